This is an optimization exercise on Yosys and OpenROAD, whose aim is a short achievable clock period and few clock cycles per item, not a production implementation. In this exercise RTL edits were held to simulation tests only and were not proved equivalent to the original. Runs are listed by start time; runs that overlapped did not see each other's results, and the first one shown may already differ from the original design. Some runs may be left out. An edit can pass the tests and still lose a function that they never use. Power and IR drop assume default switching activity.

**flow/config.mk**
```make
export PLATFORM = sky130hd
export DESIGN_NAME = qse_pacer
export DESIGN_NICKNAME = qse_pacer
export VERILOG_FILES = /design/flow/design.v
export SDC_FILE = /design/flow/constraint.sdc
export NUM_CORES = 4
export LEC_CHECK = 0
export ABC_CLOCK_PERIOD_IN_PS = 2500
export CAP_MARGIN = 20
export CORE_MARGIN = 2
export CORE_UTILIZATION = 40
export PLACE_DENSITY = 0.6
export SETUP_SLACK_MARGIN = 5
export SLEW_MARGIN = 20
```
**flow/run.sh**
```bash
#!/bin/bash
# synth_recipe.tcl (not shown) runs the flow's synth.tcl, then flattens the netlist and writes it again
# the make line also repeats each setting of config.mk as NAME=value (left out here)
make -C /OpenROAD-flow-scripts/flow DESIGN_CONFIG=/design/flow/config.mk WORK_HOME=/design/flow/orfs CLKGATE_MAP_FILE= SYNTH_SCRIPT=/design/flow/synth_recipe.tcl finish
```
**flow/constraint.sdc**
```tcl
create_clock -name core_clock -period 8.0 [get_ports {clk}]
set_input_delay 1.6000 -clock core_clock [delete_from_list [all_inputs] [get_ports {clk}]]
set_output_delay 1.6000 -clock core_clock [all_outputs]
set_load 0.01 [all_outputs]
```
**flow/design.v**
```verilog
module qse_pacer (
    input  wire        clk,
    input  wire        rst,                
    input  wire [31:0] cfg_sample_rate,
    input  wire [31:0] cfg_carrier_freq,
    input  wire [31:0] cfg_bit_rate,
    input  wire [31:0] cfg_packet_size,
    input  wire [31:0] cfg_unit_size,
    input  wire [31:0] cfg_image_len,
    input  wire [31:0] cfg_strategy,
    input  wire [31:0] cfg_app_start,
    input  wire [31:0] cfg_sector_count,
    input  wire [31:0] cfg_pause_short_us,
    input  wire [31:0] cfg_pause_erase_us,
    input  wire [31:0] cfg_intro_us,
    input  wire [31:0] cfg_outro_us,
    input  wire        sect_we,
    input  wire [3:0]  sect_idx,
    input  wire [31:0] sect_data,
    input  wire        cmd_valid,
    output wire        cmd_ready,
    input  wire [1:0]  cmd_op,
    output reg         rsp_valid,
    output reg  [3:0]  rsp_err,
    output reg  [2:0]  rsp_kind,
    output reg  [31:0] rsp_addr,
    output reg  [47:0] rsp_nsym,
    output reg  [31:0] rsp_s,
    output reg  [31:0] rsp_p
);
    localparam [2:0] K_INTRO = 3'd1, K_PACKET = 3'd2, K_PAUSE_SHORT = 3'd3,
                     K_PAUSE_ERASE = 3'd4, K_OUTRO = 3'd5;
    reg [31:0] c_ps, c_u, c_len, c_app;
    reg        c_st0, c_sthi, c_scnt_big;
    reg [15:0] smask;            
    integer mi;
    always @(posedge clk) begin
        c_ps       <= cfg_packet_size;
        c_u        <= cfg_unit_size;
        c_len      <= cfg_image_len;
        c_app      <= cfg_app_start;
        c_st0      <= cfg_strategy[0];
        c_sthi     <= cfg_strategy[31:1] != 31'd0;
        c_scnt_big <= cfg_sector_count > 32'd16;
        for (mi = 0; mi < 16; mi = mi + 1)
            smask[mi] <= cfg_strategy[0] && (cfg_sector_count > mi);
    end
    reg        we_r, we_rr;
    reg [31:0] sect [0:15];
    always @(posedge clk) begin
        we_r  <= sect_we;
        we_rr <= we_r;
        if (sect_we)
            sect[sect_idx] <= sect_data;
    end
    wire [41:0] q_intro, q_outro, q_short, q_erase;
    qse_blank u_blank (.clk(clk), .rst(rst), .br(cfg_bit_rate),
                       .us_0(cfg_intro_us), .us_1(cfg_outro_us),
                       .us_2(cfg_pause_short_us), .us_3(cfg_pause_erase_us),
                       .q_0(q_intro), .q_1(q_outro), .q_2(q_short), .q_3(q_erase));
    reg [47:0] pkt_nsym;         
    always @(posedge clk) begin
        pkt_nsym <= {14'd0, c_ps + 32'd20, 2'b00};
    end
    localparam [2:0] CS_IDLE = 3'd0, CS_DIV = 3'd1, CS_FIN1 = 3'd2, CS_FIN2 = 3'd3,
                     CS_DONE = 3'd4;
    reg  [2:0] cs;
    reg        kick;             
    wire       dv_start = (we_r & ~we_rr) | kick;
    wire [32:0] fc2 = {cfg_carrier_freq, 1'b0};
    wire        br_ge = {1'b0, cfg_bit_rate} >= fc2;
    wire [32:0] c_n = br_ge ? {1'b0, cfg_bit_rate} : fc2;
    wire [32:0] c_d = br_ge ? fc2 : {1'b0, cfg_bit_rate};
    wire        dA, dB, dC, dD, dE;
    wire        zA, zB, zD, zE, nzA;    
    wire [32:0] qA, rA, qB, rB, qC, rC, qD, rD, qE, rE;
    qse_div u_div_a (.clk(clk), .rst(rst), .start(dv_start), .n({1'b0, cfg_sample_rate}), .d({1'b0, cfg_carrier_freq}),
                     .done(dA), .q(qA), .r(rA), .dz(zA), .nz(nzA));
    qse_div u_div_b (.clk(clk), .rst(rst), .start(dv_start), .n({1'b0, cfg_sample_rate}), .d({1'b0, cfg_bit_rate}),
                     .done(dB), .q(qB), .r(rB), .dz(zB), .nz());
    qse_div u_div_c (.clk(clk), .rst(rst), .start(dv_start), .n(c_n), .d(c_d),
                     .done(dC), .q(qC), .r(rC), .dz(), .nz());
    qse_div u_div_d (.clk(clk), .rst(rst), .start(dv_start), .n({1'b0, cfg_unit_size}), .d({1'b0, cfg_packet_size}),
                     .done(dD), .q(qD), .r(rD), .dz(zD), .nz());
    qse_div u_div_e (.clk(clk), .rst(rst), .start(dv_start), .n({1'b0, cfg_image_len}), .d({1'b0, cfg_unit_size}),
                     .done(dE), .q(qE), .r(rE), .dz(zE), .nz());
    wire all_done = dA & dB & dC & dD & dE;
    reg [31:0] ppu;
    reg        ppu_is1;
    reg [31:0] units;
    reg        units_is1, units_zero;
    reg [3:0]  chk_err;
    reg [10:0] f_err;            
    reg [32:0] f_umr;            
    reg        f_rnz;            
    reg [32:0] f_pl;             
    reg [32:0] nap;              
    always @(posedge clk)
        nap <= 33'h100000000 - {1'b0, c_app};
    integer ei;
    always @(posedge clk) begin
        if (rst)
            cs <= CS_IDLE;
        else if (dv_start)
            cs <= CS_DIV;
        else if (cs == CS_DIV && all_done)
            cs <= CS_FIN1;
        else if (cs == CS_FIN1)
            cs <= CS_FIN2;
        else if (cs == CS_FIN2)
            cs <= CS_DONE;
    end
    always @(posedge clk) begin
        if (cs == CS_DIV && all_done) begin
            f_err[0]  <= c_sthi;
            f_err[1]  <= nzA || zA || zB || zD || zE;
            f_err[2]  <= rA != 33'd0;
            f_err[3]  <= rB != 33'd0;
            f_err[4]  <= qB[31] || rC != 33'd0;
            f_err[5]  <= c_ps > 32'd4096;
            f_err[6]  <= c_ps > c_u;
            f_err[7]  <= rD != 33'd0;
            f_err[8]  <= 1'b0;
            f_err[9]  <= c_st0 && c_scnt_big;
            f_err[10] <= 1'b0;
            f_umr     <= {1'b0, c_u} - rE;
            f_rnz     <= rE != 33'd0;
            units     <= qE[31:0] + {31'd0, rE != 33'd0};
            rsp_s     <= {qB[30:0], 1'b0};
            rsp_p     <= qA[31:0];
            ppu       <= qD[31:0];
            ppu_is1   <= qD == 33'd1;
        end
        if (cs == CS_FIN1) begin
            f_pl       <= f_rnz ? {1'b0, c_len} + f_umr : {1'b0, c_len};
            units_is1  <= units == 32'd1;
            units_zero <= units == 32'd0;
        end
        if (cs == CS_FIN2) begin
            chk_err <= 4'd0;
            for (ei = 10; ei >= 0; ei = ei - 1) begin
                if (ei == 8) begin
                    if (f_pl[32]) chk_err <= 4'd9;
                end else if (ei == 10) begin
                    if (c_st0 && f_pl > nap)
                        chk_err <= 4'd11;
                end else if (f_err[ei]) begin
                    chk_err <= ei + 1;
                end
            end
        end
    end
    wire chk_done = (cs == CS_DONE);
    reg  pend;                   
    reg  rdy;                    
    assign cmd_ready = rdy;
    wire acc     = cmd_valid & rdy;
    wire acc_chk = acc & (cmd_op == 2'd0);
    wire acc_run = acc & (cmd_op == 2'd1);
    wire acc_pul = acc & cmd_op[1];
    wire chk_rsp = (acc_chk | pend) & chk_done;
    reg        nk_i, nk_k, nk_z, nk_o;    
    reg [31:0] pk_addr;          
    reg [31:0] jleft;            
    reg        jlast;
    reg [31:0] uleft;            
    reg        ulast;
    reg [31:0] ua;               
    reg        hit;              
    integer hi;
    reg hit_c;
    always @* begin
        hit_c = 1'b0;
        for (hi = 0; hi < 16; hi = hi + 1)
            if (smask[hi] && sect[hi] == ua) hit_c = 1'b1;
    end
    always @(posedge clk) begin
        hit <= hit_c;
        rsp_addr <= pk_addr;
        rsp_kind <= nk_i ? K_INTRO : nk_k ? K_PACKET : nk_z ? (hit ? K_PAUSE_ERASE : K_PAUSE_SHORT) :
                    K_OUTRO;
        rsp_nsym <= nk_i ? {4'd0, q_intro, 2'b00} : nk_k ? pkt_nsym :
                    nk_z ? (hit ? {4'd0, q_erase, 2'b00} : {4'd0, q_short, 2'b00}) :
                    {4'd0, q_outro, 2'b00};
    end
    always @(posedge clk) begin
        if (rst) begin
            rsp_valid <= 1'b0;
            rsp_err   <= 4'd0;
            pend      <= 1'b0;
            rdy       <= 1'b1;
            kick      <= 1'b0;
            nk_i <= 1'b0; nk_k <= 1'b0; nk_z <= 1'b0; nk_o <= 1'b0;
        end else begin
            rsp_valid <= acc_run | acc_pul | chk_rsp;
            rsp_err   <= chk_rsp ? chk_err : 4'd0;
            kick      <= acc_chk && cs == CS_IDLE;
            if (chk_rsp) begin
                pend <= 1'b0;
                rdy  <= 1'b1;
            end else if (acc_chk) begin
                pend <= 1'b1;
                rdy  <= 1'b0;
            end
            if (acc_run) begin
                nk_i <= 1'b1; nk_k <= 1'b0; nk_z <= 1'b0; nk_o <= 1'b0;
            end else if (acc_pul) begin
                if (nk_i) begin
                    nk_i <= 1'b0;
                    nk_k <= ~units_zero;
                    nk_o <= units_zero;
                end
                if (nk_k && jlast) begin
                    nk_k <= 1'b0;
                    nk_z <= 1'b1;
                end
                if (nk_z) begin
                    nk_z <= 1'b0;
                    nk_k <= ~ulast;
                    nk_o <= ulast;
                end
                if (nk_o)
                    nk_o <= 1'b0;
            end
        end
    end
    always @(posedge clk) begin
        if (acc_run) begin
            pk_addr <= 32'd0;
            jleft   <= ppu;
            jlast   <= ppu_is1;
            uleft   <= units;
            ulast   <= units_is1;
            ua      <= c_app;
        end else if (acc_pul) begin
            if (nk_k) begin
                pk_addr <= pk_addr + c_ps;
                if (jlast) begin
                    jleft <= ppu;
                    jlast <= ppu_is1;
                end else begin
                    jleft <= jleft - 32'd1;
                    jlast <= jleft == 32'd2;
                end
            end
            if (nk_z) begin
                uleft <= uleft - 32'd1;
                ulast <= uleft == 32'd2;
                ua    <= ua + c_u;
            end
        end
    end
endmodule
module qse_div (
    input  wire        clk,
    input  wire        rst,
    input  wire        start,
    input  wire [32:0] n,
    input  wire [32:0] d,
    output reg         done,
    output reg  [32:0] q,
    output reg  [32:0] r,
    output reg         dz,       
    output reg         nz        
);
    localparam [1:0] S_LZC = 2'd0, S_K = 2'd1, S_SHIFT = 2'd2, S_ITER = 2'd3;
    reg        busy;
    reg [1:0]  st;
    reg [32:0] ds;
    reg [5:0]  ln, ld, k;
    function [5:0] lzc;
        input [32:0] v;
        integer i;
        begin
            lzc = 6'd33;
            for (i = 0; i < 33; i = i + 1)
                if (v[i]) lzc = 6'd32 - i;
        end
    endfunction
    wire [33:0] trial = {1'b0, r} - {1'b0, ds};
    wire fin = busy && ((st == S_K && (dz || ld < ln)) || (st == S_ITER && k == 6'd0));
    always @(posedge clk) begin
        if (rst) begin
            busy <= 1'b0;
            done <= 1'b0;
        end else if (start) begin
            busy <= 1'b1;
            done <= 1'b0;
        end else if (fin) begin
            busy <= 1'b0;
            done <= 1'b1;
        end
    end
    always @(posedge clk) begin
        if (start) begin
            st <= S_LZC;
            r  <= n;
            ds <= d;
        end else begin
            case (st)
                S_LZC: begin
                    ln <= lzc(r);
                    ld <= lzc(ds);
                    dz <= ds == 33'd0;
                    nz <= r == 33'd0;
                    st <= S_K;
                end
                S_K: begin
                    q  <= 33'd0;
                    k  <= ld - ln;
                    st <= S_SHIFT;
                end
                S_SHIFT: begin
                    ds <= ds << k;
                    st <= S_ITER;
                end
                default: begin
                    if (busy) begin
                        if (!trial[33]) begin
                            r <= trial[32:0];
                            q <= {q[31:0], 1'b1};
                        end else begin
                            q <= {q[31:0], 1'b0};
                        end
                        ds <= ds >> 1;
                        k  <= k - 6'd1;
                    end
                end
            endcase
        end
    end
endmodule
module qse_blank (
    input  wire        clk,
    input  wire        rst,
    input  wire [31:0] br,
    input  wire [31:0] us_0,
    input  wire [31:0] us_1,
    input  wire [31:0] us_2,
    input  wire [31:0] us_3,
    output reg  [41:0] q_0,
    output reg  [41:0] q_1,
    output reg  [41:0] q_2,
    output reg  [41:0] q_3
);
    reg  [1:0] tg;
    reg [31:0] in_us, in_br;
    reg  [1:0] in_t;
    always @(posedge clk) begin
        tg    <= rst ? 2'd0 : tg + 2'd1;
        in_us <= tg[1] ? (tg[0] ? us_3 : us_2) : (tg[0] ? us_1 : us_0);
        in_br <= br;
        in_t  <= tg;
    end
    wire [63:0] pp0 = {32'd0, in_us & {32{in_br[0]}}};
    wire [63:0] pp1 = {31'd0, in_us & {32{in_br[1]}}, 1'd0};
    wire [63:0] pp2 = {30'd0, in_us & {32{in_br[2]}}, 2'd0};
    wire [63:0] pp3 = {29'd0, in_us & {32{in_br[3]}}, 3'd0};
    wire [63:0] pp4 = {28'd0, in_us & {32{in_br[4]}}, 4'd0};
    wire [63:0] pp5 = {27'd0, in_us & {32{in_br[5]}}, 5'd0};
    wire [63:0] pp6 = {26'd0, in_us & {32{in_br[6]}}, 6'd0};
    wire [63:0] pp7 = {25'd0, in_us & {32{in_br[7]}}, 7'd0};
    wire [63:0] pp8 = {24'd0, in_us & {32{in_br[8]}}, 8'd0};
    wire [63:0] pp9 = {23'd0, in_us & {32{in_br[9]}}, 9'd0};
    wire [63:0] pp10 = {22'd0, in_us & {32{in_br[10]}}, 10'd0};
    wire [63:0] pp11 = {21'd0, in_us & {32{in_br[11]}}, 11'd0};
    wire [63:0] pp12 = {20'd0, in_us & {32{in_br[12]}}, 12'd0};
    wire [63:0] pp13 = {19'd0, in_us & {32{in_br[13]}}, 13'd0};
    wire [63:0] pp14 = {18'd0, in_us & {32{in_br[14]}}, 14'd0};
    wire [63:0] pp15 = {17'd0, in_us & {32{in_br[15]}}, 15'd0};
    wire [63:0] pp16 = {16'd0, in_us & {32{in_br[16]}}, 16'd0};
    wire [63:0] pp17 = {15'd0, in_us & {32{in_br[17]}}, 17'd0};
    wire [63:0] pp18 = {14'd0, in_us & {32{in_br[18]}}, 18'd0};
    wire [63:0] pp19 = {13'd0, in_us & {32{in_br[19]}}, 19'd0};
    wire [63:0] pp20 = {12'd0, in_us & {32{in_br[20]}}, 20'd0};
    wire [63:0] pp21 = {11'd0, in_us & {32{in_br[21]}}, 21'd0};
    wire [63:0] pp22 = {10'd0, in_us & {32{in_br[22]}}, 22'd0};
    wire [63:0] pp23 = {9'd0, in_us & {32{in_br[23]}}, 23'd0};
    wire [63:0] pp24 = {8'd0, in_us & {32{in_br[24]}}, 24'd0};
    wire [63:0] pp25 = {7'd0, in_us & {32{in_br[25]}}, 25'd0};
    wire [63:0] pp26 = {6'd0, in_us & {32{in_br[26]}}, 26'd0};
    wire [63:0] pp27 = {5'd0, in_us & {32{in_br[27]}}, 27'd0};
    wire [63:0] pp28 = {4'd0, in_us & {32{in_br[28]}}, 28'd0};
    wire [63:0] pp29 = {3'd0, in_us & {32{in_br[29]}}, 29'd0};
    wire [63:0] pp30 = {2'd0, in_us & {32{in_br[30]}}, 30'd0};
    wire [63:0] pp31 = {1'd0, in_us & {32{in_br[31]}}, 31'd0};
    wire [63:0] al0s0 = pp0 ^ pp1 ^ pp2;
    wire [63:0] al0c0m = (pp0 & pp1) | (pp0 & pp2) | (pp1 & pp2);
    wire [63:0] al0c0 = {al0c0m[62:0], 1'b0};
    wire [63:0] al0s1 = pp3 ^ pp4 ^ pp5;
    wire [63:0] al0c1m = (pp3 & pp4) | (pp3 & pp5) | (pp4 & pp5);
    wire [63:0] al0c1 = {al0c1m[62:0], 1'b0};
    wire [63:0] al0s2 = pp6 ^ pp7 ^ pp8;
    wire [63:0] al0c2m = (pp6 & pp7) | (pp6 & pp8) | (pp7 & pp8);
    wire [63:0] al0c2 = {al0c2m[62:0], 1'b0};
    wire [63:0] al0s3 = pp9 ^ pp10 ^ pp11;
    wire [63:0] al0c3m = (pp9 & pp10) | (pp9 & pp11) | (pp10 & pp11);
    wire [63:0] al0c3 = {al0c3m[62:0], 1'b0};
    wire [63:0] al0s4 = pp12 ^ pp13 ^ pp14;
    wire [63:0] al0c4m = (pp12 & pp13) | (pp12 & pp14) | (pp13 & pp14);
    wire [63:0] al0c4 = {al0c4m[62:0], 1'b0};
    wire [63:0] al0s5 = pp15 ^ pp16 ^ pp17;
    wire [63:0] al0c5m = (pp15 & pp16) | (pp15 & pp17) | (pp16 & pp17);
    wire [63:0] al0c5 = {al0c5m[62:0], 1'b0};
    wire [63:0] al0s6 = pp18 ^ pp19 ^ pp20;
    wire [63:0] al0c6m = (pp18 & pp19) | (pp18 & pp20) | (pp19 & pp20);
    wire [63:0] al0c6 = {al0c6m[62:0], 1'b0};
    wire [63:0] al0s7 = pp21 ^ pp22 ^ pp23;
    wire [63:0] al0c7m = (pp21 & pp22) | (pp21 & pp23) | (pp22 & pp23);
    wire [63:0] al0c7 = {al0c7m[62:0], 1'b0};
    wire [63:0] al0s8 = pp24 ^ pp25 ^ pp26;
    wire [63:0] al0c8m = (pp24 & pp25) | (pp24 & pp26) | (pp25 & pp26);
    wire [63:0] al0c8 = {al0c8m[62:0], 1'b0};
    wire [63:0] al0s9 = pp27 ^ pp28 ^ pp29;
    wire [63:0] al0c9m = (pp27 & pp28) | (pp27 & pp29) | (pp28 & pp29);
    wire [63:0] al0c9 = {al0c9m[62:0], 1'b0};
    wire [63:0] al1s10 = al0s0 ^ al0c0 ^ al0s1;
    wire [63:0] al1c10m = (al0s0 & al0c0) | (al0s0 & al0s1) | (al0c0 & al0s1);
    wire [63:0] al1c10 = {al1c10m[62:0], 1'b0};
    wire [63:0] al1s11 = al0c1 ^ al0s2 ^ al0c2;
    wire [63:0] al1c11m = (al0c1 & al0s2) | (al0c1 & al0c2) | (al0s2 & al0c2);
    wire [63:0] al1c11 = {al1c11m[62:0], 1'b0};
    wire [63:0] al1s12 = al0s3 ^ al0c3 ^ al0s4;
    wire [63:0] al1c12m = (al0s3 & al0c3) | (al0s3 & al0s4) | (al0c3 & al0s4);
    wire [63:0] al1c12 = {al1c12m[62:0], 1'b0};
    wire [63:0] al1s13 = al0c4 ^ al0s5 ^ al0c5;
    wire [63:0] al1c13m = (al0c4 & al0s5) | (al0c4 & al0c5) | (al0s5 & al0c5);
    wire [63:0] al1c13 = {al1c13m[62:0], 1'b0};
    wire [63:0] al1s14 = al0s6 ^ al0c6 ^ al0s7;
    wire [63:0] al1c14m = (al0s6 & al0c6) | (al0s6 & al0s7) | (al0c6 & al0s7);
    wire [63:0] al1c14 = {al1c14m[62:0], 1'b0};
    wire [63:0] al1s15 = al0c7 ^ al0s8 ^ al0c8;
    wire [63:0] al1c15m = (al0c7 & al0s8) | (al0c7 & al0c8) | (al0s8 & al0c8);
    wire [63:0] al1c15 = {al1c15m[62:0], 1'b0};
    wire [63:0] al1s16 = al0s9 ^ al0c9 ^ pp30;
    wire [63:0] al1c16m = (al0s9 & al0c9) | (al0s9 & pp30) | (al0c9 & pp30);
    wire [63:0] al1c16 = {al1c16m[62:0], 1'b0};
    wire [63:0] al2s17 = al1s10 ^ al1c10 ^ al1s11;
    wire [63:0] al2c17m = (al1s10 & al1c10) | (al1s10 & al1s11) | (al1c10 & al1s11);
    wire [63:0] al2c17 = {al2c17m[62:0], 1'b0};
    wire [63:0] al2s18 = al1c11 ^ al1s12 ^ al1c12;
    wire [63:0] al2c18m = (al1c11 & al1s12) | (al1c11 & al1c12) | (al1s12 & al1c12);
    wire [63:0] al2c18 = {al2c18m[62:0], 1'b0};
    wire [63:0] al2s19 = al1s13 ^ al1c13 ^ al1s14;
    wire [63:0] al2c19m = (al1s13 & al1c13) | (al1s13 & al1s14) | (al1c13 & al1s14);
    wire [63:0] al2c19 = {al2c19m[62:0], 1'b0};
    wire [63:0] al2s20 = al1c14 ^ al1s15 ^ al1c15;
    wire [63:0] al2c20m = (al1c14 & al1s15) | (al1c14 & al1c15) | (al1s15 & al1c15);
    wire [63:0] al2c20 = {al2c20m[62:0], 1'b0};
    wire [63:0] al2s21 = al1s16 ^ al1c16 ^ pp31;
    wire [63:0] al2c21m = (al1s16 & al1c16) | (al1s16 & pp31) | (al1c16 & pp31);
    wire [63:0] al2c21 = {al2c21m[62:0], 1'b0};
    wire [63:0] al3s22 = al2s17 ^ al2c17 ^ al2s18;
    wire [63:0] al3c22m = (al2s17 & al2c17) | (al2s17 & al2s18) | (al2c17 & al2s18);
    wire [63:0] al3c22 = {al3c22m[62:0], 1'b0};
    wire [63:0] al3s23 = al2c18 ^ al2s19 ^ al2c19;
    wire [63:0] al3c23m = (al2c18 & al2s19) | (al2c18 & al2c19) | (al2s19 & al2c19);
    wire [63:0] al3c23 = {al3c23m[62:0], 1'b0};
    wire [63:0] al3s24 = al2s20 ^ al2c20 ^ al2s21;
    wire [63:0] al3c24m = (al2s20 & al2c20) | (al2s20 & al2s21) | (al2c20 & al2s21);
    wire [63:0] al3c24 = {al3c24m[62:0], 1'b0};
    reg [63:0] m1_0, m1_1, m1_2, m1_3, m1_4, m1_5, m1_6;
    reg  [1:0] m1_t;
    always @(posedge clk) begin
        m1_0 <= al3s22;
        m1_1 <= al3c22;
        m1_2 <= al3s23;
        m1_3 <= al3c23;
        m1_4 <= al3s24;
        m1_5 <= al3c24;
        m1_6 <= al2c21;
        m1_t <= in_t;
    end
    wire [63:0] bl0s0 = m1_0 ^ m1_1 ^ m1_2;
    wire [63:0] bl0c0m = (m1_0 & m1_1) | (m1_0 & m1_2) | (m1_1 & m1_2);
    wire [63:0] bl0c0 = {bl0c0m[62:0], 1'b0};
    wire [63:0] bl0s1 = m1_3 ^ m1_4 ^ m1_5;
    wire [63:0] bl0c1m = (m1_3 & m1_4) | (m1_3 & m1_5) | (m1_4 & m1_5);
    wire [63:0] bl0c1 = {bl0c1m[62:0], 1'b0};
    wire [63:0] bl1s2 = bl0s0 ^ bl0c0 ^ bl0s1;
    wire [63:0] bl1c2m = (bl0s0 & bl0c0) | (bl0s0 & bl0s1) | (bl0c0 & bl0s1);
    wire [63:0] bl1c2 = {bl1c2m[62:0], 1'b0};
    wire [63:0] bl2s3 = bl1s2 ^ bl1c2 ^ bl0c1;
    wire [63:0] bl2c3m = (bl1s2 & bl1c2) | (bl1s2 & bl0c1) | (bl1c2 & bl0c1);
    wire [63:0] bl2c3 = {bl2c3m[62:0], 1'b0};
    wire [63:0] bl3s4 = bl2s3 ^ bl2c3 ^ m1_6;
    wire [63:0] bl3c4m = (bl2s3 & bl2c3) | (bl2s3 & m1_6) | (bl2c3 & m1_6);
    wire [63:0] bl3c4 = {bl3c4m[62:0], 1'b0};
    reg [63:0] m2_s, m2_c;
    reg  [1:0] m2_t;
    always @(posedge clk) begin
        m2_s <= bl3s4;
        m2_c <= bl3c4;
        m2_t <= m1_t;
    end
    reg [22:0] m3_lo;        
    reg        m3_cy;
    reg [31:0] m3_hs, m3_hc;
    reg  [1:0] m3_t;
    wire [32:0] m3_sum = {1'b0, m2_s[31:0]} + {1'b0, m2_c[31:0]};
    always @(posedge clk) begin
        m3_lo <= m3_sum[31:9];
        m3_cy <= m3_sum[32];
        m3_hs <= m2_s[63:32];
        m3_hc <= m2_c[63:32];
        m3_t  <= m2_t;
    end
    reg [54:0] y;            
    reg  [1:0] y_t;
    always @(posedge clk) begin
        y   <= {m3_hs + m3_hc + {31'd0, m3_cy}, m3_lo};
        y_t <= m3_t;
    end
    wire [54:0] yn = ~y;
    wire [110:0] yr0 = {55'd0, y, 1'd0};
    wire [110:0] yr1 = {53'd0, y, 3'd0};
    wire [110:0] yr2 = {51'd0, yn, 5'd0};
    wire [110:0] yr3 = {49'd0, y, 7'd0};
    wire [110:0] yr4 = {46'd0, yn, 10'd0};
    wire [110:0] yr5 = {44'd0, yn, 12'd0};
    wire [110:0] yr6 = {41'd0, yn, 15'd0};
    wire [110:0] yr7 = {36'd0, yn, 20'd0};
    wire [110:0] yr8 = {34'd0, yn, 22'd0};
    wire [110:0] yr9 = {31'd0, yn, 25'd0};
    wire [110:0] yr10 = {29'd0, y, 27'd0};
    wire [110:0] yr11 = {24'd0, y, 32'd0};
    wire [110:0] yr12 = {22'd0, yn, 34'd0};
    wire [110:0] yr13 = {18'd0, yn, 38'd0};
    wire [110:0] yr14 = {13'd0, yn, 43'd0};
    wire [110:0] yr15 = {10'd0, y, 46'd0};
    wire [110:0] yr16 = {7'd0, yn, 49'd0};
    wire [110:0] yr17 = {5'd0, y, 51'd0};
    wire [110:0] yr18 = {1'd0, y, 55'd0};
    wire [110:0] yrc = 111'd2575538583124184470418254141101088;
    wire [110:0] cl0s0 = yr0 ^ yr1 ^ yr2;
    wire [110:0] cl0c0m = (yr0 & yr1) | (yr0 & yr2) | (yr1 & yr2);
    wire [110:0] cl0c0 = {cl0c0m[109:0], 1'b0};
    wire [110:0] cl0s1 = yr3 ^ yr4 ^ yr5;
    wire [110:0] cl0c1m = (yr3 & yr4) | (yr3 & yr5) | (yr4 & yr5);
    wire [110:0] cl0c1 = {cl0c1m[109:0], 1'b0};
    wire [110:0] cl0s2 = yr6 ^ yr7 ^ yr8;
    wire [110:0] cl0c2m = (yr6 & yr7) | (yr6 & yr8) | (yr7 & yr8);
    wire [110:0] cl0c2 = {cl0c2m[109:0], 1'b0};
    wire [110:0] cl0s3 = yr9 ^ yr10 ^ yr11;
    wire [110:0] cl0c3m = (yr9 & yr10) | (yr9 & yr11) | (yr10 & yr11);
    wire [110:0] cl0c3 = {cl0c3m[109:0], 1'b0};
    wire [110:0] cl0s4 = yr12 ^ yr13 ^ yr14;
    wire [110:0] cl0c4m = (yr12 & yr13) | (yr12 & yr14) | (yr13 & yr14);
    wire [110:0] cl0c4 = {cl0c4m[109:0], 1'b0};
    wire [110:0] cl0s5 = yr15 ^ yr16 ^ yr17;
    wire [110:0] cl0c5m = (yr15 & yr16) | (yr15 & yr17) | (yr16 & yr17);
    wire [110:0] cl0c5 = {cl0c5m[109:0], 1'b0};
    wire [110:0] cl1s6 = cl0s0 ^ cl0c0 ^ cl0s1;
    wire [110:0] cl1c6m = (cl0s0 & cl0c0) | (cl0s0 & cl0s1) | (cl0c0 & cl0s1);
    wire [110:0] cl1c6 = {cl1c6m[109:0], 1'b0};
    wire [110:0] cl1s7 = cl0c1 ^ cl0s2 ^ cl0c2;
    wire [110:0] cl1c7m = (cl0c1 & cl0s2) | (cl0c1 & cl0c2) | (cl0s2 & cl0c2);
    wire [110:0] cl1c7 = {cl1c7m[109:0], 1'b0};
    wire [110:0] cl1s8 = cl0s3 ^ cl0c3 ^ cl0s4;
    wire [110:0] cl1c8m = (cl0s3 & cl0c3) | (cl0s3 & cl0s4) | (cl0c3 & cl0s4);
    wire [110:0] cl1c8 = {cl1c8m[109:0], 1'b0};
    wire [110:0] cl1s9 = cl0c4 ^ cl0s5 ^ cl0c5;
    wire [110:0] cl1c9m = (cl0c4 & cl0s5) | (cl0c4 & cl0c5) | (cl0s5 & cl0c5);
    wire [110:0] cl1c9 = {cl1c9m[109:0], 1'b0};
    wire [110:0] cl2s10 = cl1s6 ^ cl1c6 ^ cl1s7;
    wire [110:0] cl2c10m = (cl1s6 & cl1c6) | (cl1s6 & cl1s7) | (cl1c6 & cl1s7);
    wire [110:0] cl2c10 = {cl2c10m[109:0], 1'b0};
    wire [110:0] cl2s11 = cl1c7 ^ cl1s8 ^ cl1c8;
    wire [110:0] cl2c11m = (cl1c7 & cl1s8) | (cl1c7 & cl1c8) | (cl1s8 & cl1c8);
    wire [110:0] cl2c11 = {cl2c11m[109:0], 1'b0};
    wire [110:0] cl2s12 = cl1s9 ^ cl1c9 ^ yr18;
    wire [110:0] cl2c12m = (cl1s9 & cl1c9) | (cl1s9 & yr18) | (cl1c9 & yr18);
    wire [110:0] cl2c12 = {cl2c12m[109:0], 1'b0};
    reg [110:0] n1_0, n1_1, n1_2, n1_3, n1_4, n1_5, n1_6;
    reg  [1:0] n1_t;
    always @(posedge clk) begin
        n1_0 <= cl2s10;
        n1_1 <= cl2c10;
        n1_2 <= cl2s11;
        n1_3 <= cl2c11;
        n1_4 <= cl2s12;
        n1_5 <= cl2c12;
        n1_6 <= yrc;
        n1_t <= y_t;
    end
    wire [110:0] dl0s0 = n1_0 ^ n1_1 ^ n1_2;
    wire [110:0] dl0c0m = (n1_0 & n1_1) | (n1_0 & n1_2) | (n1_1 & n1_2);
    wire [110:0] dl0c0 = {dl0c0m[109:0], 1'b0};
    wire [110:0] dl0s1 = n1_3 ^ n1_4 ^ n1_5;
    wire [110:0] dl0c1m = (n1_3 & n1_4) | (n1_3 & n1_5) | (n1_4 & n1_5);
    wire [110:0] dl0c1 = {dl0c1m[109:0], 1'b0};
    wire [110:0] dl1s2 = dl0s0 ^ dl0c0 ^ dl0s1;
    wire [110:0] dl1c2m = (dl0s0 & dl0c0) | (dl0s0 & dl0s1) | (dl0c0 & dl0s1);
    wire [110:0] dl1c2 = {dl1c2m[109:0], 1'b0};
    wire [110:0] dl2s3 = dl1s2 ^ dl1c2 ^ dl0c1;
    wire [110:0] dl2c3m = (dl1s2 & dl1c2) | (dl1s2 & dl0c1) | (dl1c2 & dl0c1);
    wire [110:0] dl2c3 = {dl2c3m[109:0], 1'b0};
    reg [110:0] n2_0, n2_1, n2_2;
    reg  [1:0] n2_t;
    always @(posedge clk) begin
        n2_0 <= dl2s3;
        n2_1 <= dl2c3;
        n2_2 <= n1_6;
        n2_t <= n1_t;
    end
    wire [110:0] el0s0 = n2_0 ^ n2_1 ^ n2_2;
    wire [110:0] el0c0m = (n2_0 & n2_1) | (n2_0 & n2_2) | (n2_1 & n2_2);
    wire [110:0] el0c0 = {el0c0m[109:0], 1'b0};
    wire [69:0] n3_low = {1'b0, el0s0[68:0]} + {1'b0, el0c0[68:0]};
    reg [41:0] n3_s, n3_c;
    reg        n3_cy;
    reg  [1:0] n3_t;
    always @(posedge clk) begin
        n3_s  <= el0s0[110:69];
        n3_c  <= el0c0[110:69];
        n3_cy <= n3_low[69];
        n3_t  <= n2_t;
    end
    wire [41:0] qv = n3_s + n3_c + {41'd0, n3_cy};
    always @(posedge clk) begin
        if (n3_t == 2'd0) q_0 <= qv;
        if (n3_t == 2'd1) q_1 <= qv;
        if (n3_t == 2'd2) q_2 <= qv;
        if (n3_t == 2'd3) q_3 <= qv;
    end
endmodule
```
==> flow_summary.json, run 1 <==
{
  "drive_gt1_share_pct": 20.5,
  "synth-main-ff-cell": "dfxtp_1",
  "rows": 252,
  "grt_max_degree": 107,
  "status": "timing/DRC/antenna clean",
  "final_cells": 25149,
  "wire_per_inst_um": 26.3,
  "area.growth.synth_to_final_pct": 24.2,
  "placed_area_um2": 203000,
  "cp_top_family": "compound AO/OA/AOI/OAI gates",
  "setup_viol": 0,
  "yosysUniqueCellTypes": 90,
  "p_per_area_nw_per_um2": 460,
  "die_w_um": 691,
  "max-clock-path-buffers": 4,
  "path_clk_slew_ns": 0.06,
  "tightest_slew_ns": 1.19,
  "drv_slew": 0,
  "cp-end-kind": "flip-flop",
  "crit_type": "flip-flop to flip-flop",
  "h-tree-depth": 5,
  "insertion_delay_ns": 1.02,
  "cap_violations": 0,
  "ios": 611,
  "holdCritStartpoint": "u_blank.m2_s[58]$_DFF_P_",
  "grt_pass1_vias": 134948,
  "hold_class": "flip-flop to flip-flop",
  "place_inst": 23310,
  "fin_util_pct": 49.8,
  "fin_crit_ns": 3.65,
  "finClkSkew_ns": 0.109,
  "setup_tns_ns": 0,
  "clock-sinks": 3199,
  "drtAntennaViolNets": 0,
  "async_flop_share_pct": 0,
  "dr.pass1.iters": 9,
  "drcViolationCount": 0,
  "grt_pass1_wl_um": 930000,
  "p_leak_nw": 97.4,
  "drt_iter0_drc": 14685,
  "ys_seq_area_share_pct": 42.1,
  "port_buffers": 603,
  "yosys-top-cells-area": "edfxtp_1 24%, fa_1 19%, dfxtp_1 18%, ha_1 7.3%, inv_1 4.8%",
  "grt_overflow": 0,
  "whs_ns": 0.320,
  "r2r-start": "u_div_c.ds[6]$_DFFE_PP_",
  "hold_violations": 0,
  "cp.required_ns": 8.67,
  "cts_buffers": 358,
  "clockRootBuffer": "clkbuf_16",
  "slew_headroom_pct": 20.7,
  "netlist_instances": 16860,
  "yosys_warnings": 3,
  "grt_usage_pct": 26.5,
  "seq_area_um2": 79900,
  "synth_edf_count": 1535,
  "yosys_register_bits": 3199,
  "cp_slowest_cell": "edfxtp_1",
  "netlist_area_um2": 189000,
  "gp_congestion": 0.944,
  "critPathArrivalTime_ns": 4.33,
  "start_util_pct": 40.1,
  "max_stage_delay_ns": 0.52,
  "antenna_found_initial": 81,
  "syn-mean-instance-area_um2": 11.2,
  "worstPathCellList": "inv_1 > ha_1 > o21a_1 > or2_4 > a41o_4 > a2111oi_4 > nor2_2 > a211o_1 > nor3_2 > nor2_1 > o211ai_1 > buf_6 > nand2_8",
  "setup_ws_ns": 4.35,
  "startpoint": "u_div_c.ds[6]$_DFFE_PP_",
  "dp_hpwl_um": 422000,
  "drt_wl_total_um": 661000,
  "drt-vias-per-instance": 5.43,
  "crit_buf_inv": 2,
  "fin_area_um2": 234000,
  "cp-start-kind": "flip-flop",
  "tritoncts": "built",
  "nets": 21906,
  "finalCritPeriodShare_pct": 45.7,
  "peakVddDrop_mv": 0.363,
  "worstPathMaxFanout": 8,
  "rsz0062_at_grt": "true",
  "netlist.area_leader.share_pct": 24.4,
  "place_ws_ns": 2.26,
  "p_total_mw": 108,
  "multi_input_area_um2": 105000,
  "nFillCells": 41466,
  "die_area_um2": 477000,
  "fp.dieH_um": 691,
  "fmax_mhz": 274,
  "design.core.area_um2": 470000,
  "synth.largest_area_cell": "edfxtp_1",
  "hold_buffers": 0,
  "vias": 136671
}
==> layer usage <==
layer	GRT usage [%]	up-vias	routed length [um]
li1	-	59790	-
met1	36.4	68357	269000
met2	40.0	6972	287000
met3	6.23	1542	69300
met4	11.7	10	35900
met5	0	-	74
==> cells in the final DEF (no fill, tap or decap), drive strengths merged, types with 102 or more instances in the layout <==
cell type,netlist,layout
clkbuf,530,517
buf,63,1456
mux4,102,102
and2,865,868
xnor2,738,738
nor2b,228,228
nand2,1145,1162
inv,2392,2361
clkinv,4,111
nor3,187,187
ha,1106,1106
clkdlybuf4s50,0,393
nand4,194,194
nand3,152,152
a211oi,126,126
mux2i,199,199
nand2b,103,104
dfxtp,1664,1664
nor4,172,172
xor2,275,275
fa,1762,1762
o21ai,833,833
a21o,191,193
a21oi,655,655
o21a,105,105
edfxtp,1535,1535
nor2,692,705
==> report_power, final <==
| part | internal [mW] | leakage (nW) | switching [mW] |
|---|---|---|---|
| clock network | 9.84 | 5.92 | 7.27 |
| logic | 26.0 | 63.3 | 36.8 |
| registers | 24.7 | 28.2 | 3.20 |
| total | 60.5 | 97.4 | 47.3 |
==> layout make-up <==
| class | instances | share of cell area [%] |
|---|---|---|
| timing repair inverter | 3 | 0.00854 |
| timing repair buffer | 1906 | 8.70 |
| tap | 6223 | 3.32 |
| multi-input combinational | 10716 | 44.7 |
| inverter | 2396 | 3.95 |
| clock buffer | 493 | 4.35 |
| antenna | 40 | 0.0427 |
| sequential | 3199 | 34.1 |
| clock inverter | 173 | 0.833 |
==> flip-flops by register name (all words and copies together) (netlist names), 55 cells and up <==
name / count
sect: 512
u_blank.n1_3: 63
u_blank.n1_5: 59
u_blank.n1_0: 72
u_blank.n1_4: 71
u_blank.n2_1: 100
u_blank.m2_c: 55
u_blank.n2_0: 105
u_blank.n1_2: 81
u_blank.y: 55
u_blank.n1_1: 62
==> cells by family after synthesis <==
family                   count (synthesis)  share of synthesized area, %
XOR/XNOR                              1013                          4.70
buffers and inverters                 2989                          5.96
multiplexers                           331                          2.45
AO/OA/AOI/OAI                         2546                          8.37
other                                    1                       0.00199
flip-flops                            3199                          42.1
AND/OR/NAND/NOR                       3913                          10.4
adder cells (fa/ha/maj)               2868                          26.0
==> timing repair <==
action,4_1_cts,5_1_grt
setup endpoints to repair,1336,1392
pin swaps,556,592
setup buffers,756,278
resized for setup,2196,931
gates cloned,67,32
==> Yosys cell counts (52+ instances only) <==
cell type / n
edfxtp_1: 1535
nor2b_1: 228
nand4_1: 194
a211oi_1: 126
fa_1: 1762
nand2b_1: 103
a21o_1: 191
buf_1: 52
clkbuf_1: 530
ha_1: 1106
o21ai_0: 783
dfxtp_1: 1664
nor3_1: 186
inv_1: 2390
mux4_2: 102
xnor2_1: 738
nor2_1: 692
a21oi_1: 653
nand3_1: 152
nand2_1: 1145
mux2i_1: 199
o21a_1: 105
and3_1: 57
a31oi_1: 71
nor4_1: 171
xor2_1: 275
and2_1: 863
==> worst register-to-register path, stage by stage (launching register included) <==
cell and delay, ns:
edfxtp_1 0.52, inv_1 0.14, ha_1 0.31, o21a_1 0.13
or2_4 0.24, a41o_4 0.28, a2111oi_4 0.45, nor2_2 0.10
a211o_1 0.33, nor3_2 0.12, nor2_1 0.07, o211ai_1 0.20
buf_6 0.27, nand2_8 0.17
==> worst paths after layout <==
kind	slack, ns	endpoint	cells past startpoint
worst max register to register	4.35	u_div_c.r[32]$_DFFE_PP_	13
worst max-delay path	4.35	u_div_c.r[32]$_DFFE_PP_	13
worst min-delay path	0.32	u_blank.m3_hs[26]$_DFF_P_	0
worst min register to register	0.32	u_blank.m3_hs[26]$_DFF_P_	0
Testbench counts, summed over its fixed seeds: cycles 3,947, commands 1,643.
==> run 2, diff against run 1 <==
--- a/flow/design.v
+++ b/flow/design.v
@@ -48,8 +48,12 @@
     reg        we_r, we_rr;
+    reg [3:0]  widx_r;
+    reg [31:0] wdata_r;
     reg [31:0] sect [0:15];
     always @(posedge clk) begin
-        we_r  <= sect_we;
-        we_rr <= we_r;
-        if (sect_we)
-            sect[sect_idx] <= sect_data;
+        we_r    <= sect_we;
+        we_rr   <= we_r;
+        widx_r  <= sect_idx;
+        wdata_r <= sect_data;
+        if (we_r)
+            sect[widx_r] <= wdata_r;
     end
@@ -64,11 +68,44 @@
     end
+    function [33:0] qse_add34;
+        input [33:0] a, b;
+        input        cin;
+        reg [18:0] lo;
+        reg [18:0] h1;
+        reg [17:0] h0;
+        begin
+            lo = {1'b0, a[16:0], cin} + {1'b0, b[16:0], cin};
+            h0 = {1'b0, a[33:17]} + {1'b0, b[33:17]};
+            h1 = {1'b0, a[33:17], 1'b1} + {1'b0, b[33:17], 1'b1};
+            qse_add34 = {lo[18] ? h1[17:1] : h0[16:0], lo[17:1]};
+        end
+    endfunction
+    function [5:0] lzc;
+        input [32:0] v;
+        integer i;
+        begin
+            lzc = 6'd33;
+            for (i = 0; i < 33; i = i + 1)
+                if (v[i]) lzc = 6'd32 - i;
+        end
+    endfunction
     localparam [2:0] CS_IDLE = 3'd0, CS_DIV = 3'd1, CS_FIN1 = 3'd2, CS_FIN2 = 3'd3,
-                     CS_DONE = 3'd4;
+                     CS_FIN3 = 3'd4, CS_DONE = 3'd5;
     reg  [2:0] cs;
     reg        kick;             
-    wire       dv_start = (we_r & ~we_rr) | kick;
-    wire [32:0] fc2 = {cfg_carrier_freq, 1'b0};
-    wire        br_ge = {1'b0, cfg_bit_rate} >= fc2;
-    wire [32:0] c_n = br_ge ? {1'b0, cfg_bit_rate} : fc2;
-    wire [32:0] c_d = br_ge ? fc2 : {1'b0, cfg_bit_rate};
+    wire       dv_start = (sect_we & ~we_r) | kick;
+    reg  [32:0] c_fc2, c_br;
+    reg  [5:0]  c_lfc2, c_lbr;
+    reg         dv_start_r;
+    always @(posedge clk) begin
+        c_fc2      <= {cfg_carrier_freq, 1'b0};
+        c_br       <= {1'b0, cfg_bit_rate};
+        c_lfc2     <= lzc({cfg_carrier_freq, 1'b0});
+        c_lbr      <= lzc({1'b0, cfg_bit_rate});
+        dv_start_r <= dv_start;
+    end
+    wire        br_ge = c_br >= c_fc2;
+    wire [32:0] c_n = br_ge ? c_br : c_fc2;
+    wire [32:0] c_d = br_ge ? c_fc2 : c_br;
+    wire [5:0]  c_ln = br_ge ? c_lbr : c_lfc2;
+    wire [5:0]  c_ld = br_ge ? c_lfc2 : c_lbr;
     wire        dA, dB, dC, dD, dE;
@@ -77,10 +114,14 @@
     qse_div u_div_a (.clk(clk), .rst(rst), .start(dv_start), .n({1'b0, cfg_sample_rate}), .d({1'b0, cfg_carrier_freq}),
+                     .ln_i(lzc({1'b0, cfg_sample_rate})), .ld_i(lzc({1'b0, cfg_carrier_freq})),
                      .done(dA), .q(qA), .r(rA), .dz(zA), .nz(nzA));
     qse_div u_div_b (.clk(clk), .rst(rst), .start(dv_start), .n({1'b0, cfg_sample_rate}), .d({1'b0, cfg_bit_rate}),
+                     .ln_i(lzc({1'b0, cfg_sample_rate})), .ld_i(lzc({1'b0, cfg_bit_rate})),
                      .done(dB), .q(qB), .r(rB), .dz(zB), .nz());
-    qse_div u_div_c (.clk(clk), .rst(rst), .start(dv_start), .n(c_n), .d(c_d),
+    qse_div u_div_c (.clk(clk), .rst(rst), .start(dv_start_r), .n(c_n), .d(c_d), .ln_i(c_ln), .ld_i(c_ld),
                      .done(dC), .q(qC), .r(rC), .dz(), .nz());
     qse_div u_div_d (.clk(clk), .rst(rst), .start(dv_start), .n({1'b0, cfg_unit_size}), .d({1'b0, cfg_packet_size}),
+                     .ln_i(lzc({1'b0, cfg_unit_size})), .ld_i(lzc({1'b0, cfg_packet_size})),
                      .done(dD), .q(qD), .r(rD), .dz(zD), .nz());
     qse_div u_div_e (.clk(clk), .rst(rst), .start(dv_start), .n({1'b0, cfg_image_len}), .d({1'b0, cfg_unit_size}),
+                     .ln_i(lzc({1'b0, cfg_image_len})), .ld_i(lzc({1'b0, cfg_unit_size})),
                      .done(dE), .q(qE), .r(rE), .dz(zE), .nz());
@@ -88,2 +129,3 @@
     reg [31:0] ppu;
+    reg [31:0] s_val, p_val;
     reg        ppu_is1;
@@ -94,3 +136,7 @@
     reg [32:0] f_umr;            
+    reg [32:0] lpu;              
+    always @(posedge clk)
+        lpu <= qse_add34({2'b0, c_len}, {2'b0, c_u}, 1'b0);
     reg        f_rnz;            
+    reg [31:0] f_qe;             
     reg [32:0] f_pl;             
@@ -110,2 +156,4 @@
         else if (cs == CS_FIN2)
+            cs <= CS_FIN3;
+        else if (cs == CS_FIN3)
             cs <= CS_DONE;
@@ -122,10 +170,8 @@
             f_err[7]  <= rD != 33'd0;
-            f_err[8]  <= 1'b0;
             f_err[9]  <= c_st0 && c_scnt_big;
-            f_err[10] <= 1'b0;
-            f_umr     <= {1'b0, c_u} - rE;
+            f_umr     <= qse_add34({1'b0, lpu}, {1'b1, ~rE}, 1'b1);
             f_rnz     <= rE != 33'd0;
-            units     <= qE[31:0] + {31'd0, rE != 33'd0};
-            rsp_s     <= {qB[30:0], 1'b0};
-            rsp_p     <= qA[31:0];
+            f_qe      <= qE[31:0];
+            s_val     <= {qB[30:0], 1'b0};
+            p_val     <= qA[31:0];
             ppu       <= qD[31:0];
@@ -134,18 +180,15 @@
         if (cs == CS_FIN1) begin
-            f_pl       <= f_rnz ? {1'b0, c_len} + f_umr : {1'b0, c_len};
+            f_pl       <= f_rnz ? f_umr : {1'b0, c_len};
+            units      <= f_qe + {31'd0, f_rnz};
+        end
+        if (cs == CS_FIN2) begin
             units_is1  <= units == 32'd1;
             units_zero <= units == 32'd0;
+            f_err[8]   <= f_pl[32];
+            f_err[10]  <= c_st0 && f_pl > nap;
         end
-        if (cs == CS_FIN2) begin
+        if (cs == CS_FIN3) begin
             chk_err <= 4'd0;
-            for (ei = 10; ei >= 0; ei = ei - 1) begin
-                if (ei == 8) begin
-                    if (f_pl[32]) chk_err <= 4'd9;
-                end else if (ei == 10) begin
-                    if (c_st0 && f_pl > nap)
-                        chk_err <= 4'd11;
-                end else if (f_err[ei]) begin
-                    chk_err <= ei + 1;
-                end
-            end
+            for (ei = 10; ei >= 0; ei = ei - 1)
+                if (f_err[ei]) chk_err <= ei + 1;
         end
@@ -168,2 +211,3 @@
     reg [31:0] ua;               
+    reg [31:0] ua_p;             
     reg        hit;              
@@ -177,3 +221,6 @@
     always @(posedge clk) begin
-        hit <= hit_c;
+        hit  <= hit_c;
+        rsp_s <= s_val;
+        rsp_p <= p_val;
+        ua_p <= qse_add34({2'b0, ua}, {2'b0, c_u}, 1'b0);
         rsp_addr <= pk_addr;
@@ -236,3 +283,3 @@
             if (nk_k) begin
-                pk_addr <= pk_addr + c_ps;
+                pk_addr <= qse_add34({2'b0, pk_addr}, {2'b0, c_ps}, 1'b0);
                 if (jlast) begin
@@ -248,3 +295,3 @@
                 ulast <= uleft == 32'd2;
-                ua    <= ua + c_u;
+                ua    <= ua_p;
             end
@@ -259,5 +306,7 @@
     input  wire [32:0] d,
+    input  wire [5:0]  ln_i,     
+    input  wire [5:0]  ld_i,     
     output reg         done,
     output reg  [32:0] q,
-    output reg  [32:0] r,
+    output wire [32:0] r,
     output reg         dz,       
@@ -265,18 +314,27 @@
 );
-    localparam [1:0] S_LZC = 2'd0, S_K = 2'd1, S_SHIFT = 2'd2, S_ITER = 2'd3;
+    localparam [1:0] S_K = 2'd0, S_SHIFT = 2'd1, S_ITER = 2'd2, S_FIX = 2'd3;
     reg        busy;
     reg [1:0]  st;
-    reg [32:0] ds;
-    reg [5:0]  ln, ld, k;
-    function [5:0] lzc;
-        input [32:0] v;
-        integer i;
+    reg [33:0] pr;               
+    reg [32:0] dd, ds;
+    reg [6:0]  k;                
+    reg [5:0]  ln, ld;
+    function [33:0] qse_add34;
+        input [33:0] a, b;
+        input        cin;
+        reg [18:0] lo;
+        reg [18:0] h1;
+        reg [17:0] h0;
         begin
-            lzc = 6'd33;
-            for (i = 0; i < 33; i = i + 1)
-                if (v[i]) lzc = 6'd32 - i;
+            lo = {1'b0, a[16:0], cin} + {1'b0, b[16:0], cin};
+            h0 = {1'b0, a[33:17]} + {1'b0, b[33:17]};
+            h1 = {1'b0, a[33:17], 1'b1} + {1'b0, b[33:17], 1'b1};
+            qse_add34 = {lo[18] ? h1[17:1] : h0[16:0], lo[17:1]};
         end
     endfunction
-    wire [33:0] trial = {1'b0, r} - {1'b0, ds};
-    wire fin = busy && ((st == S_K && (dz || ld < ln)) || (st == S_ITER && k == 6'd0));
+    assign r = pr[32:0];
+    wire        sub  = ~pr[33];
+    wire [33:0] dsx  = {1'b0, ds} ^ {34{sub}};
+    wire [33:0] step = qse_add34(pr, dsx, sub);
+    wire fin = busy && ((st == S_SHIFT && (dz || k[6])) || st == S_FIX);
     always @(posedge clk) begin
@@ -295,17 +353,14 @@
         if (start) begin
-            st <= S_LZC;
-            r  <= n;
-            ds <= d;
+            st <= S_K;
+            pr <= {1'b0, n};
+            dd <= d;
+            ln <= ln_i;
+            ld <= ld_i;
         end else begin
             case (st)
-                S_LZC: begin
-                    ln <= lzc(r);
-                    ld <= lzc(ds);
-                    dz <= ds == 33'd0;
-                    nz <= r == 33'd0;
-                    st <= S_K;
-                end
                 S_K: begin
+                    k  <= {1'b0, ld} - {1'b0, ln};
+                    dz <= dd == 33'd0;
+                    nz <= pr[32:0] == 33'd0;
                     q  <= 33'd0;
-                    k  <= ld - ln;
                     st <= S_SHIFT;
@@ -313,17 +368,19 @@
                 S_SHIFT: begin
-                    ds <= ds << k;
+                    ds <= dd << k[5:0];
                     st <= S_ITER;
                 end
-                default: begin
+                S_ITER: begin
                     if (busy) begin
-                        if (!trial[33]) begin
-                            r <= trial[32:0];
-                            q <= {q[31:0], 1'b1};
-                        end else begin
-                            q <= {q[31:0], 1'b0};
-                        end
-                        ds <= ds >> 1;
-                        k  <= k - 6'd1;
+                        pr <= step;
+                        q  <= {q[31:0], ~step[33]};
+                        ds <= (k == 7'd0) ? dd : ds >> 1;
+                        k  <= k - 7'd1;
+                        if (k == 7'd0)
+                            st <= S_FIX;
                     end
                 end
+                default: begin
+                    if (busy && pr[33])
+                        pr <= step;
+                end
             endcase
@@ -495,14 +552,26 @@
     end
-    reg [22:0] m3_lo;        
-    reg        m3_cy;
-    reg [31:0] m3_hs, m3_hc;
+    wire [16:0] m3_a0 = {1'b0, m2_s[15:0]} + {1'b0, m2_c[15:0]};
+    wire [17:0] m3_b0 = {1'b0, m2_s[15:0], 1'b1} + {1'b0, m2_c[15:0], 1'b1};
+    wire [16:0] m3_a1 = {1'b0, m2_s[31:16]} + {1'b0, m2_c[31:16]};
+    wire [17:0] m3_b1 = {1'b0, m2_s[31:16], 1'b1} + {1'b0, m2_c[31:16], 1'b1};
+    wire [16:0] m3_a2 = {1'b0, m2_s[47:32]} + {1'b0, m2_c[47:32]};
+    wire [17:0] m3_b2 = {1'b0, m2_s[47:32], 1'b1} + {1'b0, m2_c[47:32], 1'b1};
+    wire [16:0] m3_a3 = {1'b0, m2_s[63:48]} + {1'b0, m2_c[63:48]};
+    wire [17:0] m3_b3 = {1'b0, m2_s[63:48], 1'b1} + {1'b0, m2_c[63:48], 1'b1};
+    reg [16:0] m3_x0, m3_y0, m3_x1, m3_y1, m3_x2, m3_y2, m3_x3, m3_y3;
     reg  [1:0] m3_t;
-    wire [32:0] m3_sum = {1'b0, m2_s[31:0]} + {1'b0, m2_c[31:0]};
     always @(posedge clk) begin
-        m3_lo <= m3_sum[31:9];
-        m3_cy <= m3_sum[32];
-        m3_hs <= m2_s[63:32];
-        m3_hc <= m2_c[63:32];
+        m3_x0 <= m3_a0;
+        m3_y0 <= m3_b0[17:1];
+        m3_x1 <= m3_a1;
+        m3_y1 <= m3_b1[17:1];
+        m3_x2 <= m3_a2;
+        m3_y2 <= m3_b2[17:1];
+        m3_x3 <= m3_a3;
+        m3_y3 <= m3_b3[17:1];
         m3_t  <= m2_t;
     end
+    wire c16 = m3_x0[16];
+    wire c32 = c16 ? m3_y1[16] : m3_x1[16];
+    wire c48 = c32 ? m3_y2[16] : m3_x2[16];
     reg [54:0] y;            
@@ -510,3 +579,4 @@
     always @(posedge clk) begin
-        y   <= {m3_hs + m3_hc + {31'd0, m3_cy}, m3_lo};
+        y   <= {c48 ? m3_y3[15:0] : m3_x3[15:0], c32 ? m3_y2[15:0] : m3_x2[15:0],
+                c16 ? m3_y1[15:0] : m3_x1[15:0], m3_x0[15:9]};
         y_t <= m3_t;
@@ -618,8 +688,22 @@
     end
-    wire [41:0] qv = n3_s + n3_c + {41'd0, n3_cy};
-    always @(posedge clk) begin
-        if (n3_t == 2'd0) q_0 <= qv;
-        if (n3_t == 2'd1) q_1 <= qv;
-        if (n3_t == 2'd2) q_2 <= qv;
-        if (n3_t == 2'd3) q_3 <= qv;
+    wire [22:0] n4_sx = {1'b0, n3_s[20:0], n3_cy} + {1'b0, n3_c[20:0], n3_cy};
+    wire [21:0] n4_sum = n4_sx[22:1];
+    reg [20:0] n4_lo;
+    reg [20:0] n4_s, n4_c;
+    reg        n4_cy;
+    reg  [1:0] n4_t;
+    always @(posedge clk) begin
+        n4_lo <= n4_sum[20:0];
+        n4_cy <= n4_sum[21];
+        n4_s  <= n3_s[41:21];
+        n4_c  <= n3_c[41:21];
+        n4_t  <= n3_t;
+    end
+    wire [21:0] q_hx = {n4_s, n4_cy} + {n4_c, n4_cy};
+    wire [41:0] qv = {q_hx[21:1], n4_lo};
+    always @(posedge clk) begin
+        if (n4_t == 2'd0) q_0 <= qv;
+        if (n4_t == 2'd1) q_1 <= qv;
+        if (n4_t == 2'd2) q_2 <= qv;
+        if (n4_t == 2'd3) q_3 <= qv;
     end
--- a/flow/config.mk
+++ b/flow/config.mk
@@ -7,7 +7,6 @@
 export LEC_CHECK = 0
-export ABC_CLOCK_PERIOD_IN_PS = 2500
 export CAP_MARGIN = 20
 export CORE_MARGIN = 2
-export CORE_UTILIZATION = 40
-export PLACE_DENSITY = 0.6
+export CORE_UTILIZATION = 55
+export PLACE_DENSITY = 0.7
 export SETUP_SLACK_MARGIN = 5
==> run 2 against run 1 <==
Critical endpoint is now u_div_c.pr[15]$_DFFE_PP_. Global-route usage increased by 7.0 points. Highest routed layer unchanged. Largest cell class unchanged. Combinational power increased by 6.1%. Clock skew decreased by 0.025 ns. Die area decreased by 21%.
==> flow_summary.json, run 2 <==
{
  "clockRootBuffer": "clkbuf_16",
  "drcViolationCount": 0,
  "drtAntennaViolNets": 0,
  "finClkSkew_ns": 0.0840,
  "top_regs": "sect x512, u_blank.n2_0 x105, u_blank.n2_1 x100",
  "drive_gt1_share_pct": 18.4,
  "cts_buffers": 385,
  "peakVddDrop_mv": 0.380,
  "synth-main-ff-cell": "dfxtp_1",
  "port_buffers": 603,
  "grt_usage_pct": 33.5,
  "drv_slew": 0,
  "top_register": "sect",
  "cap_violations": 0,
  "status": "timing/DRC/antenna clean",
  "layout_commonest_cell": "inv_1",
  "hold_class": "flip-flop to flip-flop",
  "r2r-end": "u_div_c.pr[15]$_DFFE_PP_",
  "wl_met1_um": 255000,
  "cp-end-kind": "flip-flop",
  "hold_buffers": 0,
  "dr.pass1.iters": 9,
  "synth.largest_area_cell": "edfxtp_1",
  "h-tree-depth": 5,
  "worstPathMaxFanout": 6,
  "antenna_found_initial": 64,
  "yosys-top-cells-area": "edfxtp_1 25%, dfxtp_1 19%, fa_1 17%, ha_1 6.8%, inv_1 4.3%",
  "wl_met3_um": 81000,
  "met2_length_um": 284000,
  "synth.most_common_cell": "inv_1",
  "die_area_um2": 378000,
  "r2r-start": "c_fc2[2]$_DFF_P_",
  "r2r_cells": 17,
  "largest_reg_flops": 512,
  "netlist_area_um2": 205000,
  "fin_crit_ns": 3.76,
  "ios": 611,
  "layout_common_cells": "2,115 x inv_1, 1,749 x dfxtp_1, 1,727 x edfxtp_1",
  "finalCritPeriodShare_pct": 47.0,
  "min_path_cells": 0,
  "clock-sinks": 3686,
  "p_total_mw": 116,
  "cp.required_ns": 8.80,
  "holdCritStartpoint": "u_blank.m3_x0[10]$_DFF_P_",
  "rsz0062_at_grt": "true",
  "vias": 144783,
  "slew_headroom_pct": 13.2,
  "grt_overflow": 0,
  "synthTopCellsByCount": "2,339 x inv_1, 1,959 x dfxtp_1, 1,779 x fa_1, 1,727 x edfxtp_1, 1,556 x nand2_1",
  "holdPathEnd": "u_blank.y[1]$_DFF_P_",
  "fmax_mhz": 266,
  "yosysUniqueCellTypes": 93,
  "synth_edf_count": 1727,
  "design.core.area_um2": 372000,
  "p_per_area_nw_per_um2": 471,
  "ys_seq_area_share_pct": 44.4,
  "area.growth.synth_to_final_pct": 20.7,
  "timing.reg2reg.setup_slack_ns": 4.24,
  "crit_type": "flip-flop to flip-flop",
  "path_clk_slew_ns": 0.07,
  "setup_tns_ns": 0,
  "netlist.area_leader.share_pct": 25.3,
  "gp_congestion": 0.966,
  "p_leak_nw": 103,
  "drt-vias-per-instance": 5.85,
  "wire_per_inst_um": 26.7,
  "drt_wl_total_um": 661000,
  "netlist_instances": 17974,
  "yosys_register_bits": 3686,
  "async_flop_share_pct": 0,
  "insertion_delay_ns": 1.02,
  "critPathArrivalTime_ns": 4.56,
  "tritoncts": "built",
  "max-clock-path-buffers": 4,
  "hold_violations": 0,
  "grt_pass1_vias": 142931,
  "drt_iter0_drc": 16892,
  "top_layer": "met5",
  "syn-mean-instance-area_um2": 11.4,
  "grt_pass1_wl_um": 937000,
  "fp.dieH_um": 615,
  "setup_viol": 0,
  "nets": 22759,
  "yosys_warnings": 3,
  "cp-start-kind": "flip-flop",
  "start_util_pct": 55.2,
  "grt_max_degree": 95,
  "die_w_um": 615,
  "rows": 224,
  "dp_hpwl_um": 412000,
  "tightest_slew_ns": 1.30
}
[run 2: cell types whose count changed in the layout (fill, tap and decap cells not counted), sizes merged, moves of 103 or more]
cell / previous run / this run
nand2: 1162 / 1556
dfxtp: 1664 / 1959
buf: 1456 / 1216
xnor2: 738 / 963
o21ai: 833 / 640
edfxtp: 1535 / 1727
mux2: 30 / 156
and2: 868 / 990
nor2b: 228 / 125
[run 2: worst max path at each step]
stage / startpoint / end / slack (ns) / depth (start not counted)
after detailed placement: sect_we / u_div_a.ld[1]$_SDFFCE_PP0N_ / 3.21 / 6
after CTS: u_div_c.pr[33]$_SDFFE_PP0P_ / u_div_c.pr[30]$_DFFE_PP_ / 4.46 / 17
after global routing: u_blank.in_br[2]$_DFF_P_ / u_div_c.pr[15]$_DFFE_PP_ / 4.28 / 17
after floorplan: cs[2]$_SDFFE_PP0P_ / cs[0]$_SDFFE_PP0P_ / 1.53 / 4
final: c_fc2[2]$_DFF_P_ / u_div_c.pr[15]$_DFFE_PP_ / 4.24 / 17
after global placement: sect_we / u_div_a.ld[5]$_SDFFCE_PP0N_ / 3.24 / 6
[run 2: stage by stage]
step | hold slack [ns] | std cells | util, % | cell area (um2) | worst slack, ns
floorplan | 0.310 | 17981 | - | 206000 | 1.53
global placement | 0.310 | 23107 | 58.4 | 217000 | 3.24
detailed placement | 0.312 | 23107 | 58.4 | 217000 | 3.21
CTS | 0.287 | 24493 | 65.2 | 242000 | 4.46
global route | 0.286 | 24717 | 66.6 | 247000 | 4.28
finish | 0.295 | 24750 | 66.6 | 247000 | 4.24
[run 2: kinds of logic (layout without fill, tap and decap cells)]
logic type / Yosys count / after routing / share of synthesized area [%]
simple gates: 4395 / 4403 / 10.6
xor+xnor: 1224 / 1224 / 5.23
fa+ha+maj: 2899 / 2899 / 24.2
buf+inv: 3017 / 4763 / 5.54
compound gates: 2233 / 2236 / 6.72
flops: 3686 / 3686 / 44.4
mux: 519 / 519 / 3.24
other cells: 1 / 48 / 0.00183
[run 2: layer usage]
layer | vias to the layer above | track usage (%)
met4 | 26 | 16.2
li1 | 62530 | -
met2 | 8522 | 49.8
met1 | 71555 | 45.4
met5 | - | 0
met3 | 2150 | 9.46
[run 2: layout make-up]
| type | instances | area, um2 |
|---|---|---|
| multi-input combinational | 11289 | 108000 |
| sequential | 3686 | 91600 |
| timing repair buffer | 1684 | 18700 |
| clock buffer | 533 | 11100 |
| fill | 26917 | 124000 |
| inverter | 2349 | 9050 |
| timing repair inverter | 7 | 43.8 |
| antenna | 40 | 100 |
| tap | 4972 | 6220 |
| clock inverter | 190 | 2240 |
[run 2: repair_timing]
item                                     CTS  global route
endpoints found under the setup margin  1705          1072
setup buffers                            588           207
gates resized for setup                 2007           932
pin swaps                                591           507
gates cloned                              75            10
[run 2: where the power goes]
group	internal [mW]	switching, mW	leakage (nW)
combinational	27.9	38.7	64.1
clock	10.9	7.93	6.50
sequential	27.7	3.33	32.5
total	66.5	49.9	103
[run 2: critical path, stage by stage (launching register included)]
cell and delay [ns]:
dfxtp_2 0.33, inv_2 0.14, ha_4 0.23, nor2b_4 0.12, o21a_1 0.18, o21a_1 0.20, o21ai_2 0.34, a21o_1 0.26
a31oi_4 0.12, o211ai_1 0.43, a211oi_4 0.15, buf_6 0.16, buf_12 0.14, buf_12 0.13, buf_16 0.15, nor2_2 0.21
a21oi_4 0.04, a21oi_1 0.23
Testbench counts for the RTL of run 2, summed over its fixed seeds: cycles 3,947, commands 1,643.
==> run 3, diff against run 2 <==
--- a/flow/design.v
+++ b/flow/design.v
@@ -47,14 +47,16 @@
     end
-    reg        we_r, we_rr;
-    reg [3:0]  widx_r;
-    reg [31:0] wdata_r;
+    reg        we_r;
+    reg [3:0]  wi_r;
+    reg [31:0] wd_r;
     reg [31:0] sect [0:15];
     always @(posedge clk) begin
-        we_r    <= sect_we;
-        we_rr   <= we_r;
-        widx_r  <= sect_idx;
-        wdata_r <= sect_data;
+        we_r <= sect_we;
+        wi_r <= sect_idx;
+        wd_r <= sect_data;
         if (we_r)
-            sect[widx_r] <= wdata_r;
+            sect[wi_r] <= wd_r;
     end
+    wire [31:0] psmu, tgt0;
+    qse_add2 u_add_psmu (.clk(clk), .a(c_ps), .b(~c_u), .cin(1'b1), .s(psmu));
+    qse_add2 u_add_tgt0 (.clk(clk), .a(c_app), .b(psmu), .cin(1'b0), .s(tgt0));
     wire [41:0] q_intro, q_outro, q_short, q_erase;
@@ -97,3 +99,3 @@
     reg  [5:0]  c_lfc2, c_lbr;
-    reg         dv_start_r;
+    reg         dv_start_r, br_ge;
     always @(posedge clk) begin
@@ -101,2 +103,3 @@
         c_br       <= {1'b0, cfg_bit_rate};
+        br_ge      <= {1'b0, cfg_bit_rate} >= {cfg_carrier_freq, 1'b0};
         c_lfc2     <= lzc({cfg_carrier_freq, 1'b0});
@@ -105,3 +108,2 @@
     end
-    wire        br_ge = c_br >= c_fc2;
     wire [32:0] c_n = br_ge ? c_br : c_fc2;
@@ -161,35 +163,27 @@
     always @(posedge clk) begin
-        if (cs == CS_DIV && all_done) begin
-            f_err[0]  <= c_sthi;
-            f_err[1]  <= nzA || zA || zB || zD || zE;
-            f_err[2]  <= rA != 33'd0;
-            f_err[3]  <= rB != 33'd0;
-            f_err[4]  <= qB[31] || rC != 33'd0;
-            f_err[5]  <= c_ps > 32'd4096;
-            f_err[6]  <= c_ps > c_u;
-            f_err[7]  <= rD != 33'd0;
-            f_err[9]  <= c_st0 && c_scnt_big;
-            f_umr     <= qse_add34({1'b0, lpu}, {1'b1, ~rE}, 1'b1);
-            f_rnz     <= rE != 33'd0;
-            f_qe      <= qE[31:0];
-            s_val     <= {qB[30:0], 1'b0};
-            p_val     <= qA[31:0];
-            ppu       <= qD[31:0];
-            ppu_is1   <= qD == 33'd1;
-        end
-        if (cs == CS_FIN1) begin
-            f_pl       <= f_rnz ? f_umr : {1'b0, c_len};
-            units      <= f_qe + {31'd0, f_rnz};
-        end
-        if (cs == CS_FIN2) begin
-            units_is1  <= units == 32'd1;
-            units_zero <= units == 32'd0;
-            f_err[8]   <= f_pl[32];
-            f_err[10]  <= c_st0 && f_pl > nap;
-        end
-        if (cs == CS_FIN3) begin
-            chk_err <= 4'd0;
-            for (ei = 10; ei >= 0; ei = ei - 1)
-                if (f_err[ei]) chk_err <= ei + 1;
-        end
+        f_err[0]   <= c_sthi;
+        f_err[1]   <= nzA || zA || zB || zD || zE;
+        f_err[2]   <= rA != 33'd0;
+        f_err[3]   <= rB != 33'd0;
+        f_err[4]   <= qB[31] || rC != 33'd0;
+        f_err[5]   <= c_ps > 32'd4096;
+        f_err[6]   <= c_ps > c_u;
+        f_err[7]   <= rD != 33'd0;
+        f_err[9]   <= c_st0 && c_scnt_big;
+        f_umr      <= qse_add34({1'b0, lpu}, {1'b1, ~rE}, 1'b1);
+        f_rnz      <= rE != 33'd0;
+        f_qe       <= qE[31:0];
+        s_val      <= {qB[30:0], 1'b0};
+        p_val      <= qA[31:0];
+        ppu        <= qD[31:0];
+        ppu_is1    <= qD == 33'd1;
+        f_pl       <= f_rnz ? f_umr : {1'b0, c_len};
+        units      <= f_qe + {31'd0, f_rnz};
+        units_is1  <= units == 32'd1;
+        units_zero <= units == 32'd0;
+        f_err[8]   <= f_pl[32];
+        f_err[10]  <= c_st0 && f_pl > nap;
+        chk_err <= 4'd0;
+        for (ei = 10; ei >= 0; ei = ei - 1)
+            if (f_err[ei]) chk_err <= ei + 1;
     end
@@ -210,4 +204,4 @@
     reg        ulast;
-    reg [31:0] ua;               
-    reg [31:0] ua_p;             
+    reg [31:0] pk_next;          
+    reg [31:0] tgt;              
     reg        hit;              
@@ -218,9 +212,7 @@
         for (hi = 0; hi < 16; hi = hi + 1)
-            if (smask[hi] && sect[hi] == ua) hit_c = 1'b1;
+            if (smask[hi] && sect[hi] == tgt) hit_c = 1'b1;
     end
     always @(posedge clk) begin
-        hit  <= hit_c;
         rsp_s <= s_val;
         rsp_p <= p_val;
-        ua_p <= qse_add34({2'b0, ua}, {2'b0, c_u}, 1'b0);
         rsp_addr <= pk_addr;
@@ -276,2 +268,4 @@
             pk_addr <= 32'd0;
+            pk_next <= c_ps;
+            tgt     <= tgt0;
             jleft   <= ppu;
@@ -280,6 +274,8 @@
             ulast   <= units_is1;
-            ua      <= c_app;
         end else if (acc_pul) begin
             if (nk_k) begin
-                pk_addr <= qse_add34({2'b0, pk_addr}, {2'b0, c_ps}, 1'b0);
+                pk_addr <= pk_next;
+                pk_next <= qse_add34({2'b0, pk_next}, {2'b0, c_ps}, 1'b0);
+                tgt     <= qse_add34({2'b0, tgt}, {2'b0, c_ps}, 1'b0);
+                hit     <= hit_c;
                 if (jlast) begin
@@ -295,3 +291,2 @@
                 ulast <= uleft == 32'd2;
-                ua    <= ua_p;
             end
@@ -321,20 +316,17 @@
     reg [5:0]  ln, ld;
-    function [33:0] qse_add34;
-        input [33:0] a, b;
-        input        cin;
-        reg [18:0] lo;
-        reg [18:0] h1;
-        reg [17:0] h0;
-        begin
-            lo = {1'b0, a[16:0], cin} + {1'b0, b[16:0], cin};
-            h0 = {1'b0, a[33:17]} + {1'b0, b[33:17]};
-            h1 = {1'b0, a[33:17], 1'b1} + {1'b0, b[33:17], 1'b1};
-            qse_add34 = {lo[18] ? h1[17:1] : h0[16:0], lo[17:1]};
-        end
-    endfunction
+    reg        nar;              
+    reg        ph;               
+    reg [16:0] lo_r;
+    reg        c_r;
     assign r = pr[32:0];
     wire        sub  = ~pr[33];
-    wire [33:0] dsx  = {1'b0, ds} ^ {34{sub}};
-    wire [33:0] step = qse_add34(pr, dsx, sub);
-    wire fin = busy && ((st == S_SHIFT && (dz || k[6])) || st == S_FIX);
+    wire [33:0] opx  = {1'b0, ds} ^ {34{sub}};
+    wire [19:0] n19  = {pr[18:0], sub} + {opx[18:0], sub};
+    wire [18:0] nres = n19[19:1];
+    wire [18:0] w_lo = {1'b0, pr[16:0], sub} + {1'b0, opx[16:0], sub};
+    wire [17:0] w_hi = {pr[33:17], c_r} + {opx[33:17], c_r};
+    wire [33:0] res  = nar ? {{15{nres[18]}}, nres} : {w_hi[17:1], lo_r};
+    wire        full = nar | ph;             
+    wire fin = busy && ((st == S_SHIFT && (dz || k[6])) ||
+                        (st == S_FIX && (!pr[33] || full)));
     always @(posedge clk) begin
@@ -352,2 +344,4 @@
     always @(posedge clk) begin
+        lo_r <= w_lo[17:1];
+        c_r  <= w_lo[18];
         if (start) begin
@@ -358,2 +352,3 @@
             ld <= ld_i;
+            ph <= 1'b0;
         end else begin
@@ -361,7 +356,8 @@
                 S_K: begin
-                    k  <= {1'b0, ld} - {1'b0, ln};
-                    dz <= dd == 33'd0;
-                    nz <= pr[32:0] == 33'd0;
-                    q  <= 33'd0;
-                    st <= S_SHIFT;
+                    k   <= {1'b0, ld} - {1'b0, ln};
+                    dz  <= dd == 33'd0;
+                    nz  <= pr[32:0] == 33'd0;
+                    nar <= ln >= 6'd15;
+                    q   <= 33'd0;
+                    st  <= S_SHIFT;
                 end
@@ -373,8 +369,11 @@
                     if (busy) begin
-                        pr <= step;
-                        q  <= {q[31:0], ~step[33]};
-                        ds <= (k == 7'd0) ? dd : ds >> 1;
-                        k  <= k - 7'd1;
-                        if (k == 7'd0)
-                            st <= S_FIX;
+                        ph <= ~full;
+                        if (full) begin
+                            pr <= res;
+                            q  <= {q[31:0], ~res[33]};
+                            ds <= (k == 7'd0) ? dd : ds >> 1;
+                            k  <= k - 7'd1;
+                            if (k == 7'd0)
+                                st <= S_FIX;
+                        end
                     end
@@ -382,4 +381,7 @@
                 default: begin
-                    if (busy && pr[33])
-                        pr <= step;
+                    if (busy && pr[33]) begin
+                        ph <= ~full;
+                        if (full)
+                            pr <= res;
+                    end
                 end
@@ -389,2 +391,20 @@
 endmodule
+module qse_add2 (
+    input  wire        clk,
+    input  wire [31:0] a,
+    input  wire [31:0] b,
+    input  wire        cin,
+    output reg  [31:0] s
+);
+    reg [16:0] lo;
+    reg [15:0] h0, h1;
+    wire [17:0] lox = {1'b0, a[15:0], cin} + {1'b0, b[15:0], cin};
+    wire [16:0] h1x = {a[31:16], 1'b1} + {b[31:16], 1'b1};
+    always @(posedge clk) begin
+        lo <= lox[17:1];
+        h0 <= a[31:16] + b[31:16];
+        h1 <= h1x[16:1];
+        s  <= {lo[16] ? h1 : h0, lo[15:0]};
+    end
+endmodule
 module qse_blank (
@@ -678,5 +698,7 @@
     wire [110:0] el0c0 = {el0c0m[109:0], 1'b0};
-    wire [69:0] n3_low = {1'b0, el0s0[68:0]} + {1'b0, el0c0[68:0]};
+    wire [35:0] n3_c0 = {1'b0, el0s0[34:0]} + {1'b0, el0c0[34:0]};
+    wire [34:0] n3_c1a = {1'b0, el0s0[68:35]} + {1'b0, el0c0[68:35]};
+    wire [35:0] n3_c1b = {1'b0, el0s0[68:35], 1'b1} + {1'b0, el0c0[68:35], 1'b1};
     reg [41:0] n3_s, n3_c;
-    reg        n3_cy;
+    reg        n3_k, n3_g0, n3_g1;
     reg  [1:0] n3_t;
@@ -685,5 +707,8 @@
         n3_c  <= el0c0[110:69];
-        n3_cy <= n3_low[69];
+        n3_k  <= n3_c0[35];
+        n3_g0 <= n3_c1a[34];
+        n3_g1 <= n3_c1b[35];
         n3_t  <= n2_t;
     end
+    wire       n3_cy = n3_k ? n3_g1 : n3_g0;
     wire [22:0] n4_sx = {1'b0, n3_s[20:0], n3_cy} + {1'b0, n3_c[20:0], n3_cy};
--- a/flow/config.mk
+++ b/flow/config.mk
@@ -9,4 +9,4 @@
 export CORE_MARGIN = 2
-export CORE_UTILIZATION = 55
-export PLACE_DENSITY = 0.7
+export CORE_UTILIZATION = 40
+export PLACE_DENSITY = 0.6
 export SETUP_SLACK_MARGIN = 5
==> run 3 against run 2 <==
Still clean on timing, DRC and antenna. Hold slack worse by 0.011 ns. Critical path depth down 3. First-iteration DRC count fell by 20%. Maximum frequency increased by 8.0%. Routed wire length is 2.2% higher. Clock power rose by 11%.
==> flow_summary.json, run 3 <==
{
  "async_flop_share_pct": 0,
  "yosys-top-cells-area": "dfxtp_1 23%, edfxtp_1 22%, fa_1 17%, ha_1 6.8%, xnor2_1 4.3%",
  "drt_iter0_drc": 13457,
  "crit_buf_inv": 1,
  "placed_area_um2": 226000,
  "netlist.area_leader.share_pct": 23.0,
  "finClkSkew_ns": 0.0731,
  "yosysUniqueCellTypes": 95,
  "yosys_warnings": 4,
  "insertion_delay_ns": 1.04,
  "gp_congestion": 0.923,
  "p_leak_nw": 106,
  "cp.required_ns": 8.75,
  "hold_class": "flip-flop to flip-flop",
  "hold_buffers": 0,
  "synth.largest_area_cell": "dfxtp_1",
  "synth_comb_area_leader": "adder cells",
  "crit_type": "flip-flop to flip-flop",
  "grt_overflow": 0,
  "grt_pass1_wl_um": 974000,
  "synth_compound_area_share_pct": 7.08,
  "drv_slew": 0,
  "hold_violations": 0,
  "area.growth.synth_to_final_pct": 21.3,
  "drcViolationCount": 0,
  "grt_usage_pct": 24.4,
  "ys_seq_area_share_pct": 44.5,
  "grt_max_degree": 146,
  "drive_gt1_share_pct": 18.7,
  "yosys_register_bits": 3951,
  "path_clk_slew_ns": 0.06,
  "h-tree-depth": 5,
  "dr.pass1.iters": 6,
  "finalCritPeriodShare_pct": 43.5,
  "synth_xor_area_share_pct": 5.41,
  "cp_slowest_cell": "or3_4",
  "drt_wl_total_um": 675000,
  "top_regs": "sect x512, u_blank.n2_0 x105, u_blank.n2_1 x100",
  "dp_hpwl_um": 447000,
  "layout_common_cells": "2,211 x dfxtp_1, 2,153 x inv_1, 1,627 x fa_1",
  "synth-main-ff-cell": "dfxtp_1",
  "grt_pass1_vias": 144713,
  "peakVddDrop_mv": 0.308,
  "design.core.area_um2": 528000,
  "port_buffers": 603,
  "ios": 611,
  "worstPathCellList": "buf_12 > xnor2_2 > ha_1 > nor2b_1 > o21a_1 > o21a_1 > a31o_2 > o2111a_2 > o41ai_4 > a21oi_2 > or3_4 > nand3_4 > a21o_4 > o21ai_1",
  "clock-sinks": 3951,
  "drt-vias-per-instance": 5.27,
  "die_w_um": 732,
  "cts_buffers": 429,
  "setup_tns_ns": 0,
  "netlist_instances": 18495,
  "p_per_area_nw_per_um2": 458,
  "start_util_pct": 40.1,
  "synthSimpleGateAreaFrac_pct": 9.82,
  "cp-end-kind": "flip-flop",
  "tritoncts": "built",
  "netlist_area_um2": 212000,
  "antenna_found_initial": 77,
  "syn-mean-instance-area_um2": 11.5,
  "slew_headroom_pct": 16.6,
  "cp_top_family": "compound AO/OA/AOI/OAI gates",
  "max_stage_delay_ns": 0.36,
  "muxShareOfSynthArea_pct": 4.15,
  "max-clock-path-buffers": 4,
  "synth-adder-area-share_pct": 23.6,
  "drtAntennaViolNets": 0,
  "fin_area_um2": 257000,
  "nets": 23251,
  "synthTopCellsByCount": "2,430 x dfxtp_1, 2,354 x inv_1, 1,780 x fa_1, 1,521 x edfxtp_1, 1,148 x ha_1",
  "whs_ns": 0.284,
  "top_register": "sect",
  "wire_per_inst_um": 24.7,
  "synth_edf_count": 1521,
  "die_area_um2": 536000,
  "cap_violations": 0,
  "fin_crit_ns": 3.48,
  "critPathArrivalTime_ns": 4.23,
  "tightest_slew_ns": 1.25,
  "rsz0062_at_grt": "true",
  "worstPathMaxFanout": 9,
  "rows": 267,
  "vias": 143709,
  "status": "timing/DRC/antenna clean",
  "synth.most_common_cell": "dfxtp_1",
  "layout_commonest_cell": "dfxtp_1",
  "clockRootBuffer": "clkbuf_16",
  "cp_common_cell": "o21a_1",
  "fmax_mhz": 288,
  "setup_viol": 0,
  "cp-start-kind": "flip-flop",
  "largest_reg_flops": 512,
  "fp.dieH_um": 732
}
## run 3: area by class of cell
class | count | area (um2)
Fill cell | 46663 | 271000
Antenna cell | 44 | 110
Timing Repair Buffer | 1612 | 17700
Inverter | 2363 | 9080
Multi-Input combinational cell | 11504 | 112000
Tap cell | 6994 | 8750
Clock buffer | 575 | 12200
Timing Repair inverter | 4 | 37.5
Sequential cell | 3951 | 94900
Clock inverter | 229 | 2670
## run 3: repair_timing
action | 4_1_cts | 5_1_grt
cloned | 57 | 15
resized for setup | 2002 | 845
setup buffers | 505 | 180
endpoints found under the setup margin | 1671 | 959
pin swaps | 520 | 568
## run 3: per-stage QoR
stage               setup slack, ns  cells  util [%]  power (mW)
floorplan                      4.42  18501         -        70.8
global placement               2.18  25666      42.9        90.1
detailed placement             2.39  25667      42.9        91.0
CTS                            4.55  27033      47.7         116
global route                   4.44  27253      48.6         128
finish                         4.52  27276      48.7         118
## run 3: path summary, 6_finish.rpt
| path | start | endpoint | slack (ns) | depth (start not counted) |
|---|---|---|---|---|
| worst min-delay path | u_blank.m2_t[1]$_DFF_P_ | u_blank.m3_t[1]$_DFF_P_ | 0.28 | 0 |
| worst max-delay path | u_div_c.pr[33]$_SDFFE_PP0P_ | u_div_c.pr[20]$_DFFE_PP_ | 4.52 | 14 |
| worst max register to register | u_div_c.pr[33]$_SDFFE_PP0P_ | u_div_c.pr[20]$_DFFE_PP_ | 4.52 | 14 |
| worst min register to register | u_blank.m2_t[1]$_DFF_P_ | u_blank.m3_t[1]$_DFF_P_ | 0.28 | 0 |
## run 3: power by group
group          internal [mW]  switching (mW)  leakage (nW)
registers               29.7            3.74          34.7
clock network           12.1            8.71          7.30
logic                   27.3            36.2          64.3
## run 3: logic make-up after synthesis
family          after synthesis
flops                      3951
other cells                   1
compound gates             2392
fa+ha+maj                  2928
mux                         711
buf+inv                    3058
simple gates               4144
xor+xnor                   1310
## run 3: per-layer routing
layer / wire length (um) / up-vias / GRT usage, %
li1: - / 64395 / -
met1: 276000 / 71762 / 32.4
met2: 303000 / 6081 / 38.4
met3: 57700 / 1443 / 4.86
met4: 37300 / 28 / 11.4
met5: 189 / - / 0
Testbench counts for the RTL of run 3, summed over its fixed seeds: cycles 3,947, commands 1,643.
==> run 4, diff against run 3 <==
--- a/flow/config.mk
+++ b/flow/config.mk
@@ -9,4 +9,4 @@
 export CORE_MARGIN = 2
-export CORE_UTILIZATION = 40
-export PLACE_DENSITY = 0.6
+export CORE_UTILIZATION = 30
+export PLACE_DENSITY = 0.5
 export SETUP_SLACK_MARGIN = 5
==> run 4 against run 3 <==
Register-to-register slack lost 0.03 ns. Hold slack lost 0.0061 ns. Non-clock buffer count grew 95. Still clean. First-iteration DRC count shrank 12%. Critical endpoint is now u_div_c.pr[18]$_DFFE_PP_.
==> flow_summary.json, run 4 <==
{
  "synth_edf_count": 1521,
  "cts_buffers": 452,
  "max-clock-path-buffers": 4,
  "netlist_area_um2": 212000,
  "rows": 308,
  "wire_per_inst_um": 24.6,
  "hold_buffers": 0,
  "fmax_mhz": 285,
  "syn-mean-instance-area_um2": 11.5,
  "drt_wl_total_um": 730000,
  "whs_ns": 0.278,
  "h-tree-depth": 5,
  "yosysUniqueCellTypes": 95,
  "switching_share_pct": 41.9,
  "setup_viol": 0,
  "layout_commonest_cell": "dfxtp_1",
  "drv_slew": 0,
  "netlist_instances": 18495,
  "die_area_um2": 713000,
  "top_register": "sect",
  "hold_violations": 0,
  "p_leak_nw": 107,
  "yosys-top-cells-area": "dfxtp_1 23%, edfxtp_1 22%, fa_1 17%, ha_1 6.8%, xnor2_1 4.3%",
  "start_util_pct": 30.1,
  "layout_common_cells": "2,203 x dfxtp_1, 2,106 x inv_1, 1,570 x fa_1",
  "synth-main-ff-cell": "dfxtp_1",
  "setup_tns_ns": 0,
  "grt_pass1_vias": 145965,
  "port_buffers": 603,
  "cap_violations": 0,
  "critPathArrivalTime_ns": 4.31,
  "antenna_found_initial": 63,
  "grt_usage_pct": 19.8,
  "path_clk_slew_ns": 0.06,
  "async_flop_share_pct": 0,
  "yosys_register_bits": 3951,
  "drt_iter0_drc": 11867,
  "cp-start-kind": "flip-flop",
  "p_sw_mw": 50.6,
  "fin_util_pct": 37.3,
  "cp-end-kind": "flip-flop",
  "rsz0062_at_grt": "true",
  "clock-sinks": 3951,
  "tightest_slew_ns": 1.25,
  "drive_gt1_share_pct": 19.9,
  "pwr-share-clk_pct": 18.1,
  "fp.dieH_um": 844,
  "ys_seq_area_share_pct": 44.5,
  "drt-vias-per-instance": 4.83,
  "final_cells": 29701,
  "synthTopCellsByCount": "2,430 x dfxtp_1, 2,354 x inv_1, 1,780 x fa_1, 1,521 x edfxtp_1, 1,148 x ha_1",
  "grt_overflow": 0,
  "finClkSkew_ns": 0.116,
  "dr.pass1.iters": 6,
  "placed_area_um2": 229000,
  "cp.required_ns": 8.80,
  "top_regs": "sect x512, u_blank.n2_0 x105, u_blank.n2_1 x100",
  "finalCritPeriodShare_pct": 43.9,
  "dp_hpwl_um": 486000,
  "fin_crit_ns": 3.51,
  "status": "timing/DRC/antenna clean",
  "hold_class": "flip-flop to flip-flop",
  "nets": 23372,
  "peakVddDrop_mv": 0.300,
  "grt_max_degree": 85,
  "tritoncts": "built",
  "clockRootBuffer": "clkbuf_16",
  "insertion_delay_ns": 1.09,
  "crit_type": "flip-flop to flip-flop",
  "place_inst": 27966,
  "nFillCells": 68444,
  "pwr-share-seq_pct": 27.7,
  "comb_power_share_pct": 54.2,
  "p_per_area_nw_per_um2": 460,
  "design.core.area_um2": 704000,
  "synth.most_common_cell": "dfxtp_1",
  "fin_area_um2": 263000,
  "drtAntennaViolNets": 0,
  "power.internal_mw": 70.2,
  "area.growth.synth_to_final_pct": 23.9,
  "grt_pass1_wl_um": 1040000,
  "largest_reg_flops": 512,
  "gp_congestion": 0.880,
  "drcViolationCount": 0,
  "ios": 611,
  "netlist.area_leader.share_pct": 23.0,
  "yosys_warnings": 4,
  "worstPathMaxFanout": 8,
  "slew_headroom_pct": 16.3,
  "vias": 143582,
  "synth.largest_area_cell": "dfxtp_1",
  "die_w_um": 844
}
==> run 4: cell counts after synthesis <==
Identical to the previous run, type by type.
==> run 4: area by class of cell <==
cell class,count,area [um2],area share [%]
multi-input cells,11506,112000,42.6
flip-flops and latches,3951,94900,36.1
repair buffers,1707,19100,7.26
clock buffers,627,13100,4.98
well taps,9300,11600,4.43
inverters,2363,9110,3.47
clock inverters,221,2800,1.07
diodes,21,52.6,0.0200
repair inverters,5,47.5,0.0181
==> run 4: cells by family after synthesis <==
family / share of synthesized area (%)
and+or+nand+nor: 9.82
DFF: 44.5
AOI/OAI and AO/OA: 7.08
muxes: 4.15
adders and majority gates: 23.6
buffers and inverters: 5.43
other: 0.00177
xor gates and xnor gates: 5.41
==> run 4: what timing repair did <==
action                     4_1_cts  5_1_grt
gates resized for setup       2168      798
setup buffers                  607      183
gates cloned                    65        9
setup endpoints to repair     1768      973
pin swaps                      597      542
==> run 4: power groups by stage <==
stage               combinational, mW  clock (mW)  sequential (mW)
floorplan                        38.1           0             32.6
global placement                 58.9           0             33.9
detailed placement               59.3           0             33.9
CTS                              64.0        22.4             33.4
global route                     73.9        23.2             34.0
finish                           65.4        21.9             33.4
==> run 4: per-stage QoR <==
stage,setup slack (ns),power (mW)
2_1_floorplan,4.42,70.8
3_3_place_gp,2.98,92.7
3_5_place_dp,2.98,93.2
4_1_cts,4.49,120
5_1_grt,4.39,131
6_report,4.49,121
==> run 4: final timing paths <==
path / from / end / slack (ns) / cells after the start
setup / recovery: u_div_c.pr[33]$_SDFFE_PP0P_ / u_div_c.pr[18]$_DFFE_PP_ / 4.49 / 13
hold / removal: u_add_tgt0.lo[3]$_DFF_P_ / u_add_tgt0.s[3]$_DFF_P_ / 0.28 / 0
setup reg to reg: u_div_c.pr[33]$_SDFFE_PP0P_ / u_div_c.pr[18]$_DFFE_PP_ / 4.49 / 13
hold reg to reg: u_add_tgt0.lo[3]$_DFF_P_ / u_add_tgt0.s[3]$_DFF_P_ / 0.28 / 0
==> run 4: worst max-delay path, cell delays in order, from the launching register on <==
cell      delay, ns
dfxtp_4        0.37
buf_4          0.14
xnor2_1        0.13
ha_1           0.29
a21o_1         0.19
a221o_1        0.35
a31o_2         0.25
o2111a_2       0.30
o41ai_4        0.28
a21oi_2        0.13
or3_4          0.36
nand3_4        0.14
a21o_4         0.23
o21ai_1        0.07
==> run 4: per-layer routing <==
layer  global-route usage (%)  part of all wire, %  vias to the layer above
li1                         -                    -                    64603
met1                     26.4                   43                    72572
met2                     32.4                   46                     5161
met3                     3.49                  6.9                     1236
met4                     6.76                  4.3                       10
met5                        0               0.0092                        -
==> run 5, diff against run 4 <==
--- a/flow/config.mk
+++ b/flow/config.mk
@@ -9,4 +9,6 @@
 export CORE_MARGIN = 2
-export CORE_UTILIZATION = 30
-export PLACE_DENSITY = 0.5
+export CORE_UTILIZATION = 40
+export CTS_CLUSTER_DIAMETER = 80
+export CTS_CLUSTER_SIZE = 30
+export PLACE_DENSITY = 0.6
 export SETUP_SLACK_MARGIN = 5
==> run 5 against run 4 <==
Largest power group unchanged. Die area down 25%. Critical path depth is 1 higher. Sequential power is essentially flat. Global-route usage grew 4.4 points. Non-clock buffer count decreased by 89. Count of clock-buffer cells in the layout is 381 lower.
==> flow_summary.json, run 5 <==
{
  "status": "timing/DRC/antenna clean",
  "cp-start-kind": "flip-flop",
  "drive_gt1_share_pct": 17.6,
  "cp_common_cell": "o21a_1",
  "cp-end-kind": "flip-flop",
  "gp_congestion": 0.923,
  "yosysUniqueCellTypes": 95,
  "multi_input_area_um2": 112000,
  "top_regs": "sect x512, u_blank.n2_0 x105, u_blank.n2_1 x100",
  "drv_slew": 0,
  "critPathArrivalTime_ns": 4.26,
  "hold_class": "flip-flop to flip-flop",
  "cts_buffers": 217,
  "drt-vias-per-instance": 5.29,
  "grt_pass1_vias": 142311,
  "cap_violations": 0,
  "path_clk_slew_ns": 0.11,
  "syn-mean-instance-area_um2": 11.5,
  "largest_reg_flops": 512,
  "yosys-top-cells-area": "dfxtp_1 23%, edfxtp_1 22%, fa_1 17%, ha_1 6.8%, xnor2_1 4.3%",
  "start_util_pct": 40.1,
  "fp.dieH_um": 732,
  "finClkSkew_ns": 0.0740,
  "p_leak_nw": 103,
  "tritoncts": "built",
  "synth.largest_area_cell": "dfxtp_1",
  "fin_area_um2": 250000,
  "placed_area_um2": 226000,
  "dr.pass1.iters": 6,
  "synth.most_common_cell": "dfxtp_1",
  "netlist.area_leader.share_pct": 23.0,
  "nFillCells": 47264,
  "timing.reg2reg.setup_slack_ns": 4.51,
  "seq_area_um2": 94900,
  "hold_buffers": 0,
  "port_buffers": 603,
  "fmax_mhz": 287,
  "drt_wl_total_um": 670000,
  "layout_commonest_cell": "dfxtp_1",
  "cp.required_ns": 8.77,
  "fin_crit_ns": 3.49,
  "netlist_instances": 18495,
  "slew_headroom_pct": 19.1,
  "layout_common_cells": "2,207 x dfxtp_1, 2,153 x inv_1, 1,608 x fa_1",
  "rows": 267,
  "area.growth.synth_to_final_pct": 18.2,
  "finalCritPeriodShare_pct": 43.6,
  "nets": 23046,
  "setup_viol": 0,
  "grt_max_degree": 146,
  "synthTopCellsByCount": "2,430 x dfxtp_1, 2,354 x inv_1, 1,780 x fa_1, 1,521 x edfxtp_1, 1,148 x ha_1",
  "grt_pass1_wl_um": 966000,
  "p_total_mw": 110,
  "worstPathCellList": "buf_12 > xnor2_2 > ha_1 > nor2b_1 > o21a_1 > o21a_1 > a31o_2 > o2111a_2 > o41ai_4 > a21oi_2 > or3_4 > nand3_4 > a21o_4 > o21ai_1",
  "h-tree-depth": 4,
  "wire_per_inst_um": 24.9,
  "dp_hpwl_um": 447000,
  "tightest_slew_ns": 1.21,
  "rsz0062_at_grt": "true",
  "antenna_found_initial": 84,
  "clock-sinks": 3951,
  "netlist_area_um2": 212000,
  "design.core.area_um2": 528000,
  "max_stage_delay_ns": 0.37,
  "grt_usage_pct": 24.2,
  "async_flop_share_pct": 0,
  "crit_type": "flip-flop to flip-flop",
  "drcViolationCount": 0,
  "ys_seq_area_share_pct": 44.5,
  "drt_iter0_drc": 13759,
  "insertion_delay_ns": 1.02,
  "grt_overflow": 0,
  "die_area_um2": 536000,
  "peakVddDrop_mv": 0.327,
  "setup_tns_ns": 0,
  "vias": 142096,
  "yosys_register_bits": 3951,
  "cp_slowest_cell": "or3_4",
  "synth_edf_count": 1521,
  "clockRootBuffer": "clkbuf_16",
  "max-clock-path-buffers": 4,
  "synth-main-ff-cell": "dfxtp_1",
  "p_per_area_nw_per_um2": 441,
  "yosys_warnings": 4,
  "die_w_um": 732,
  "ios": 611,
  "hold_violations": 0,
  "drtAntennaViolNets": 0,
  "worstPathMaxFanout": 9,
  "top_register": "sect"
}
[run 5: worst paths after layout]
check	startpoint	to	cells after the start
worst max-delay path	u_div_c.pr[33]$_SDFFE_PP0P_	u_div_c.pr[26]$_DFFE_PP_	14
worst min-delay path	u_blank.m1_t[0]$_DFF_P_	u_blank.m2_t[0]$_DFF_P_	0
worst max register to register	u_div_c.pr[33]$_SDFFE_PP0P_	u_div_c.pr[26]$_DFFE_PP_	14
worst min register to register	u_blank.m1_t[0]$_DFF_P_	u_blank.m2_t[0]$_DFF_P_	0
[run 5: final cells by class]
class                      count  share of cell area [%]
multi-input combinational  11506                    44.6
sequential                  3951                    37.9
timing repair buffer        1618                    7.18
inverter                    2363                    3.62
tap                         6994                    3.49
clock buffer                 246                    2.27
clock inverter               154                   0.944
antenna                       33                  0.0330
timing repair inverter         3                  0.0105
[run 5: metrics by stage]
stage	setup slack [ns]	hold WS, ns	utilization [%]	instances
floorplan	4.42	0.310	-	18501
global placement	2.18	0.310	42.9	25666
detailed placement	2.39	0.312	42.9	25667
CTS	4.56	0.313	46.5	26646
global route	4.45	0.312	47.4	26854
finish	4.51	0.301	47.4	26868
[run 5: repair_timing]
item	CTS	global route
gates cloned	68	17
endpoints found under the setup margin	1677	1031
gates resized for setup	2052	859
setup buffers	511	168
pin swaps	574	534
[run 5: routing by layer]
layer  GRT usage, %  up-vias  wire (um)
li1               -    63762          -
met4           10.5       36      37600
met1           32.3    71217     275000
met3           4.66     1352      56800
met5              0        -        227
met2           38.5     5729     300000
[run 5: cell families after synthesis]
kind of cell	share of synthesized area, %
AND/OR/NAND/NOR	9.82
flip-flops	44.5
buffers and inverters	5.43
adder cells (fa/ha/maj)	23.6
AO/OA/AOI/OAI	7.08
XOR/XNOR	5.41
multiplexers	4.15
other	0.00177
[run 5: critical path, delay by kind of cell (launching register included)]
| family | cells | cell delay (ns) |
|---|---|---|
| compound gates | 8 | 1.68 |
| buf+inv | 1 | 0.14 |
| fa+ha+maj | 1 | 0.30 |
| xor+xnor | 1 | 0.13 |
| simple gates | 3 | 0.64 |
| flops | 1 | 0.36 |
[run 5: where the power goes]
| group | total [mW] | internal (mW) | switching [mW] |
|---|---|---|---|
| registers | 33.3 | 29.6 | 3.72 |
| clock network | 13.8 | 5.76 | 8.07 |
| logic | 63.2 | 27.1 | 36.1 |
| total | 110 | 62.5 | 47.9 |
==> run 6, diff against run 5 <==
--- a/flow/design.v
+++ b/flow/design.v
@@ -321,3 +321,4 @@
     assign r = pr[32:0];
-    wire        sub  = ~pr[33];
+    wire        neg  = nar ? pr[18] : pr[33];
+    wire        sub  = ~neg;
     wire [33:0] opx  = {1'b0, ds} ^ {34{sub}};
@@ -327,6 +328,7 @@
     wire [17:0] w_hi = {pr[33:17], c_r} + {opx[33:17], c_r};
-    wire [33:0] res  = nar ? {{15{nres[18]}}, nres} : {w_hi[17:1], lo_r};
+    wire [33:0] res  = nar ? {pr[33:19], nres} : {w_hi[17:1], lo_r};
+    wire        rneg = nar ? nres[18] : w_hi[17];
     wire        full = nar | ph;             
     wire fin = busy && ((st == S_SHIFT && (dz || k[6])) ||
-                        (st == S_FIX && (!pr[33] || full)));
+                        (st == S_FIX && (!neg || full)));
     always @(posedge clk) begin
@@ -372,3 +374,3 @@
                             pr <= res;
-                            q  <= {q[31:0], ~res[33]};
+                            q  <= {q[31:0], ~rneg};
                             ds <= (k == 7'd0) ? dd : ds >> 1;
@@ -381,3 +383,3 @@
                 default: begin
-                    if (busy && pr[33]) begin
+                    if (busy && neg) begin
                         ph <= ~full;
--- a/flow/config.mk
+++ b/flow/config.mk
@@ -10,4 +10,2 @@
 export CORE_UTILIZATION = 40
-export CTS_CLUSTER_DIAMETER = 80
-export CTS_CLUSTER_SIZE = 30
 export PLACE_DENSITY = 0.6
==> run 6 against run 5 <==
Still clean on timing, DRC and antenna. Die area hardly changed. Cell count grew 1.8%. Synthesized cell count fell by 0.33%. Sequential share of layout area decreased by 1.3 points. Count of clock-buffer cells in the layout up 345. Setup slack got worse by 0.19 ns. Critical path depth rose by 1. Global-route usage rose by 0.29 points. Sequential cell count stayed put. Via count up 1.9%. Area after synthesis about the same. Total power rose by 10%. Largest cell class unchanged. Largest power group unchanged.
==> flow_summary.json, run 6 <==
{
  "yosys_warnings": 4,
  "status": "timing/DRC/antenna clean",
  "insertion_delay_ns": 1.03,
  "pwr-share-seq_pct": 27.6,
  "synthTopCellsByCount": "2,430 x dfxtp_1, 2,337 x inv_1, 1,780 x fa_1, 1,521 x edfxtp_1, 1,148 x ha_1",
  "crit_type": "flip-flop to flip-flop",
  "gp_congestion": 0.908,
  "fmax_mhz": 272,
  "clock-sinks": 3951,
  "cts_buffers": 421,
  "drcViolationCount": 0,
  "crit_buf_inv": 2,
  "final_cells": 27343,
  "synth-main-ff-cell": "dfxtp_1",
  "largest_reg_flops": 512,
  "slew_headroom_pct": 14.6,
  "p_per_area_nw_per_um2": 469,
  "ys_seq_area_share_pct": 44.5,
  "netlist_instances": 18434,
  "yosysUniqueCellTypes": 96,
  "yosys-top-cells-area": "dfxtp_1 23%, edfxtp_1 22%, fa_1 17%, ha_1 6.8%, inv_1 4.1%",
  "drive_gt1_share_pct": 19.8,
  "h-tree-depth": 5,
  "fp.dieH_um": 732,
  "port_buffers": 603,
  "cp_top_family": "compound AO/OA/AOI/OAI gates",
  "rows": 267,
  "netlist.area_leader.share_pct": 22.9,
  "pwr-share-clk_pct": 16.9,
  "dr.pass1.iters": 6,
  "setup_tns_ns": 0,
  "die_area_um2": 536000,
  "finalCritPeriodShare_pct": 46.0,
  "hold_class": "flip-flop to flip-flop",
  "start_util_pct": 40.1,
  "place_inst": 25609,
  "vias": 144817,
  "drt_iter0_drc": 12480,
  "top_regs": "sect x512, u_blank.n2_0 x105, u_blank.n2_1 x100",
  "critPathArrivalTime_ns": 4.45,
  "nFillCells": 46530,
  "antenna_found_initial": 89,
  "synth_edf_count": 1521,
  "place_ws_ns": 2.91,
  "cap_violations": 0,
  "clockRootBuffer": "clkbuf_16",
  "switching_share_pct": 41.6,
  "top_register": "sect",
  "max_stage_delay_ns": 0.45,
  "syn-mean-instance-area_um2": 11.5,
  "hold_buffers": 0,
  "nets": 23311,
  "seq_area_um2": 94800,
  "synth.most_common_cell": "dfxtp_1",
  "drtAntennaViolNets": 0,
  "p_leak_nw": 108,
  "grt_pass1_vias": 145473,
  "worstPathCellList": "buf_12 > mux2i_4 > buf_12 > xor2_2 > ha_1 > and2_4 > a32oi_4 > a31oi_2 > o2111ai_2 > a31oi_2 > a31oi_2 > nand2b_4 > nor2b_4 > nor3_2 > o32a_1",
  "multi_input_area_um2": 113000,
  "layout_common_cells": "2,233 x dfxtp_1, 2,127 x inv_1, 1,632 x fa_1",
  "cp_slowest_cell": "edfxtp_1",
  "cp-end-kind": "flip-flop",
  "area.growth.synth_to_final_pct": 22.2,
  "placed_area_um2": 227000,
  "yosys_register_bits": 3951,
  "tightest_slew_ns": 1.28,
  "cp-start-kind": "flip-flop",
  "comb_power_share_pct": 55.6,
  "design.core.area_um2": 528000,
  "async_flop_share_pct": 0,
  "setup_ws_ns": 4.32,
  "path_clk_slew_ns": 0.07,
  "finClkSkew_ns": 0.0609,
  "p_sw_mw": 50.6,
  "drt-vias-per-instance": 5.30,
  "fin_util_pct": 49.0,
  "cp.required_ns": 8.78,
  "grt_pass1_wl_um": 979000,
  "power.internal_mw": 70.9,
  "synth.largest_area_cell": "dfxtp_1",
  "wire_per_inst_um": 25.0,
  "dp_hpwl_um": 451000,
  "fin_area_um2": 259000,
  "max-clock-path-buffers": 4,
  "netlist_area_um2": 212000,
  "rsz0062_at_grt": "true",
  "setup_viol": 0,
  "fin_crit_ns": 3.68,
  "drv_slew": 0,
  "worstPathMaxFanout": 8,
  "drt_wl_total_um": 684000,
  "hold_violations": 0,
  "peakVddDrop_mv": 0.348,
  "grt_overflow": 0,
  "grt_max_degree": 142,
  "layout_commonest_cell": "dfxtp_1",
  "ios": 611,
  "grt_usage_pct": 24.5,
  "die_w_um": 732,
  "tritoncts": "built",
  "cp_common_cell": "a31oi_2"
}
-- run 6: repair_timing --
item / in CTS / in global routing
endpoints found under the setup margin: 1486 / 886
setup buffers: 609 / 198
gates cloned: 55 / 23
pin swaps: 652 / 653
gates resized for setup: 1932 / 995
-- run 6: cell type report --
class	count	share of cell area, %
multi-input combinational	11462	43.5
antenna	66	0.0637
clock inverter	190	0.831
tap	6994	3.38
sequential	3951	36.6
clock buffer	591	4.80
timing repair buffer	1737	7.32
timing repair inverter	5	0.0140
inverter	2347	3.49
-- run 6: worst paths after layout --
check,depth (start not counted),start,to,slack (ns)
setup / recovery,15,u_div_e.nar$_DFFE_PP_,u_div_e.pr[17]$_DFFE_PP_,4.32
hold / removal,0,s_val[9]$_DFF_P_,rsp_s[9]$_DFF_P_,0.30
setup reg to reg,15,u_div_e.nar$_DFFE_PP_,u_div_e.pr[17]$_DFFE_PP_,4.32
hold reg to reg,0,s_val[9]$_DFF_P_,rsp_s[9]$_DFF_P_,0.30
-- run 6: cells by family after synthesis --
logic type | count (synthesis) | synth area share [%]
DFF | 3951 | 44.5
muxes | 720 | 4.17
adders and majority gates | 2928 | 23.6
and+or+nand+nor | 4043 | 9.70
buffers and inverters | 3037 | 5.40
other | 1 | 0.00177
xor gates and xnor gates | 1310 | 5.41
AOI/OAI and AO/OA | 2444 | 7.25
-- run 6: worst reg2reg max path, delay by kind of cell, from the launching register on --
kind,cells,cell delay [ns]
adder cells (fa/ha/maj),1,0.33
buffers and inverters,2,0.33
flip-flops,1,0.45
multiplexers,1,0.20
XOR/XNOR,1,0.15
AO/OA/AOI/OAI,6,1.41
AND/OR/NAND/NOR,4,0.58
-- run 6: power groups by stage --
stage	logic, mW	registers [mW]	clock network, mW
2_1_floorplan	39.3	32.6	0
3_3_place_gp	57.7	33.8	0
3_5_place_dp	58.6	33.9	0
4_1_cts	63.9	33.4	20.8
5_1_grt	75.7	34.0	21.6
6_report	67.5	33.5	20.5
-- run 6: per-layer routing --
layer	track usage [%]	share of wire, %	vias to the layer above
met2	39.1	46	6044
met3	4.50	8.3	1542
met1	32.7	41	72591
met5	0	0.030	-
li1	-	-	64610
met4	10.6	5.3	30
-- run 6: through the flow --
step	hold WS, ns	power, mW
2_1_floorplan	0.310	71.9
3_3_place_gp	0.311	91.5
3_5_place_dp	0.312	92.5
4_1_cts	0.290	118
5_1_grt	0.297	131
6_report	0.296	121
Testbench counts for the RTL of run 6, summed over its fixed seeds: cycles 3,947, commands 1,643.

==> separate check: timing with driven ports <==
No port has a modelled driver above. Below, the same layouts with a new extraction and two added sets of constraints. Step 1 (the two cells are an assumption about what drives the block):
set clk [get_ports {clk}]
set_driving_cell -lib_cell sky130_fd_sc_hd__clkbuf_16 $clk
set_driving_cell -lib_cell sky130_fd_sc_hd__buf_2 [delete_from_list [all_inputs] $clk]
Step 2 also shifts input and output timing later by t, the mid clock arrival at the registers, as if the neighbouring blocks saw the same clock. a / b / c = ideal ports / drivers / drivers and shift; a / b = the first two.
run | t (ns) | slack for setup (ns) | hold WS [ns]
run 1 | 1.101 | 4.345 / 4.345 / 3.673 | 0.320 / 0.320 / 0.320
run 2 | 1.101 | 4.244 / 4.244 / 3.826 | 0.295 / 0.295 / 0.295
run 3 | 1.135 | 4.522 / 4.522 / 3.753 | 0.284 / 0.284 / 0.284
run 4 | 1.165 | 4.491 / 4.491 / 3.600 | 0.278 / 0.278 / 0.278
run 5 | 1.113 | 4.510 / 4.510 / 3.776 | 0.301 / 0.301 / 0.301
run 6 | 1.131 | 4.321 / 4.321 / 3.926 | 0.296 / 0.296 / 0.296
After both steps every run listed still meets setup and hold. The setup slack of run 4, which loses most, moves by 0.000 ns with the drivers and by -0.891 ns with both steps.
